This design comes from an exercise in tuning for small area, a short achievable clock period and few clock cycles on the open sky130 flow, not from production work. At most, simulation tests tie the RTL to the original design; equivalence was not proved. Runs are listed by start time; runs that overlapped did not see each other's results, and the first one shown may already differ from the original design. The series may have gaps, and a smaller design here may also do less where the tests do not look. The RTL of runs 1 and 2 was laid out without a check of its function.

==> flow/design.v <==
module fc_layout (
    input  wire [5:0] format,
    output reg  [4:0] w1,
    output reg  [4:0] w2,
    output reg  [4:0] w3,
    output reg  [4:0] w4,
    output reg  [4:0] w5,
    output reg  [4:0] w6,
    output reg  [4:0] w7,
    output reg  [4:0] w8
);
    always @(*) begin
        {w1, w2, w3, w4, w5, w6, w7, w8} = {8{5'd0}};
        case (format)
            6'd63: {w1, w2, w3, w4, w5, w6, w7, w8} =
                {5'd1, 5'd1, 5'd1, 5'd1, 5'd12, 5'd12, 5'd12, 5'd12};
            6'd1: {w1, w2, w3, w4, w5, w6, w7, w8} =
                {5'd1, 5'd1, 5'd1, 5'd1, 5'd1, 5'd1, 5'd1, 5'd1};
            6'd50: {w1, w2, w3, w4, w5, w6, w7, w8} =
                {5'd1, 5'd1, 5'd1, 5'd1, 5'd1, 5'd1, 5'd0, 5'd0};
            6'd10, 6'd20, 6'd30, 6'd40: {w1, w2, w3, w4, w5, w6, w7, w8} =
                {5'd8, 5'd8, 5'd8, 5'd0, 5'd0, 5'd0, 5'd0, 5'd0};
            6'd11, 6'd21, 6'd31, 6'd41: {w1, w2, w3, w4, w5, w6, w7, w8} =
                {5'd8, 5'd8, 5'd8, 5'd12, 5'd12, 5'd0, 5'd0, 5'd0};
            6'd5, 6'd6, 6'd7, 6'd8: {w1, w2, w3, w4, w5, w6, w7, w8} =
                {5'd12, 5'd12, 5'd12, 5'd0, 5'd0, 5'd0, 5'd0, 5'd0};
            default: ;
        endcase
    end
endmodule
module fc_crc6_serial (
    input  wire        clk,
    input  wire        rst,
    input  wire        start,
    input  wire [63:0] data,
    input  wire [7:0]  poly,
    output wire        busy,
    output wire [5:0]  crc
);
    reg [63:0] sh;
    reg [5:0]  r;
    reg [5:0]  p;
    reg [6:0]  cnt;
    wire fb = sh[63] ^ r[5];
    always @(posedge clk) begin
        if (rst) begin
            sh  <= 64'd0;
            r   <= 6'd0;
            p   <= 6'd0;
            cnt <= 7'd0;
        end else if (start) begin
            sh  <= data;
            r   <= 6'd0;
            p   <= poly[5:0];
            cnt <= 7'd64;
        end else if (cnt != 7'd0) begin
            sh  <= {sh[62:0], 1'b0};
            r   <= {r[4:0], 1'b0} ^ (fb ? p : 6'd0);
            cnt <= cnt - 7'd1;
        end
    end
    assign busy = (cnt != 7'd0);
    assign crc  = r;
endmodule
module fc_pack (
    input  wire [5:0]   format,
    input  wire [127:0] values,    
    output reg  [63:0]  word
);
    wire [4:0] w [1:8];
    fc_layout u_layout (
        .format(format),
        .w1(w[1]), .w2(w[2]), .w3(w[3]), .w4(w[4]),
        .w5(w[5]), .w6(w[6]), .w7(w[7]), .w8(w[8])
    );
    integer k;
    reg [6:0]  off;
    reg [15:0] v;
    reg [15:0] m;
    always @(*) begin
        word = {format, 58'd0};
        off  = 7'd58;
        for (k = 1; k <= 8; k = k + 1) begin
            off  = off - {2'b00, w[k]};
            m    = (w[k] == 5'd16) ? 16'hFFFF : ((16'd1 << w[k]) - 16'd1);
            v    = values[16*k-1 -: 16] & m;
            word = word | ({48'd0, v} << off);
        end
    end
endmodule
module fc_unpack (
    input  wire [63:0]  word,
    output wire [5:0]   format,
    output reg  [127:0] values     
);
    wire [4:0] w [1:8];
    assign format = word[63:58];
    fc_layout u_layout (
        .format(word[63:58]),
        .w1(w[1]), .w2(w[2]), .w3(w[3]), .w4(w[4]),
        .w5(w[5]), .w6(w[6]), .w7(w[7]), .w8(w[8])
    );
    integer k;
    reg [6:0]  off;
    reg [63:0] s;
    reg [15:0] m;
    always @(*) begin
        values = 128'd0;
        off    = 7'd58;
        for (k = 1; k <= 8; k = k + 1) begin
            off = off - {2'b00, w[k]};
            m   = (w[k] == 5'd16) ? 16'hFFFF : ((16'd1 << w[k]) - 16'd1);
            s   = word >> off;
            values[16*k-1 -: 16] = s[15:0] & m;
        end
    end
endmodule
module frame_coproc (
    input  wire        clk,
    input  wire        rst,
    input  wire        bus_we,
    input  wire [7:0]  bus_addr,
    input  wire [31:0] bus_wdata,
    output reg  [31:0] bus_rdata,
    input  wire [7:0]  rx_count,
    input  wire [7:0]  rx_data,
    output reg         rx_pop,
    output reg         rx_flush,
    output wire        tx_valid,
    output wire [7:0]  tx_data,
    input  wire        tx_ready
);
    localparam [3:0] R_OK        = 4'd0;
    localparam [3:0] R_MISMATCH  = 4'd1;
    localparam [3:0] R_EXHAUSTED = 4'd3;
    localparam [3:0] R_NO_DATA   = 4'd4;
    localparam [3:0] R_ILLEGAL   = 4'd5;
    localparam [2:0] C_NOP     = 3'd0;
    localparam [2:0] C_CRC6    = 3'd1;
    localparam [2:0] C_LAYOUT  = 3'd2;
    localparam [2:0] C_ENCODE  = 3'd3;
    localparam [2:0] C_DECODE  = 3'd4;
    localparam [2:0] C_SEND    = 3'd5;
    localparam [2:0] C_RECV    = 3'd6;
    localparam [2:0] C_RESYNC  = 3'd7;
    localparam [2:0] S_IDLE = 3'd0;
    localparam [2:0] S_EXEC = 3'd1;
    localparam [2:0] S_SEED = 3'd2;
    localparam [2:0] S_CRC  = 3'd3;
    localparam [2:0] S_SEND = 3'd4;
    localparam [7:0]  FRAME_POLY = 8'h3F;
    localparam [5:0]  ATTEMPTS   = 6'd32;
    localparam [31:0] CONFIG     = {8'd0, FRAME_POLY, 2'b00, ATTEMPTS, 8'd0};
    reg [63:0]  op_word;
    reg [7:0]   op_poly;
    reg [5:0]   op_format;
    reg [127:0] op_fields;
    reg [3:0]   result;
    reg [5:0]   res_crc;
    reg [63:0]  res_frame;
    reg [31:0]  res_layout_a;
    reg [31:0]  res_layout_b;
    reg [5:0]   pf_format;
    reg [127:0] pf_fields;
    reg [63:0]  rx_word;
    reg [5:0]   rx_checks;
    reg [2:0]   state;
    reg [2:0]   cmd;
    reg         cmd_illegal;
    reg [63:0]  wreg;        
    reg [5:0]   attempts;
    reg [3:0]   k;
    wire busy = (state != S_IDLE);
    reg         crc_start;
    reg  [63:0] crc_data;
    reg  [7:0]  crc_poly;
    wire        crc_busy;
    wire [5:0]  crc_out;
    fc_crc6_serial u_crc (
        .clk(clk), .rst(rst), .start(crc_start), .data(crc_data),
        .poly(crc_poly), .busy(crc_busy), .crc(crc_out)
    );
    wire [63:0] packed_word;
    fc_pack u_pack (.format(op_format), .values(op_fields), .word(packed_word));
    wire [5:0]   dec_format;
    wire [127:0] dec_fields;
    fc_unpack u_unpack (.word(wreg), .format(dec_format), .values(dec_fields));
    wire [4:0] lw1, lw2, lw3, lw4, lw5, lw6, lw7, lw8;
    fc_layout u_layout (
        .format(op_format),
        .w1(lw1), .w2(lw2), .w3(lw3), .w4(lw4),
        .w5(lw5), .w6(lw6), .w7(lw7), .w8(lw8)
    );
    wire        crc_match = (crc_out == wreg[5:0]);
    wire [63:0] shifted   = {wreg[55:0], rx_data};
    wire [5:0]  att_next  = attempts + 6'd1;
    assign tx_valid = (state == S_SEND);
    assign tx_data  = wreg[63:56];
    wire cmd_write = bus_we && (bus_addr[7:2] == 6'h00);
    always @(*) begin
        case (bus_addr[7:2])
            6'h01: bus_rdata = {23'd0, busy, 4'd0, result};
            6'h02: bus_rdata = CONFIG;
            6'h04: bus_rdata = op_word[63:32];
            6'h05: bus_rdata = op_word[31:0];
            6'h06: bus_rdata = {24'd0, op_poly};
            6'h07: bus_rdata = {26'd0, op_format};
            6'h08: bus_rdata = {16'd0, op_fields[15:0]};
            6'h09: bus_rdata = {16'd0, op_fields[31:16]};
            6'h0A: bus_rdata = {16'd0, op_fields[47:32]};
            6'h0B: bus_rdata = {16'd0, op_fields[63:48]};
            6'h0C: bus_rdata = {16'd0, op_fields[79:64]};
            6'h0D: bus_rdata = {16'd0, op_fields[95:80]};
            6'h0E: bus_rdata = {16'd0, op_fields[111:96]};
            6'h0F: bus_rdata = {16'd0, op_fields[127:112]};
            6'h20: bus_rdata = {26'd0, res_crc};
            6'h21: bus_rdata = res_frame[63:32];
            6'h22: bus_rdata = res_frame[31:0];
            6'h23: bus_rdata = res_layout_a;
            6'h24: bus_rdata = res_layout_b;
            6'h25: bus_rdata = {26'd0, pf_format};
            6'h26: bus_rdata = {16'd0, pf_fields[15:0]};
            6'h27: bus_rdata = {16'd0, pf_fields[31:16]};
            6'h28: bus_rdata = {16'd0, pf_fields[47:32]};
            6'h29: bus_rdata = {16'd0, pf_fields[63:48]};
            6'h2A: bus_rdata = {16'd0, pf_fields[79:64]};
            6'h2B: bus_rdata = {16'd0, pf_fields[95:80]};
            6'h2C: bus_rdata = {16'd0, pf_fields[111:96]};
            6'h2D: bus_rdata = {16'd0, pf_fields[127:112]};
            6'h2E: bus_rdata = rx_word[63:32];
            6'h2F: bus_rdata = rx_word[31:0];
            6'h30: bus_rdata = {26'd0, rx_checks};
            default: bus_rdata = 32'd0;
        endcase
    end
    always @(posedge clk) begin
        if (rst) begin
            op_word   <= 64'd0;
            op_poly   <= 8'd0;
            op_format <= 6'd0;
            op_fields <= 128'd0;
        end else if (bus_we) begin
            case (bus_addr[7:2])
                6'h04: op_word[63:32]      <= bus_wdata;
                6'h05: op_word[31:0]       <= bus_wdata;
                6'h06: op_poly             <= bus_wdata[7:0];
                6'h07: op_format           <= bus_wdata[5:0];
                6'h08: op_fields[15:0]     <= bus_wdata[15:0];
                6'h09: op_fields[31:16]    <= bus_wdata[15:0];
                6'h0A: op_fields[47:32]    <= bus_wdata[15:0];
                6'h0B: op_fields[63:48]    <= bus_wdata[15:0];
                6'h0C: op_fields[79:64]    <= bus_wdata[15:0];
                6'h0D: op_fields[95:80]    <= bus_wdata[15:0];
                6'h0E: op_fields[111:96]   <= bus_wdata[15:0];
                6'h0F: op_fields[127:112]  <= bus_wdata[15:0];
                default: ;
            endcase
        end
    end
    always @(*) begin
        crc_start = 1'b0;
        crc_data  = wreg & ~64'h3F;
        crc_poly  = FRAME_POLY;
        rx_pop    = 1'b0;
        rx_flush  = 1'b0;
        case (state)
            S_EXEC: begin
                if (!cmd_illegal) begin
                    case (cmd)
                        C_CRC6: begin
                            crc_start = 1'b1;
                            crc_data  = op_word;
                            crc_poly  = op_poly;
                        end
                        C_ENCODE: begin
                            crc_start = 1'b1;
                            crc_data  = packed_word;
                        end
                        C_DECODE: begin
                            crc_start = 1'b1;
                            crc_data  = op_word & ~64'h3F;
                        end
                        default: ;
                    endcase
                end
            end
            S_SEED: begin
                rx_pop = 1'b1;
                if (k == 4'd7) begin
                    crc_start = 1'b1;
                    crc_data  = shifted & ~64'h3F;
                end
            end
            S_CRC: begin
                if (!crc_busy) begin
                    if (cmd == C_RECV) begin
                        rx_flush = !crc_match;
                    end else if (cmd == C_RESYNC && !crc_match) begin
                        if (rx_count != 8'd0) begin
                            rx_pop = 1'b1;
                            if (att_next == ATTEMPTS) begin
                                rx_flush = 1'b1;
                            end else begin
                                crc_start = 1'b1;
                                crc_data  = shifted & ~64'h3F;
                            end
                        end else begin
                            rx_flush = 1'b1;
                        end
                    end
                end
            end
            default: ;
        endcase
    end
    always @(posedge clk) begin
        if (rst) begin
            state        <= S_IDLE;
            cmd          <= C_NOP;
            cmd_illegal  <= 1'b0;
            wreg         <= 64'd0;
            attempts     <= 6'd0;
            k            <= 4'd0;
            result       <= R_OK;
            res_crc      <= 6'd0;
            res_frame    <= 64'd0;
            res_layout_a <= 32'd0;
            res_layout_b <= 32'd0;
            pf_format    <= 6'd0;
            pf_fields    <= 128'd0;
            rx_word      <= 64'd0;
            rx_checks    <= 6'd0;
        end else begin
            case (state)
                S_IDLE: begin
                    if (cmd_write) begin
                        cmd         <= bus_wdata[2:0];
                        cmd_illegal <= (bus_wdata[31:3] != 29'd0);
                        state       <= S_EXEC;
                    end
                end
                S_EXEC: begin
                    if (cmd_illegal) begin
                        result <= R_ILLEGAL;
                        state  <= S_IDLE;
                    end else begin
                        case (cmd)
                            C_NOP: begin
                                result <= R_OK;
                                state  <= S_IDLE;
                            end
                            C_LAYOUT: begin
                                res_layout_a <= {3'd0, lw4, 3'd0, lw3, 3'd0, lw2, 3'd0, lw1};
                                res_layout_b <= {3'd0, lw8, 3'd0, lw7, 3'd0, lw6, 3'd0, lw5};
                                result <= R_OK;
                                state  <= S_IDLE;
                            end
                            C_CRC6: state <= S_CRC;
                            C_ENCODE: begin
                                wreg  <= packed_word;
                                state <= S_CRC;
                            end
                            C_DECODE: begin
                                wreg  <= op_word;
                                state <= S_CRC;
                            end
                            C_SEND: begin
                                wreg  <= op_word;
                                k     <= 4'd0;
                                state <= S_SEND;
                            end
                            default: begin   
                                if (rx_count < 8'd8) begin
                                    result <= R_NO_DATA;
                                    state  <= S_IDLE;
                                end else begin
                                    k     <= 4'd0;
                                    state <= S_SEED;
                                end
                            end
                        endcase
                    end
                end
                S_SEED: begin
                    wreg <= shifted;
                    k    <= k + 4'd1;
                    if (k == 4'd7) begin
                        attempts <= 6'd0;
                        state    <= S_CRC;
                    end
                end
                S_SEND: begin
                    if (tx_ready) begin
                        wreg <= {wreg[55:0], 8'd0};
                        k    <= k + 4'd1;
                        if (k == 4'd7) begin
                            result <= R_OK;
                            state  <= S_IDLE;
                        end
                    end
                end
                S_CRC: begin
                    if (!crc_busy) begin
                        case (cmd)
                            C_CRC6: begin
                                res_crc <= crc_out;
                                result  <= R_OK;
                                state   <= S_IDLE;
                            end
                            C_ENCODE: begin
                                res_frame <= wreg | {58'd0, crc_out};
                                result    <= R_OK;
                                state     <= S_IDLE;
                            end
                            C_DECODE: begin
                                pf_format <= dec_format;
                                pf_fields <= dec_fields;
                                result    <= crc_match ? R_OK : R_MISMATCH;
                                state     <= S_IDLE;
                            end
                            C_RECV: begin
                                pf_format <= dec_format;
                                pf_fields <= dec_fields;
                                rx_word   <= wreg;
                                rx_checks <= 6'd1;
                                result    <= crc_match ? R_OK : R_MISMATCH;
                                state     <= S_IDLE;
                            end
                            default: begin   
                                if (crc_match) begin
                                    pf_format <= dec_format;
                                    pf_fields <= dec_fields;
                                    rx_word   <= wreg;
                                    rx_checks <= att_next;
                                    result    <= R_OK;
                                    state     <= S_IDLE;
                                end else if (rx_count != 8'd0) begin
                                    wreg     <= shifted;
                                    attempts <= att_next;
                                    if (att_next == ATTEMPTS) begin
                                        rx_word   <= shifted;
                                        rx_checks <= att_next;
                                        result    <= R_EXHAUSTED;
                                        state     <= S_IDLE;
                                    end
                                end else begin
                                    rx_word   <= wreg;
                                    rx_checks <= att_next;
                                    result    <= R_EXHAUSTED;
                                    state     <= S_IDLE;
                                end
                            end
                        endcase
                    end
                end
                default: state <= S_IDLE;
            endcase
        end
    end
endmodule
==> flow/run.sh <==
#!/bin/bash
# synth_recipe.tcl (not shown) runs the flow's synth.tcl, then flattens the netlist and writes it again
# the make line also repeats each setting of config.mk as NAME=value (left out here)
make -C /OpenROAD-flow-scripts/flow DESIGN_CONFIG=/design/flow/config.mk WORK_HOME=/design/flow/orfs CLKGATE_MAP_FILE= SYNTH_SCRIPT=/design/flow/synth_recipe.tcl finish
==> flow/config.mk <==
export PLATFORM = sky130hd
export DESIGN_NAME = frame_coproc
export DESIGN_NICKNAME = frame_coproc
export VERILOG_FILES = /design/flow/design.v
export SDC_FILE = /design/flow/constraint.sdc
export NUM_CORES = 4
export LEC_CHECK = 0
export CAP_MARGIN = 20
export CORE_MARGIN = 2
export CORE_UTILIZATION = 25
export PLACE_DENSITY = 0.5
export SLEW_MARGIN = 20
==> flow/constraint.sdc <==
create_clock -name core_clock -period 10.0 [get_ports {clk}]
set_input_delay 2.0000 -clock core_clock [delete_from_list [all_inputs] [get_ports {clk}]]
set_output_delay 2.0000 -clock core_clock [all_outputs]
set_load 0.01 [all_outputs]
==> results of run 1 <==
[sequential cells by signal (all words and copies together) (netlist names), 6 cells and up]
register / count
pf_fields: 128
attempts: 6
pf_format: 6
op_word: 64
u_unpack.w: 8
res_frame: 64
res_crc: 6
u_crc.p: 6
op_poly: 8
wreg: 64
u_crc.sh: 64
u_crc.cnt: 7
rx_word: 64
rx_checks: 6
u_crc.r: 6
op_format: 6
u_pack.w: 8
op_fields: 128
[per-stage QoR]
stage               area (sq um)  setup slack, ps
floorplan                  59100             15.0
global placement           63800              307
detailed placement         63800              666
CTS                        66600              645
global route               66700              201
finish                     66700              488
[worst register-to-register path: cells and delay by family, from the launching register on]
kind / cells / cell delay (ps)
AND/OR/NAND/NOR: 3 / 1240
buffers and inverters: 11 / 2140
AO/OA/AOI/OAI: 7 / 2480
XOR/XNOR: 5 / 970
adder cells (fa/ha/maj): 6 / 2210
flip-flops: 1 / 320
[cells in the mapped netlist (all sizes together), types with 16 or more instances]
cell type,count
nand2,1369
a21oi,852
nor2,826
clkbuf,721
dfxtp,671
o21ai,519
mux2i,441
nand3,253
a211oi,228
a22oi,220
nor3,187
o211ai,160
mux4,133
mux2,124
a221oi,121
buf,118
inv,109
a31oi,76
xnor2,65
nor2b,63
ha,62
nand4,58
nand2b,54
and3,53
o22ai,52
a22o,50
nor4,49
o221ai,48
a32oi,39
or3,39
or2,38
and2,36
a311oi,34
o21a,32
o31ai,27
a2111oi,26
a222oi,24
o311ai,22
a21o,21
o2111ai,18
a221o,17
a211o,16
o221a,16
xor2,16
[cell families after synthesis]
kind of cell / after synthesis
adder cells (fa/ha/maj): 63
XOR/XNOR: 88
flip-flops: 671
multiplexers: 698
buffers and inverters: 958
AND/OR/NAND/NOR: 3070
AO/OA/AOI/OAI: 2753
[worst min path at each step]
| stage | startpoint | to | slack, ps |
|---|---|---|---|
| detailed placement | rx_checks[3]$_SDFFE_PP0P_ | rx_checks[3]$_SDFFE_PP0P_ | 440 |
| floorplan | pf_fields[97]$_SDFFE_PP0P_ | pf_fields[97]$_SDFFE_PP0P_ | 420 |
| CTS | rx_checks[3]$_SDFFE_PP0P_ | rx_checks[3]$_SDFFE_PP0P_ | 450 |
| finish | rx_checks[3]$_SDFFE_PP0P_ | rx_checks[3]$_SDFFE_PP0P_ | 450 |
| global placement | rx_checks[3]$_SDFFE_PP0P_ | rx_checks[3]$_SDFFE_PP0P_ | 440 |
| global route | res_frame[56]$_SDFFE_PP0P_ | res_frame[56]$_SDFFE_PP0P_ | 470 |
[metal layers]
metal	vias up	GRT usage, %	wire length, um
met5	-	0	93
met4	14	22.0	34000
met3	1057	8.17	45000
met2	4939	46.1	166000
met1	35200	43.0	166000
li1	30000	-	-
[area by class of cell]
| cell class | count | area share, % |
|---|---|---|
| clock buffer | 108 | 3.45 |
| timing repair buffer | 441 | 5.40 |
| inverter | 119 | 0.669 |
| multi-input combinational | 6672 | 63.6 |
| sequential | 671 | 20.2 |
| antenna | 18 | 0.0675 |
| clock inverter | 37 | 0.728 |
| tap | 3150 | 5.91 |
==> results_dict.tcl, run 1 <==
set metrics [dict create \
    grt_max_degree 158 \
    yosysSeqAreaShare_pct 22.7 \
    vias 71200 \
    cts_inserted_buffers 81 \
    rsz0062_at_grt "no" \
    drcViolationCount 0 \
    die_x_um 490 \
    via_per_inst 6.35 \
    pin_count 103 \
    drive_gt1_share_pct 11.6 \
    syn2layout_area_growth_pct 13.0 \
    ys_async_sr_fraction_pct 0 \
    grt_pass1_vias 63700 \
    rrSetupSlack_ps 490 \
    critPathLaunch "u_pack.w[1][2]$_SDFF_PP0_" \
    cts_tree "built" \
    timing.rr.end "u_unpack.w[4][3]$_DFF_P_" \
    crit_path_end_kind "flop" \
    port_buffers 100 \
    antenna_found_initial 44 \
    cts_resized 0 \
    synth_nets 8423 \
    grt_pass1_wl_mm 553 \
    worst_r2r_path_depth 32 \
    cts_root_buf "clkbuf_16" \
    fin_crit_sh_pct 95.1 \
    firstDrtPassIters 9 \
    clockBufferDepth 3 \
    fin_skew_ps 38.1 \
    final_cell_mix "1361 x nand2_1, 850 x a21oi_1, 804 x nor2_1, 662 x dfxtp_1, 511 x o21ai_0" \
    hp-class "reg -> reg" \
    arrival_ps 10060 \
    dieArea_sq_mm 0.240 \
    routed_wl_mm 412 \
    min_path_cells 2 \
    dp_hpwl_mm 303 \
    cap_violations 0 \
    min_period_ps 9510 \
    synth_top_cell_by_area "dfxtp_1" \
    fin_util_pct 28.4 \
    max_freq_mhz 105 \
    tightestPinTransition_ps 1340 \
    overflow 0 \
    coreArea_sq_mm 0.235 \
    layout.area.seq_sq_mm 0.0134 \
    slew_viol_final 0 \
    synth_top_area_share_pct 22.7 \
    place_congestion 1.05 \
    synth_area_leaders "dfxtp_1 23%, nand2_1 8.7%, mux2i_1 7.5%" \
    path_depth 32 \
    synth_fa_ha_area_share_pct 1.33 \
    worstReg2RegStart "u_pack.w[1][2]$_SDFF_PP0_" \
    grt_use_total_pct 32.5 \
    synth_compound_area_share_pct 30.4 \
    crit_end "u_unpack.w[4][3]$_DFF_P_" \
    post_cts_buffers 0 \
    hold_violations 0 \
    synth_comb_area_leader "compound AO/OA/AOI/OAI gates" \
    synth_area_sq_mm 0.0591 \
    synth_cell_types 102 \
    htree_levels 3 \
    finalSetupTns_ps 0 \
    crit_required_ps 10550 \
    yosysWarnings 5 \
    final_cells 11200 \
    max_slew_margin_pct 10.7 \
    synth_area_per_cell_sq_um 7.11 \
    die_h_um 490 \
    ctsHoldBuffers 0 \
    fill_cells 25600 \
    synthMuxAreaShare_pct 14.9 \
    yosys.area_share.simple_pct 22.5 \
    wl_per_cell_um 36.7 \
    critPathMaxStageDelay_ps 670 \
    cpMaxStageDelayCell "a211oi_2" \
    synth_edf_count 0 \
    startpoint_type "flop" \
    fin_nets 8108 \
    timing.hold.ws_ps 452 \
    postRouteAntennaNets 0 \
    clk_latency_ps 720 \
    start_util_pct 25.1 \
    dp_cells 11100 \
    yosys.area_share.xor_xnor_pct 1.89 \
    clkTransAtPathRegs_ps 60 \
    syn_inst 8301 \
    multi_input_area_sq_mm 0.0425 \
    final_common_cell "nand2_1" \
    ys_ff_latch 671 \
    status "finished clean" \
    drtIter0Drc 12200 \
    cpLargestDelayFamily "compound AO/OA/AOI/OAI gates" \
    cp_num_buf_inv 11 \
    cp_max_fo 18 \
    finalSetupViolations 0 \
    synth_ff_type "dfxtp_1" \
    cts_sinks 671 \
    fp-row-count 178 \
    worstSetupPathType "reg -> reg" \
]
Power of run 1 is not shown: the default activity estimate is doubtful for this run.
==> run 2: changes to the inputs <==
==> flow/design.v (replaced) <==
module fc_layout (
    input  wire [5:0] format,
    output wire [5:0] cls
);
    assign cls[0] = (format == 6'd63);
    assign cls[1] = (format == 6'd1);
    assign cls[2] = (format == 6'd50);
    assign cls[3] = (format == 6'd10) | (format == 6'd20) | (format == 6'd30) | (format == 6'd40);
    assign cls[4] = (format == 6'd11) | (format == 6'd21) | (format == 6'd31) | (format == 6'd41);
    assign cls[5] = (format == 6'd5)  | (format == 6'd6)  | (format == 6'd7)  | (format == 6'd8);
endmodule
module fc_layout_widths (
    input  wire [2:0]  code,
    output reg  [31:0] lay_a,    
    output reg  [31:0] lay_b     
);
    always @(*) begin
        case (code)
            3'd1:    begin lay_a = 32'h01010101; lay_b = 32'h0C0C0C0C; end
            3'd2:    begin lay_a = 32'h01010101; lay_b = 32'h01010101; end
            3'd3:    begin lay_a = 32'h01010101; lay_b = 32'h00000101; end
            3'd4:    begin lay_a = 32'h00080808; lay_b = 32'h00000000; end
            3'd5:    begin lay_a = 32'h0C080808; lay_b = 32'h0000000C; end
            3'd6:    begin lay_a = 32'h000C0C0C; lay_b = 32'h00000000; end
            default: begin lay_a = 32'h00000000; lay_b = 32'h00000000; end
        endcase
    end
endmodule
module fc_crc6_step #(parameter K = 8) (
    input  wire [5:0]   r_in,
    input  wire [K-1:0] d,
    input  wire [5:0]   poly,
    output reg  [5:0]   r_out
);
    integer i;
    always @(*) begin
        r_out = r_in;
        for (i = K - 1; i >= 0; i = i - 1)
            r_out = {r_out[4:0], 1'b0} ^ ((d[i] ^ r_out[5]) ? poly : 6'd0);
    end
endmodule
module fc_crc6_syn (
    input  wire [63:0] w,
    output wire [5:0]  s
);
    localparam [63:0] SM0 = 64'h83060C183060C181;
    localparam [63:0] SM1 = 64'h850A142850A14282;
    localparam [63:0] SM2 = 64'h8912244891224484;
    localparam [63:0] SM3 = 64'h9122448912244888;
    localparam [63:0] SM4 = 64'hA142850A14285090;
    localparam [63:0] SM5 = 64'hC183060C183060E0;
    assign s = {^(w & SM5), ^(w & SM4), ^(w & SM3), ^(w & SM2), ^(w & SM1), ^(w & SM0)};
endmodule
module fc_pack (
    input  wire [5:0]   cls,       
    input  wire [127:0] values,
    output wire [57:6]  word
);
    wire [15:0] v1 = values[15:0],   v2 = values[31:16],  v3 = values[47:32];
    wire [15:0] v4 = values[63:48],  v5 = values[79:64],  v6 = values[95:80];
    wire [15:0] v7 = values[111:96], v8 = values[127:112];
    wire [57:6] pa = {v1[0], v2[0], v3[0], v4[0], v5[11:0], v6[11:0], v7[11:0], v8[11:0]};
    wire [57:6] pb = {v1[0], v2[0], v3[0], v4[0], v5[0], v6[0], v7[0], v8[0], 44'd0};
    wire [57:6] pc = {v1[0], v2[0], v3[0], v4[0], v5[0], v6[0], 46'd0};
    wire [57:6] pd = {v1[7:0], v2[7:0], v3[7:0], 28'd0};
    wire [57:6] pe = {v1[7:0], v2[7:0], v3[7:0], v4[11:0], v5[11:0], 4'd0};
    wire [57:6] pf = {v1[11:0], v2[11:0], v3[11:0], 16'd0};
    assign word = ({52{cls[0]}} & pa) | ({52{cls[1]}} & pb) | ({52{cls[2]}} & pc)
                | ({52{cls[3]}} & pd) | ({52{cls[4]}} & pe) | ({52{cls[5]}} & pf);
endmodule
module fc_unpack (
    input  wire [63:6]  word,
    output wire [127:0] values     
);
    wire [5:0] c;
    fc_layout u_layout (.format(word[63:58]), .cls(c));
    wire [127:0] fa = {4'd0, word[17:6], 4'd0, word[29:18], 4'd0, word[41:30], 4'd0, word[53:42],
                       15'd0, word[54], 15'd0, word[55], 15'd0, word[56], 15'd0, word[57]};
    wire [127:0] fb = {15'd0, word[50], 15'd0, word[51], 15'd0, word[52], 15'd0, word[53],
                       15'd0, word[54], 15'd0, word[55], 15'd0, word[56], 15'd0, word[57]};
    wire [127:0] fc = {32'd0,
                       15'd0, word[52], 15'd0, word[53],
                       15'd0, word[54], 15'd0, word[55], 15'd0, word[56], 15'd0, word[57]};
    wire [127:0] fd = {80'd0, 8'd0, word[41:34], 8'd0, word[49:42], 8'd0, word[57:50]};
    wire [127:0] fe = {48'd0, 4'd0, word[21:10], 4'd0, word[33:22],
                       8'd0, word[41:34], 8'd0, word[49:42], 8'd0, word[57:50]};
    wire [127:0] ff = {80'd0, 4'd0, word[33:22], 4'd0, word[45:34], 4'd0, word[57:46]};
    assign values = ({128{c[0]}} & fa) | ({128{c[1]}} & fb) | ({128{c[2]}} & fc)
                  | ({128{c[3]}} & fd) | ({128{c[4]}} & fe) | ({128{c[5]}} & ff);
endmodule
module frame_coproc (
    input  wire        clk,
    input  wire        rst,
    input  wire        bus_we,
    input  wire [7:0]  bus_addr,
    input  wire [31:0] bus_wdata,
    output reg  [31:0] bus_rdata,
    input  wire [7:0]  rx_count,
    input  wire [7:0]  rx_data,
    output reg         rx_pop,
    output reg         rx_flush,
    output wire        tx_valid,
    output wire [7:0]  tx_data,
    input  wire        tx_ready
);
    localparam K  = 8;             
    localparam NC = 64 / K;        
    localparam [2:0] R_OK        = 3'd0;
    localparam [2:0] R_MISMATCH  = 3'd1;
    localparam [2:0] R_EXHAUSTED = 3'd3;
    localparam [2:0] R_NO_DATA   = 3'd4;
    localparam [2:0] R_ILLEGAL   = 3'd5;
    localparam [2:0] C_NOP     = 3'd0;
    localparam [2:0] C_CRC6    = 3'd1;
    localparam [2:0] C_LAYOUT  = 3'd2;
    localparam [2:0] C_ENCODE  = 3'd3;
    localparam [2:0] C_DECODE  = 3'd4;
    localparam [2:0] C_SEND    = 3'd5;
    localparam [2:0] C_RECV    = 3'd6;
    localparam [2:0] C_RESYNC  = 3'd7;
    localparam [31:0] CONFIG = 32'h003F2000;
    reg [63:0]  op_word;
    reg [7:0]   op_poly;
    reg [5:0]   op_format;
    reg [127:0] op_fields;
    reg [2:0]   result;
    reg [5:0]   res_crc;       
    reg [63:0]  res_frame;
    reg [2:0]   lay_code;      
    reg [63:6]  pf_word;       
    reg [63:0]  rx_word;       
    reg [5:0]   rx_checks;     
    reg         busy;
    reg [2:0]   cmd;
    reg [3:0]   cnt;           
    wire       cmd_write = bus_we && (bus_addr[7:2] == 6'h00);
    wire       go        = cmd_write && !busy;
    wire       legal     = (bus_wdata[31:3] == 29'd0);
    wire [2:0] op        = bus_wdata[2:0];
    wire       have8     = (rx_count[7:3] != 5'd0);
    wire       have1     = (rx_count != 8'd0);
    wire go_crc    = go && legal && (op == C_CRC6);
    wire go_layout = go && legal && (op == C_LAYOUT);
    wire go_encode = go && legal && (op == C_ENCODE);
    wire go_decode = go && legal && (op == C_DECODE);
    wire go_send   = go && legal && (op == C_SEND);
    wire go_rx     = go && legal && (op[2:1] == 2'b11);    
    wire go_rxdata = go_rx && have8;
    wire b_crc    = busy && (cmd == C_CRC6);
    wire b_send   = busy && (cmd == C_SEND);
    wire b_rx     = busy && (cmd[2:1] == 2'b11);
    wire b_resync = busy && (cmd == C_RESYNC);
    wire fill     = b_rx && (cnt[2:0] != 3'd0);        
    wire fill_end = b_rx && (cnt[2:0] == 3'd7);        
    wire [5:0] op_cls;
    fc_layout u_cls (.format(op_format), .cls(op_cls));
    wire [2:0] op_code = op_cls[0] ? 3'd1 : op_cls[1] ? 3'd2 : op_cls[2] ? 3'd3 :
                         op_cls[3] ? 3'd4 : op_cls[4] ? 3'd5 : op_cls[5] ? 3'd6 : 3'd0;
    wire [57:6] pkd;
    fc_pack u_pack (.cls(op_cls), .values(op_fields), .word(pkd));
    wire [5:0] enc_crc;
    fc_crc6_syn u_enc_crc (.w({op_format, pkd, 6'd0}), .s(enc_crc));
    wire [5:0] dec_syn;
    fc_crc6_syn u_dec_syn (.w(op_word), .s(dec_syn));
    wire dec_ok = (dec_syn == 6'd0);
    wire [63:0] shifted = {rx_word[55:0], rx_data};
    wire [5:0] win_syn;
    fc_crc6_syn u_win_syn (.w(shifted), .s(win_syn));
    wire win_ok = (win_syn == 6'd0);
    wire [7:0] send_byte = op_word[63 - 8 * cnt[2:0] -: 8];
    wire [K-1:0] chunk   = op_word[63 - K * cnt[$clog2(NC)-1:0] -: K];
    wire [5:0] crc_next;
    fc_crc6_step #(.K(K)) u_step (
        .r_in(busy ? res_crc : 6'd0), .d(chunk), .poly(op_poly[5:0]), .r_out(crc_next)
    );
    assign tx_valid = go_send || b_send;
    assign tx_data  = send_byte;
    always @(*) begin
        rx_pop   = go_rxdata || fill || (b_rx && !fill && have1 && cmd == C_RESYNC);
        rx_flush = b_rx && !fill &&
                   (cmd == C_RECV || !have1 || rx_checks == 6'd32);
    end
    wire [127:0] pf_fields;
    fc_unpack u_unpack (.word(pf_word), .values(pf_fields));
    wire [31:0] lay_a, lay_b;
    fc_layout_widths u_lw (.code(lay_code), .lay_a(lay_a), .lay_b(lay_b));
    always @(*) begin
        case (bus_addr[7:2])
            6'h01: bus_rdata = {23'd0, busy, 5'd0, result};
            6'h02: bus_rdata = CONFIG;
            6'h04: bus_rdata = op_word[63:32];
            6'h05: bus_rdata = op_word[31:0];
            6'h06: bus_rdata = {24'd0, op_poly};
            6'h07: bus_rdata = {26'd0, op_format};
            6'h08: bus_rdata = {16'd0, op_fields[15:0]};
            6'h09: bus_rdata = {16'd0, op_fields[31:16]};
            6'h0A: bus_rdata = {16'd0, op_fields[47:32]};
            6'h0B: bus_rdata = {16'd0, op_fields[63:48]};
            6'h0C: bus_rdata = {16'd0, op_fields[79:64]};
            6'h0D: bus_rdata = {16'd0, op_fields[95:80]};
            6'h0E: bus_rdata = {16'd0, op_fields[111:96]};
            6'h0F: bus_rdata = {16'd0, op_fields[127:112]};
            6'h20: bus_rdata = {26'd0, res_crc};
            6'h21: bus_rdata = res_frame[63:32];
            6'h22: bus_rdata = res_frame[31:0];
            6'h23: bus_rdata = lay_a;
            6'h24: bus_rdata = lay_b;
            6'h25: bus_rdata = {26'd0, pf_word[63:58]};
            6'h26: bus_rdata = {16'd0, pf_fields[15:0]};
            6'h27: bus_rdata = {16'd0, pf_fields[31:16]};
            6'h28: bus_rdata = {16'd0, pf_fields[47:32]};
            6'h29: bus_rdata = {16'd0, pf_fields[63:48]};
            6'h2A: bus_rdata = {16'd0, pf_fields[79:64]};
            6'h2B: bus_rdata = {16'd0, pf_fields[95:80]};
            6'h2C: bus_rdata = {16'd0, pf_fields[111:96]};
            6'h2D: bus_rdata = {16'd0, pf_fields[127:112]};
            6'h2E: bus_rdata = rx_word[63:32];
            6'h2F: bus_rdata = rx_word[31:0];
            6'h30: bus_rdata = {26'd0, rx_checks};
            default: bus_rdata = 32'd0;
        endcase
    end
    always @(posedge clk) begin
        if (rst) begin
            op_word   <= 64'd0;
            op_poly   <= 8'd0;
            op_format <= 6'd0;
            op_fields <= 128'd0;
        end else if (bus_we) begin
            case (bus_addr[7:2])
                6'h04: op_word[63:32]      <= bus_wdata;
                6'h05: op_word[31:0]       <= bus_wdata;
                6'h06: op_poly             <= bus_wdata[7:0];
                6'h07: op_format           <= bus_wdata[5:0];
                6'h08: op_fields[15:0]     <= bus_wdata[15:0];
                6'h09: op_fields[31:16]    <= bus_wdata[15:0];
                6'h0A: op_fields[47:32]    <= bus_wdata[15:0];
                6'h0B: op_fields[63:48]    <= bus_wdata[15:0];
                6'h0C: op_fields[79:64]    <= bus_wdata[15:0];
                6'h0D: op_fields[95:80]    <= bus_wdata[15:0];
                6'h0E: op_fields[111:96]   <= bus_wdata[15:0];
                6'h0F: op_fields[127:112]  <= bus_wdata[15:0];
                default: ;
            endcase
        end
    end
    always @(posedge clk) begin
        if (go_decode)
            pf_word[57:6] <= op_word[57:6];
        else if ((fill_end && (cmd == C_RECV || win_ok)) || (b_resync && !fill && have1 &&
                  rx_checks != 6'd32 && win_ok))
            pf_word[57:6] <= shifted[57:6];
    end
    always @(posedge clk) begin
        if (rst) begin
            busy      <= 1'b0;
            cnt       <= 4'd0;
            result    <= R_OK;
            res_crc   <= 6'd0;
            res_frame <= 64'd0;
            lay_code  <= 3'd0;
            pf_word[63:58] <= 6'd0;
            rx_word   <= 64'd0;
            rx_checks <= 6'd0;
        end else if (!busy) begin
            if (go) begin
                cmd <= op;
                if (!legal) begin
                    result <= R_ILLEGAL;
                end else begin
                    case (op)
                        C_NOP: result <= R_OK;
                        C_CRC6: begin
                            res_crc <= crc_next;
                            cnt     <= 4'd1;
                            busy    <= 1'b1;
                        end
                        C_LAYOUT: begin
                            lay_code <= op_code;
                            result   <= R_OK;
                        end
                        C_ENCODE: begin
                            res_frame <= {op_format, pkd, enc_crc};
                            result    <= R_OK;
                        end
                        C_DECODE: begin
                            pf_word[63:58] <= op_word[63:58];
                            result <= dec_ok ? R_OK : R_MISMATCH;
                        end
                        C_SEND: begin
                            cnt  <= tx_ready ? 4'd1 : 4'd0;
                            busy <= 1'b1;
                        end
                        default: begin   
                            if (!have8) begin
                                result <= R_NO_DATA;
                            end else begin
                                rx_word   <= shifted;
                                rx_checks <= 6'd0;
                                cnt       <= 4'd1;
                                busy      <= 1'b1;
                            end
                        end
                    endcase
                end
            end
        end else begin
            case (cmd)
                C_CRC6: begin
                    res_crc <= crc_next;
                    cnt     <= (cnt == NC - 1) ? 4'd0 : cnt + 4'd1;
                    if (cnt == NC - 1) begin
                        result <= R_OK;
                        busy   <= 1'b0;
                    end
                end
                C_SEND: begin
                    if (tx_ready) begin
                        cnt <= (cnt == 4'd7) ? 4'd0 : cnt + 4'd1;
                        if (cnt == 4'd7) begin
                            result <= R_OK;
                            busy   <= 1'b0;
                        end
                    end
                end
                C_RECV: begin
                    if (fill) begin
                        rx_word <= shifted;
                        cnt     <= (cnt == 4'd7) ? 4'd0 : cnt + 4'd1;
                        if (fill_end) begin
                            rx_checks      <= 6'd1;
                            pf_word[63:58] <= shifted[63:58];
                            result         <= win_ok ? R_OK : R_MISMATCH;
                            busy           <= !win_ok;      
                        end
                    end else begin
                        busy <= 1'b0;                       
                    end
                end
                default: begin   
                    if (fill) begin
                        rx_word <= shifted;
                        cnt     <= (cnt == 4'd7) ? 4'd0 : cnt + 4'd1;
                        if (fill_end) begin
                            rx_checks <= 6'd1;
                            if (win_ok) begin
                                pf_word[63:58] <= shifted[63:58];
                                result         <= R_OK;
                                busy           <= 1'b0;
                            end
                        end
                    end else if (have1) begin
                        rx_word <= shifted;
                        if (rx_checks == 6'd32) begin
                            result <= R_EXHAUSTED;
                            busy   <= 1'b0;
                        end else begin
                            rx_checks <= rx_checks + 6'd1;
                            if (win_ok) begin
                                pf_word[63:58] <= shifted[63:58];
                                result         <= R_OK;
                                busy           <= 1'b0;
                            end
                        end
                    end else begin
                        result <= R_EXHAUSTED;
                        busy   <= 1'b0;
                    end
                end
            endcase
        end
    end
endmodule
==> results_dict.tcl, run 2 <==
set metrics [dict create \
    status "finished clean" \
    fill_cells 9764 \
    synth_edf_count 55 \
    timing.hold.ws_ps 455 \
    path_common_cell "clkdlybuf4s50_1" \
    fin_ws_ps 1960 \
    postRouteAntennaNets 0 \
    yosys.area_share.xor_xnor_pct 7.79 \
    hold_violations 0 \
    startpoint_type "primary input" \
    via_per_inst 5.81 \
    syn2layout_area_growth_pct 17.5 \
    synth_area_leaders "dfxtp_1 32%, nand2_1 10%, edfxtp_1 7.2%" \
    dieArea_sq_mm 0.0942 \
    hp-class "reg -> reg" \
    port_buffers 100 \
    max_slew_margin_pct 19.2 \
    antenna_found_initial 12 \
    syn_inst 2824 \
    dp_hpwl_mm 86.0 \
    fp-row-count 111 \
    synth_nets 2894 \
    grt_pass1_wl_mm 169 \
    tightestPinTransition_ps 1210 \
    coreArea_sq_mm 0.0912 \
    drtIter0Drc 3975 \
    fin_area_sq_mm 0.0270 \
    cp_max_fo 21 \
    cts_root_buf "clkbuf_16" \
    synth_top_area_share_pct 31.7 \
    min_period_ps 8040 \
    slew_viol_final 0 \
    synth_top_cell_by_area "dfxtp_1" \
    crit_path_end_kind "output port" \
    post_cts_buffers 0 \
    cts_tree "built" \
    dp_slack_ps 2120 \
    fin_skew_ps 41.8 \
    die_x_um 307 \
    synth_compound_area_share_pct 24.6 \
    final_common_cell "nand2_1" \
    htree_levels 2 \
    final_cell_mix "618 x nand2_1, 362 x dfxtp_1, 324 x a21oi_1, 166 x nor2_1, 157 x xnor2_1" \
    wl_per_cell_um 29.9 \
    synth.most_common_cell "nand2_1" \
    vias 23600 \
    synth_area_sq_mm 0.0229 \
    fin_crit_sh_pct 80.4 \
    cp_cell_sequence "clkdlybuf4s50_1 > nor2b_1 > nand2_1 > nor2_2 > buf_4 > a22oi_1 > o2111ai_1 > nor3_1 > o21ai_0 > clkdlybuf4s50_1" \
    yosys.area_share.simple_pct 19.2 \
    drcViolationCount 0 \
    yosys-top-cells-count "618 x nand2_1, 363 x dfxtp_1, 324 x a21oi_1" \
    top_register "op_fields" \
    max_freq_mhz 124 \
    drive_gt1_share_pct 9.37 \
    start_util_pct 25.1 \
    antenna_cells 0 \
    cap_violations 0 \
    die_h_um 307 \
    fin_nets 2899 \
    grt_pass1_vias 21400 \
    rsz0062_at_grt "no" \
    synth_cell_types 83 \
    clk_latency_ps 640 \
    cts_inserted_buffers 50 \
    pin_count 103 \
    worstSetupPathType "in -> out" \
    grt_use_total_pct 24.9 \
    place_congestion 1.04 \
    cts_resized 0 \
    critPathMaxStageDelay_ps 720 \
    synthMuxAreaShare_pct 4.83 \
    dpl_cell_area_sq_mm 0.0253 \
    ys_ff_latch 418 \
    synth_area_per_cell_sq_um 8.13 \
    finalSetupTns_ps 0 \
    clkTransAtPathRegs_ps 60 \
    firstDrtPassIters 10 \
    synth_comb_area_leader "compound AO/OA/AOI/OAI gates" \
    crit_required_ps 8000 \
    ys_async_sr_fraction_pct 0 \
    clockBufferDepth 3 \
    routed_wl_mm 121 \
    cpMaxStageDelayCell "clkdlybuf4s50_1" \
    cts_sinks 418 \
    largest_reg_flops 128 \
    yosysSeqAreaShare_pct 38.9 \
    arrival_ps 6040 \
    grt_max_degree 185 \
    synth_ff_type "dfxtp_1" \
    synth_fa_ha_area_share_pct 0.545 \
    yosysWarnings 3 \
    finalSetupViolations 0 \
    ctsHoldBuffers 0 \
    overflow 0 \
]
[run 2: cell count changes after synthesis, moves of 109 or more]
cell,previous run,this run
mux4_2,133,4
dfxtp_1,671,363
o21ai_0,512,27
a21oi_1,852,324
a211oi_1,228,63
clkbuf_1,720,208
nand3_1,253,63
o211ai_1,160,7
nor2_1,824,181
mux2i_1,441,26
xnor2_1,48,157
nor3_1,184,31
nand2_1,1367,618
[run 2: per-stage QoR]
step | instances | util [%]
after floorplan | 2824 | -
after global placement | 3962 | 27.7
after detailed placement | 3962 | 27.7
after CTS | 4056 | 29.5
after global routing | 4057 | 29.6
final | 4057 | 29.6
[run 2: final cells by class]
cell class / count / area, sq um / area share (%)
Tap cell: 1186 / 1480 / 5.50
Timing Repair Buffer: 181 / 1630 / 6.05
Multi-Input combinational cell: 2157 / 13200 / 48.8
Clock inverter: 21 / 267 / 0.988
Inverter: 21 / 78.8 / 0.292
Sequential cell: 418 / 8920 / 33.1
Clock buffer: 73 / 1420 / 5.27
[run 2: worst max-delay path: cells and delay by family]
family | cells | cell delay [ps]
buffers and inverters | 3 | 1870
AND/OR/NAND/NOR | 4 | 1490
AO/OA/AOI/OAI | 3 | 650
[run 2: final timing paths]
path / from / endpoint / slack (ps) / cells past startpoint
setup / recovery: bus_addr[2] / bus_rdata[3] / 1960 / 10
hold / removal: res_frame[8]$_SDFFE_PP0P_ / res_frame[8]$_SDFFE_PP0P_ / 450 / 2
setup reg to reg: cnt[0]$_SDFFE_PP0P_ / res_crc[4]$_SDFFE_PP0P_ / 2990 / 18
hold reg to reg: res_frame[8]$_SDFFE_PP0P_ / res_frame[8]$_SDFFE_PP0P_ / 450 / 2
[run 2: logic make-up after synthesis]
family | after synthesis
adders and majority gates | 10
AOI/OAI and AO/OA | 823
xor gates and xnor gates | 198
muxes | 97
DFF | 418
buffers and inverters | 249
and+or+nand+nor | 1029
[run 2: routing by layer]
layer	wire length, um	track usage [%]	up-vias
met5	49	0	-
met2	52000	37.7	1381
met1	49900	33.8	11600
met3	12200	4.81	299
met4	7040	12.3	8
li1	-	-	10200
Power of run 2 is not shown: the default activity estimate is doubtful for this run.
==> run 3: changes to the inputs <==
--- a/flow/design.v
+++ b/flow/design.v
@@ -30,3 +30,3 @@
     input  wire [5:0]   r_in,
-    input  wire [K-1:0] d,
+    input  wire [K-1:0] d,        
     input  wire [5:0]   poly,
@@ -34,20 +34,32 @@
 );
-    integer i;
+    reg [K-1:0] fb;               
+    integer t, s, j, k;
     always @(*) begin
-        r_out = r_in;
-        for (i = K - 1; i >= 0; i = i - 1)
-            r_out = {r_out[4:0], 1'b0} ^ ((d[i] ^ r_out[5]) ? poly : 6'd0);
+        for (t = 0; t < K; t = t + 1) begin
+            fb[t] = d[K-1-t];
+            if (t <= 5) fb[t] = fb[t] ^ r_in[5-t];
+            for (s = 0; s < t; s = s + 1)
+                if (t - 1 - s <= 5) fb[t] = fb[t] ^ (fb[s] & poly[5-t+1+s]);
+        end
+        for (j = 0; j < 6; j = j + 1) begin
+            r_out[j] = (j >= K) ? r_in[j-K] : 1'b0;
+            for (t = 0; t < K; t = t + 1) begin
+                k = j - (K - 1 - t);
+                if (k >= 0 && k <= 5) r_out[j] = r_out[j] ^ (fb[t] & poly[k]);
+            end
+        end
     end
 endmodule
-module fc_crc6_syn (
+module fc_fold7 (
     input  wire [63:0] w,
-    output wire [5:0]  s
+    output wire [6:0]  h
 );
-    localparam [63:0] SM0 = 64'h83060C183060C181;
-    localparam [63:0] SM1 = 64'h850A142850A14282;
-    localparam [63:0] SM2 = 64'h8912244891224484;
-    localparam [63:0] SM3 = 64'h9122448912244888;
-    localparam [63:0] SM4 = 64'hA142850A14285090;
-    localparam [63:0] SM5 = 64'hC183060C183060E0;
-    assign s = {^(w & SM5), ^(w & SM4), ^(w & SM3), ^(w & SM2), ^(w & SM1), ^(w & SM0)};
+    localparam [63:0] G0 = 64'h0204081020408101;
+    localparam [63:0] G1 = 64'h0408102040810202;
+    localparam [63:0] G2 = 64'h0810204081020404;
+    localparam [63:0] G3 = 64'h1020408102040808;
+    localparam [63:0] G4 = 64'h2040810204081010;
+    localparam [63:0] G5 = 64'h4081020408102060;
+    localparam [63:0] G6 = 64'h8102040810204080;
+    assign h = {^(w & G6), ^(w & G5), ^(w & G4), ^(w & G3), ^(w & G2), ^(w & G1), ^(w & G0)};
 endmodule
@@ -160,16 +172,29 @@
     fc_pack u_pack (.cls(op_cls), .values(op_fields), .word(pkd));
-    wire [5:0] enc_crc;
-    fc_crc6_syn u_enc_crc (.w({op_format, pkd, 6'd0}), .s(enc_crc));
-    wire [5:0] dec_syn;
-    fc_crc6_syn u_dec_syn (.w(op_word), .s(dec_syn));
-    wire dec_ok = (dec_syn == 6'd0);
+    wire [6:0] enc_h;
+    fc_fold7 u_enc_fold (.w({op_format, pkd, 6'd0}), .h(enc_h));
+    wire [5:0] enc_crc = enc_h[5:0] ^ {6{enc_h[6]}};
+    wire [6:0] dec_h;
+    fc_fold7 u_dec_fold (.w(op_word), .h(dec_h));
+    wire dec_ok = (dec_h == 7'd0) || (dec_h == 7'h7F);
     wire [63:0] shifted = {rx_word[55:0], rx_data};
-    wire [5:0] win_syn;
-    fc_crc6_syn u_win_syn (.w(shifted), .s(win_syn));
-    wire win_ok = (win_syn == 6'd0);
-    wire [7:0] send_byte = op_word[63 - 8 * cnt[2:0] -: 8];
-    wire [K-1:0] chunk   = op_word[63 - K * cnt[$clog2(NC)-1:0] -: K];
+    wire [6:0] win_h;
+    fc_fold7 u_win_fold (.w(shifted), .h(win_h));
+    wire win_ok = (win_h == 7'd0) || (win_h == 7'h7F);
+    reg [7:0] send_byte;
+    always @(*) begin
+        case (cnt[2:0])
+            3'd0: send_byte = op_word[63:56];
+            3'd1: send_byte = op_word[55:48];
+            3'd2: send_byte = op_word[47:40];
+            3'd3: send_byte = op_word[39:32];
+            3'd4: send_byte = op_word[31:24];
+            3'd5: send_byte = op_word[23:16];
+            3'd6: send_byte = op_word[15:8];
+            default: send_byte = op_word[7:0];
+        endcase
+    end
+    wire [K-1:0] chunk = send_byte;
     wire [5:0] crc_next;
     fc_crc6_step #(.K(K)) u_step (
-        .r_in(busy ? res_crc : 6'd0), .d(chunk), .poly(op_poly[5:0]), .r_out(crc_next)
+        .r_in(res_crc & {6{busy}}), .d(chunk), .poly(op_poly[5:0]), .r_out(crc_next)
     );
--- a/flow/config.mk
+++ b/flow/config.mk
@@ -9,4 +9,5 @@
 export CORE_MARGIN = 2
-export CORE_UTILIZATION = 25
-export PLACE_DENSITY = 0.5
+export CORE_UTILIZATION = 40
+export PLACE_DENSITY = 0.6
+export SETUP_SLACK_MARGIN = 4.5
 export SLEW_MARGIN = 20
==> results_dict.tcl, run 3 <==
set metrics [dict create \
    min_period_ps 6350 \
    drtIter0Drc 4054 \
    rsz0062_at_grt "yes" \
    cts_sinks 418 \
    synth_cell_types 75 \
    hp-class "reg -> reg" \
    finalSetupViolations 0 \
    hold_violations 0 \
    synthMuxAreaShare_pct 4.12 \
    grt_pass1_vias 23000 \
    die_x_um 243 \
    cts_root_buf "clkbuf_16" \
    cpMaxStageDelayCell "a222oi_1" \
    coreArea_sq_mm 0.0564 \
    cp_max_fo 7 \
    synth_compound_area_share_pct 25.6 \
    syn_inst 2821 \
    finalSetupTns_ps 0 \
    final_common_cell "nand2_1" \
    clk_latency_ps 620 \
    grt_pass1_wl_mm 171 \
    cpLargestDelayFamily "compound AO/OA/AOI/OAI gates" \
    synth_top_cell_by_area "dfxtp_1" \
    dp_hpwl_mm 83.1 \
    crit_path_end_kind "output port" \
    synth_ff_type "dfxtp_1" \
    synth_edf_count 55 \
    slew_viol_final 0 \
    fin_nets 3110 \
    clockBufferDepth 3 \
    cap_violations 0 \
    synth_top_area_share_pct 31.9 \
    drive_gt1_share_pct 23.5 \
    worstReg2RegStart "cnt[1]$_SDFFE_PP0P_" \
    pin_count 103 \
    port_buffers 100 \
    final_cell_mix "616 x nand2_1, 360 x dfxtp_1, 318 x a21oi_1, 212 x buf_4, 155 x xnor2_1" \
    critPathLaunch "bus_addr[7]" \
    crit_required_ps 8000 \
    top_register "op_fields" \
    clkTransAtPathRegs_ps 60 \
    status "finished clean" \
    synth.most_common_cell "nand2_1" \
    syn2layout_area_growth_pct 30.3 \
    yosys.area_share.xor_xnor_pct 7.69 \
    fp-row-count 87 \
    die_h_um 243 \
    ys_ff_latch 418 \
    fin_skew_ps 22.6 \
    synth_comb_area_leader "compound AO/OA/AOI/OAI gates" \
    via_per_inst 6.63 \
    grt_use_total_pct 40.0 \
    fill_cells 5339 \
    postRouteAntennaNets 0 \
    largest_reg_flops 128 \
    cp_num_buf_inv 4 \
    synth_fa_ha_area_share_pct 0.439 \
    yosysSeqAreaShare_pct 39.1 \
    fin_crit_sh_pct 63.5 \
    vias 25500 \
    path_depth 10 \
    rrSetupSlack_ps 4610 \
    worstSetupPathType "in -> out" \
    grt_max_degree 220 \
    synth_area_sq_mm 0.0228 \
    overflow 0 \
    yosysWarnings 3 \
    place_congestion 1.03 \
    worst_r2r_path_depth 20 \
    wl_per_cell_um 32.2 \
    critPathMaxStageDelay_ps 790 \
    cts_inserted_buffers 50 \
    routed_wl_mm 124 \
    htree_levels 2 \
    firstDrtPassIters 13 \
    min_path_cells 2 \
    dieArea_sq_mm 0.0589 \
    tightestPinTransition_ps 1320 \
    start_util_pct 40.4 \
    ys_async_sr_fraction_pct 0 \
    synth_area_per_cell_sq_um 8.08 \
    crit_end "bus_rdata[4]" \
    max_freq_mhz 158 \
    cp_cell_sequence "buf_8 > or2_4 > buf_12 > buf_6 > nor2_4 > a222oi_1 > o2111ai_1 > a311oi_1 > nand3_1 > buf_2" \
    antenna_found_initial 4 \
    max_slew_margin_pct 12.0 \
    yosys.area_share.simple_pct 19.0 \
    timing.rr.end "res_crc[5]$_SDFFE_PP0P_" \
    synth_nets 2889 \
    synth_area_leaders "dfxtp_1 32%, nand2_1 10%, edfxtp_1 7.2%" \
    yosys-top-cells-count "628 x nand2_1, 363 x dfxtp_1, 323 x a21oi_1" \
    drcViolationCount 0 \
    cts_tree "built" \
    startpoint_type "primary input" \
    ctsHoldBuffers 0 \
    arrival_ps 4350 \
]
==> run 3: repair_timing <==
item | in CTS | in global routing
setup buffers | 140 | 85
gates cloned | 8 | 0
pin swaps | 112 | 106
endpoints found under the hold margin | 0 | 0
endpoints found under the setup margin | 151 | 40
gates resized for setup | 491 | 136
==> run 3: cell families (layout without fill, tap and decap cells) <==
family,Yosys count,count (layout)
flip-flops,418,418
adder cells (fa/ha/maj),8,8
buffers and inverters,242,496
other,0,3
AO/OA/AOI/OAI,850,850
AND/OR/NAND/NOR,1021,1027
XOR/XNOR,196,196
multiplexers,86,86
==> run 3: how the worst min path moves through the flow <==
stage                          startpoint                         end
6_report       op_fields[77]$_SDFFE_PP0P_  op_fields[77]$_SDFFE_PP0P_
4_1_cts        op_fields[77]$_SDFFE_PP0P_  op_fields[77]$_SDFFE_PP0P_
3_3_place_gp     rx_word[56]$_SDFFE_PP0P_    rx_word[56]$_SDFFE_PP0P_
2_1_floorplan  op_fields[29]$_SDFFE_PP0P_  op_fields[29]$_SDFFE_PP0P_
5_1_grt        op_fields[28]$_SDFFE_PP0P_  op_fields[28]$_SDFFE_PP0P_
3_5_place_dp   op_fields[77]$_SDFFE_PP0P_  op_fields[77]$_SDFFE_PP0P_
==> run 3: area by class of cell <==
| cell class | count | area, sq um | area share (%) |
|---|---|---|---|
| diodes | 3 | 7.51 | 0.0253 |
| clock buffers | 69 | 1380 | 4.66 |
| clock inverters | 22 | 211 | 0.712 |
| inverters | 14 | 56.3 | 0.190 |
| multi-input cells | 2167 | 14500 | 48.8 |
| flip-flops and latches | 418 | 8930 | 30.1 |
| well taps | 756 | 946 | 3.18 |
| repair buffers | 391 | 3670 | 12.4 |
==> run 3: layer usage <==
| layer | routed length (um) | global-route usage, % | vias to the layer above |
|---|---|---|---|
| met5 | 161 | 1.55 | - |
| met4 | 11500 | 28.8 | 10 |
| met3 | 15700 | 12.7 | 518 |
| met2 | 51100 | 58.6 | 1924 |
| met1 | 45300 | 49.2 | 12200 |
| li1 | - | - | 10800 |
==> run 3: per-stage QoR <==
stage,cells,instance area (sq um),setup WS [ps],util (%),hold slack [ps]
after floorplan,2821,23300,4250,-,436
after global placement,3513,24700,2080,43.8,442
after detailed placement,3513,24700,2050,43.9,448
after CTS,3752,28500,3760,50.6,456
after global routing,3837,29700,3660,52.7,477
final,3840,29700,3650,52.7,454
==> run 3: tightest hold or removal path: stages, from the launching register on <==
cell	delay, ps
dfxtp_1	310
nand2_1	50
a21oi_1	50
Testbench counts for the RTL of run 3, summed over its fixed seeds: cycles 37,748.
Power of run 3 is not shown: the default activity estimate is doubtful for this run.
==> run 4: changes to the inputs <==
--- a/flow/config.mk
+++ b/flow/config.mk
@@ -11,3 +11,3 @@
 export PLACE_DENSITY = 0.6
-export SETUP_SLACK_MARGIN = 4.5
+export SETUP_SLACK_MARGIN = 3.0
 export SLEW_MARGIN = 20
==> results_dict.tcl, run 4 <==
set metrics [dict create \
    status "finished clean" \
    largest_reg_flops 128 \
    synth_top_area_share_pct 31.9 \
    max_slew_margin_pct 17.7 \
    fin_area_sq_mm 0.0266 \
    top_register "op_fields" \
    fin_crit_sh_pct 70.8 \
    synth_cell_types 75 \
    grt_use_total_pct 39.9 \
    min_period_ps 7080 \
    clkTransAtPathRegs_ps 60 \
    port_buffers 100 \
    dp_hpwl_mm 87.4 \
    fp-row-count 87 \
    wl_per_cell_um 33.5 \
    start_util_pct 40.4 \
    drtIter0Drc 3706 \
    clk_latency_ps 620 \
    coreArea_sq_mm 0.0564 \
    max_freq_mhz 141 \
    synth_area_per_cell_sq_um 8.08 \
    grt_max_degree 135 \
    synth.most_common_cell "nand2_1" \
    worstSetupPathType "in -> out" \
    use_met1_pct 51.2 \
    overflow 0 \
    synth_edf_count 55 \
    cap_violations 0 \
    rsz0062_at_grt "no" \
    firstDrtPassIters 11 \
    rrSetupSlack_ps 3400 \
    crit_required_ps 8000 \
    use_met2_pct 60.5 \
    timing.hold.ws_ps 455 \
    place_congestion 1.02 \
    yosysSeqAreaShare_pct 39.1 \
    cts_inserted_buffers 50 \
    drcViolationCount 0 \
    cts_tree "built" \
    use_met3_pct 8.62 \
    synth_ff_type "dfxtp_1" \
    synth_top_cell_by_area "dfxtp_1" \
    startpoint_type "primary input" \
    die_x_um 243 \
    hold_violations 0 \
    die_h_um 243 \
    via_per_inst 6.60 \
    antenna_found_initial 4 \
    postRouteAntennaNets 0 \
    arrival_ps 5080 \
    finalSetupTns_ps 0 \
    ctsHoldBuffers 0 \
    fin_nets 2905 \
    synth_area_leaders "dfxtp_1 32%, nand2_1 10%, edfxtp_1 7.2%" \
    crit_path_end_kind "output port" \
    htree_levels 2 \
    vias 24000 \
    routed_wl_mm 122 \
    ys_ff_latch 418 \
    cts_sinks 418 \
    syn2layout_area_growth_pct 16.8 \
    hp-class "reg -> reg" \
    final_common_cell "nand2_1" \
    synth_area_sq_mm 0.0228 \
    cp_max_fo 11 \
    drive_gt1_share_pct 11.3 \
    grt_pass1_wl_mm 168 \
    yosys-top-cells-count "628 x nand2_1, 363 x dfxtp_1, 323 x a21oi_1" \
    fin_skew_ps 43.4 \
    final_cell_mix "625 x nand2_1, 361 x dfxtp_1, 323 x a21oi_1, 158 x xnor2_1, 144 x nor2_1" \
    tightestPinTransition_ps 1230 \
    pin_count 103 \
    syn_inst 2821 \
    dieArea_sq_mm 0.0589 \
    cts_root_buf "clkbuf_16" \
    slew_viol_final 0 \
    grt_pass1_vias 22000 \
    yosysWarnings 3 \
    gr-max-usage-layer "met2" \
    ys_async_sr_fraction_pct 0 \
    dpl_cell_area_sq_mm 0.0246 \
    synth_nets 2889 \
    clockBufferDepth 3 \
    finalSetupViolations 0 \
]
==> run 4: per-layer routing <==
metal | up-vias | share of wire [%]
met1 | 11700 | 38
met4 | 2 | 7.8
met2 | 1568 | 43
li1 | 10300 | -
met3 | 368 | 11
met5 | - | 0.0074
==> run 4: through the flow <==
step | instances | setup WS [ps] | util (%)
floorplan | 2821 | 3870 | -
global placement | 3523 | 2050 | 43.6
detailed placement | 3525 | 2060 | 43.6
CTS | 3628 | 2870 | 47.0
global route | 3632 | 3010 | 47.2
finish | 3634 | 2920 | 47.2
==> run 4: final timing paths <==
check | end | from | cells past startpoint
worst min register to register | op_fields[29]$_SDFFE_PP0P_ | op_fields[29]$_SDFFE_PP0P_ | 2
worst max register to register | res_crc[3]$_SDFFE_PP0P_ | cnt[2]$_SDFFE_PP0P_ | 17
worst max-delay path | bus_rdata[4] | bus_addr[2] | 10
worst min-delay path | op_fields[29]$_SDFFE_PP0P_ | op_fields[29]$_SDFFE_PP0P_ | 2
==> run 4: logic make-up after synthesis <==
logic type	Yosys count	share of synthesized area, %
adder cells (fa/ha/maj)	8	0.439
multiplexers	86	4.12
flip-flops	418	39.1
AO/OA/AOI/OAI	850	25.6
XOR/XNOR	196	7.69
AND/OR/NAND/NOR	1021	19.0
buffers and inverters	242	4.01
==> run 4: cell type report <==
class	count	area, sq um
fillers	5616	29800
repair buffers	192	1720
clock inverters	22	243
inverters	14	52.6
well taps	756	946
clock buffers	69	1450
multi-input cells	2161	13300
flip-flops and latches	418	8920
diodes	2	5.00
==> run 4: what timing repair did <==
action	CTS	global route
setup buffers	12	4
gates cloned	0	0
gates resized for setup	64	22
endpoints found under the setup margin	36	17
pin swaps	11	9
==> run 4: worst max-delay path: stages <==
cell and delay (ps):
clkdlybuf4s15_2 280, nor2b_1 240, nand3_1 240, nor2_4 120
buf_4 240, a222oi_1 780, o2111ai_1 250, a311oi_1 350
nand3_1 210, dlygate4sd2_1 340
Power of run 4 is not shown: the default activity estimate is doubtful for this run.
==> run 5: changes to the inputs <==
--- a/flow/design.v
+++ b/flow/design.v
@@ -34,18 +34,7 @@
 );
-    reg [K-1:0] fb;               
-    integer t, s, j, k;
+    integer i;
     always @(*) begin
-        for (t = 0; t < K; t = t + 1) begin
-            fb[t] = d[K-1-t];
-            if (t <= 5) fb[t] = fb[t] ^ r_in[5-t];
-            for (s = 0; s < t; s = s + 1)
-                if (t - 1 - s <= 5) fb[t] = fb[t] ^ (fb[s] & poly[5-t+1+s]);
-        end
-        for (j = 0; j < 6; j = j + 1) begin
-            r_out[j] = (j >= K) ? r_in[j-K] : 1'b0;
-            for (t = 0; t < K; t = t + 1) begin
-                k = j - (K - 1 - t);
-                if (k >= 0 && k <= 5) r_out[j] = r_out[j] ^ (fb[t] & poly[k]);
-            end
-        end
+        r_out = r_in;
+        for (i = K - 1; i >= 0; i = i - 1)
+            r_out = {r_out[4:0], 1'b0} ^ ((d[i] ^ r_out[5]) ? poly : 6'd0);
     end
@@ -179,25 +168,31 @@
     wire [63:0] shifted = {rx_word[55:0], rx_data};
-    wire [6:0] win_h;
-    fc_fold7 u_win_fold (.w(shifted), .h(win_h));
+    wire [6:0] win_h_w, win_h_b;
+    fc_fold7 u_win_fold_w (.w({rx_word[55:0], 8'd0}), .h(win_h_w));
+    fc_fold7 u_win_fold_b (.w({56'd0, rx_data}), .h(win_h_b));
+    wire [6:0] win_h = win_h_w ^ win_h_b;
     wire win_ok = (win_h == 7'd0) || (win_h == 7'h7F);
-    reg [7:0] send_byte;
+    reg  [7:0] cur_byte;
+    wire [7:0] byte_now = busy ? cur_byte : op_word[63:56];
+    wire       step     = go_crc || b_crc || ((go_send || b_send) && tx_ready);
+    wire [2:0] cnt_next = cnt[2:0] + {2'd0, step};
+    reg  [7:0] byte_next;
     always @(*) begin
-        case (cnt[2:0])
-            3'd0: send_byte = op_word[63:56];
-            3'd1: send_byte = op_word[55:48];
-            3'd2: send_byte = op_word[47:40];
-            3'd3: send_byte = op_word[39:32];
-            3'd4: send_byte = op_word[31:24];
-            3'd5: send_byte = op_word[23:16];
-            3'd6: send_byte = op_word[15:8];
-            default: send_byte = op_word[7:0];
+        case (cnt_next)
+            3'd0: byte_next = op_word[63:56];
+            3'd1: byte_next = op_word[55:48];
+            3'd2: byte_next = op_word[47:40];
+            3'd3: byte_next = op_word[39:32];
+            3'd4: byte_next = op_word[31:24];
+            3'd5: byte_next = op_word[23:16];
+            3'd6: byte_next = op_word[15:8];
+            default: byte_next = op_word[7:0];
         endcase
     end
-    wire [K-1:0] chunk = send_byte;
+    always @(posedge clk) cur_byte <= byte_next;
     wire [5:0] crc_next;
     fc_crc6_step #(.K(K)) u_step (
-        .r_in(res_crc & {6{busy}}), .d(chunk), .poly(op_poly[5:0]), .r_out(crc_next)
+        .r_in(res_crc & {6{busy}}), .d(byte_now), .poly(op_poly[5:0]), .r_out(crc_next)
     );
     assign tx_valid = go_send || b_send;
-    assign tx_data  = send_byte;
+    assign tx_data  = byte_now;
     always @(*) begin
==> flow/flow/run.sh (new file) <==
#!/bin/bash
# Layout flow: the standard synthesis unchanged, then the standard ORFS
# layout with two differences: every port gets a buf_2 as its buffer (ORFS
# would pick a slow delay cell), and the delay cells are kept out of timing
# repair. Each tool's output goes to a log file of its own here.
set -uo pipefail
bash standard.sh synth > synth.log 2>&1 || { tail -20 synth.log; exit 1; }
export BUFFER_PORTS_ARGS="-buffer_cell sky130_fd_sc_hd__buf_2"
export DONT_USE_CELLS="sky130_fd_sc_hd__clkdlybuf4s15_1 sky130_fd_sc_hd__clkdlybuf4s15_2 \
sky130_fd_sc_hd__clkdlybuf4s18_1 sky130_fd_sc_hd__clkdlybuf4s18_2 \
sky130_fd_sc_hd__clkdlybuf4s25_1 sky130_fd_sc_hd__clkdlybuf4s25_2 \
sky130_fd_sc_hd__clkdlybuf4s50_1 sky130_fd_sc_hd__clkdlybuf4s50_2 \
sky130_fd_sc_hd__dlygate4sd1_1 sky130_fd_sc_hd__dlygate4sd2_1 sky130_fd_sc_hd__dlygate4sd3_1 \
sky130_fd_sc_hd__dlymetal6s2s_1 sky130_fd_sc_hd__dlymetal6s4s_1 sky130_fd_sc_hd__dlymetal6s6s_1"
bash standard.sh > layout.log 2>&1 || { tail -20 layout.log; exit 1; }
==> flow/standard.sh (new file) <==
#!/bin/bash
# synth_recipe.tcl (not shown) runs the flow's synth.tcl, then flattens the netlist and writes it again
# the make line also repeats each setting of config.mk as NAME=value (left out here)
make -C /OpenROAD-flow-scripts/flow DESIGN_CONFIG=/design/flow/config.mk WORK_HOME=/design/flow/orfs CLKGATE_MAP_FILE= SYNTH_SCRIPT=/design/flow/synth_recipe.tcl "${@:-finish}"
--- a/flow/config.mk
+++ b/flow/config.mk
@@ -10,4 +10,7 @@
 export CORE_UTILIZATION = 40
+export CTS_BUF_LIST = sky130_fd_sc_hd__clkbuf_16
+export CTS_CLUSTER_DIAMETER = 100
+export CTS_CLUSTER_SIZE = 24
 export PLACE_DENSITY = 0.6
-export SETUP_SLACK_MARGIN = 3.0
+export SETUP_SLACK_MARGIN = 4.0
 export SLEW_MARGIN = 20
removed: flow/run.sh
==> results_dict.tcl, run 5 <==
set metrics [dict create \
    cts_root_buf "clkbuf_16" \
    synth_cell_types 84 \
    synth_top_area_share_pct 31.7 \
    fp-row-count 88 \
    drive_gt1_share_pct 17.4 \
    cap_violations 0 \
    cp_cell_sequence "buf_12 > or2_4 > buf_6 > nor2_4 > buf_6 > buf_6 > a222oi_1 > o21ai_1 > nor3_1 > nand3_1 > buf_2" \
    max_freq_mhz 152 \
    synth_ff_type "dfxtp_1" \
    grt_pass1_wl_mm 167 \
    cpLargestDelayFamily "compound AO/OA/AOI/OAI gates" \
    dpl_cell_area_sq_mm 0.0245 \
    die_h_um 246 \
    cp_max_fo 6 \
    grt_max_degree 124 \
    timing.hold.ws_ps 459 \
    port_buffers 100 \
    finalSetupViolations 0 \
    startpoint_type "primary input" \
    cts_inserted_buffers 24 \
    synth_top_cell_by_area "dfxtp_1" \
    max_slew_margin_pct 12.9 \
    synth.most_common_cell "nand2_1" \
    crit_required_ps 8000 \
    cts_tree "built" \
    path_common_cell "buf_6" \
    drcViolationCount 0 \
    dp_hpwl_mm 84.2 \
    dp_slack_ps 3010 \
    syn2layout_area_growth_pct 16.3 \
    htree_levels 1 \
    postRouteAntennaNets 0 \
    routed_wl_mm 120 \
    yosysWarnings 3 \
    die_x_um 246 \
    rrSetupSlack_ps 4600 \
    clockBufferDepth 3 \
    dieArea_sq_mm 0.0605 \
    arrival_ps 4560 \
    ys_ff_latch 426 \
    synth_area_per_cell_sq_um 8.09 \
    status "finished clean" \
    hold_violations 0 \
    synth_edf_count 55 \
    fin_crit_sh_pct 65.6 \
    antenna_found_initial 2 \
    ys_async_sr_fraction_pct 0 \
    slew_viol_final 0 \
    pin_count 103 \
    ctsHoldBuffers 0 \
    clk_latency_ps 610 \
    yosysSeqAreaShare_pct 38.8 \
    min_period_ps 6560 \
    drtIter0Drc 4138 \
    fin_skew_ps 39.2 \
    clkTransAtPathRegs_ps 100 \
    grt_use_total_pct 38.2 \
    rsz0062_at_grt "yes" \
    fill_cells 5692 \
    syn_inst 2893 \
    final_common_cell "nand2_1" \
    tightestPinTransition_ps 1310 \
    fin_nets 3026 \
    synth_nets 2960 \
    cpMaxStageDelayCell "a222oi_1" \
    yosys-top-cells-count "629 x nand2_1, 371 x dfxtp_1, 326 x a21oi_1" \
    fin_ws_ps 3440 \
    place_congestion 1.02 \
    grt_pass1_vias 22400 \
    finalSetupTns_ps 0 \
    firstDrtPassIters 11 \
    final_cell_mix "622 x nand2_1, 370 x dfxtp_1, 324 x a21oi_1, 151 x nor2_1, 149 x xnor2_1" \
    cp_num_buf_inv 5 \
    top_register "op_fields" \
    largest_reg_flops 128 \
    start_util_pct 40.5 \
    wl_per_cell_um 32.1 \
    synth_area_sq_mm 0.0234 \
    cts_sinks 426 \
    synth_area_leaders "dfxtp_1 32%, nand2_1 10%, edfxtp_1 7.1%" \
    fin_area_sq_mm 0.0272 \
    overflow 0 \
    crit_path_end_kind "output port" \
    critPathMaxStageDelay_ps 1090 \
    hp-class "reg -> reg" \
    coreArea_sq_mm 0.0578 \
    vias 24900 \
    worstSetupPathType "in -> out" \
    via_per_inst 6.65 \
]
run 5: cell count changes in the layout (fill, tap and decap cells not counted), sizes merged, moves of 8 or more:
| cell | change |
|---|---|
| a221oi | -11 |
| clkdlybuf4s50 | -76 |
| nor2 | +8 |
| buf | +178 |
| xnor2 | -9 |
| inv | +12 |
| nand4 | +17 |
| clkinv | -8 |
| a22oi | +17 |
| dlygate4sd2 | -13 |
| dfxtp | +8 |
| a311oi | -12 |
| a211oi | +9 |
| clkbuf | -44 |
run 5: final timing paths:
| check | from | to | depth (start not counted) |
|---|---|---|---|
| max | bus_addr[6] | bus_rdata[4] | 11 |
| max reg2reg | busy$_SDFF_PP0_ | res_crc[1]$_SDFFE_PP0P_ | 13 |
| min reg2reg | op_fields[94]$_SDFFE_PP0P_ | op_fields[94]$_SDFFE_PP0P_ | 2 |
| min | op_fields[94]$_SDFFE_PP0P_ | op_fields[94]$_SDFFE_PP0P_ | 2 |
run 5: kinds of logic after synthesis:
logic type / synth area share (%)
flops: 38.8
xor+xnor: 7.38
simple gates: 19.4
buf+inv: 4.12
mux: 4.53
fa+ha+maj: 0.374
compound gates: 25.4
run 5: routing by layer:
layer | share of wire, % | GRT usage [%]
met2 | 42 | 57.5
met3 | 12 | 8.77
met4 | 7.3 | 20.5
met1 | 39 | 50.8
met5 | 0.023 | 0
run 5: repair_timing:
| item | in CTS | in global routing |
|---|---|---|
| setup buffers | 54 | 64 |
| gates cloned | 2 | 3 |
| resized for setup | 145 | 62 |
| pin swaps | 50 | 53 |
| setup endpoints to repair | 42 | 22 |
run 5: cell type report:
cell class                      instances  area [sq um]  area share [%]
Tap cell                              765           957            3.52
Clock inverter                         15           143           0.524
Timing Repair Buffer                  273          2220            8.17
Antenna cell                            3          7.51          0.0276
Clock buffer                           25           626            2.30
Sequential cell                       426          9080            33.4
Multi-Input combinational cell       2214         14100            51.8
Inverter                               20          75.1           0.276
run 5: tightest hold or removal path, stage by stage (launching register included):
cell     delay [ps]
dfxtp_1         320
nand2_1          50
a21oi_1          50
run 5: per-stage QoR:
step	cells	util (%)
2_1_floorplan	2893	-
3_3_place_gp	3575	42.4
3_5_place_dp	3575	42.4
4_1_cts	3671	45.6
5_1_grt	3738	47.1
6_report	3741	47.1
Testbench counts for the RTL of run 5, summed over its fixed seeds: cycles 37,748.
Power of run 5 is not shown: the default activity estimate is doubtful for this run.
==> run 6: changes to the inputs <==
--- a/flow/design.v
+++ b/flow/design.v
@@ -173,26 +173,22 @@
     wire win_ok = (win_h == 7'd0) || (win_h == 7'h7F);
-    reg  [7:0] cur_byte;
-    wire [7:0] byte_now = busy ? cur_byte : op_word[63:56];
-    wire       step     = go_crc || b_crc || ((go_send || b_send) && tx_ready);
-    wire [2:0] cnt_next = cnt[2:0] + {2'd0, step};
-    reg  [7:0] byte_next;
+    reg [7:0] send_byte;
     always @(*) begin
-        case (cnt_next)
-            3'd0: byte_next = op_word[63:56];
-            3'd1: byte_next = op_word[55:48];
-            3'd2: byte_next = op_word[47:40];
-            3'd3: byte_next = op_word[39:32];
-            3'd4: byte_next = op_word[31:24];
-            3'd5: byte_next = op_word[23:16];
-            3'd6: byte_next = op_word[15:8];
-            default: byte_next = op_word[7:0];
+        case (cnt[2:0])
+            3'd0: send_byte = op_word[63:56];
+            3'd1: send_byte = op_word[55:48];
+            3'd2: send_byte = op_word[47:40];
+            3'd3: send_byte = op_word[39:32];
+            3'd4: send_byte = op_word[31:24];
+            3'd5: send_byte = op_word[23:16];
+            3'd6: send_byte = op_word[15:8];
+            default: send_byte = op_word[7:0];
         endcase
     end
-    always @(posedge clk) cur_byte <= byte_next;
+    wire [K-1:0] chunk = send_byte;
     wire [5:0] crc_next;
     fc_crc6_step #(.K(K)) u_step (
-        .r_in(res_crc & {6{busy}}), .d(byte_now), .poly(op_poly[5:0]), .r_out(crc_next)
+        .r_in(res_crc & {6{busy}}), .d(chunk), .poly(op_poly[5:0]), .r_out(crc_next)
     );
     assign tx_valid = go_send || b_send;
-    assign tx_data  = byte_now;
+    assign tx_data  = send_byte;
     always @(*) begin
--- a/flow/config.mk
+++ b/flow/config.mk
@@ -14,3 +14,3 @@
 export PLACE_DENSITY = 0.6
-export SETUP_SLACK_MARGIN = 4.0
+export SETUP_SLACK_MARGIN = 3.5
 export SLEW_MARGIN = 20
==> results_dict.tcl, run 6 <==
set metrics [dict create \
    worst_r2r_path_depth 16 \
    ys_ff_latch 418 \
    fp-row-count 87 \
    min_path_cells 2 \
    ys_async_sr_fraction_pct 0 \
    via_per_inst 6.72 \
    fin_ws_ps 3450 \
    htree_levels 1 \
    drcViolationCount 0 \
    cts_sinks 418 \
    drtIter0Drc 3916 \
    tightestPinTransition_ps 1210 \
    rsz0062_at_grt "yes" \
    ctsHoldBuffers 0 \
    min_period_ps 6550 \
    cts_root_buf "clkbuf_16" \
    synth_ff_type "dfxtp_1" \
    arrival_ps 4550 \
    overflow 0 \
    dieArea_sq_mm 0.0595 \
    yosysSeqAreaShare_pct 38.7 \
    grt_pass1_vias 21400 \
    crit_path_end_kind "output port" \
    wl_per_cell_um 33.3 \
    vias 24100 \
    syn2layout_area_growth_pct 10.4 \
    clkTransAtPathRegs_ps 100 \
    cp_max_fo 10 \
    synth_top_area_share_pct 31.6 \
    fin_crit_sh_pct 65.5 \
    start_util_pct 40.7 \
    coreArea_sq_mm 0.0566 \
    synth_nets 2913 \
    dp_hpwl_mm 84.6 \
    max_slew_margin_pct 19.2 \
    top_register "op_fields" \
    timing.hold.ws_ps 461 \
    synth.most_common_cell "nand2_1" \
    die_h_um 244 \
    hp-class "reg -> reg" \
    synth_area_leaders "dfxtp_1 32%, nand2_1 10%, edfxtp_1 7.2%" \
    cpMaxStageDelayCell "a221oi_1" \
    cp_num_buf_inv 3 \
    fin_nets 2888 \
    cp_cell_sequence "buf_2 > nor2b_2 > nand3_1 > nor2_1 > buf_4 > a22o_1 > a221oi_1 > nand4_1 > buf_2" \
    firstDrtPassIters 9 \
    worstReg2RegStart "cnt[2]$_SDFFE_PP0P_" \
    synth_edf_count 55 \
    status "finished clean" \
    yosysWarnings 3 \
    yosys-top-cells-count "622 x nand2_1, 363 x dfxtp_1, 317 x a21oi_1" \
    holdCritStartpoint "rx_word[60]$_SDFFE_PP0P_" \
    routed_wl_mm 120 \
    clk_latency_ps 610 \
    antenna_found_initial 5 \
    die_x_um 244 \
    port_buffers 100 \
    hold_violations 0 \
    path_common_cell "buf_2" \
    cpLargestDelayFamily "compound AO/OA/AOI/OAI gates" \
    pin_count 103 \
    finalSetupViolations 0 \
    final_common_cell "nand2_1" \
    critPathMaxStageDelay_ps 850 \
    cap_violations 0 \
    postRouteAntennaNets 0 \
    timing.rr.end "res_crc[4]$_SDFFE_PP0P_" \
    synth_top_cell_by_area "dfxtp_1" \
    synth_cell_types 91 \
    drive_gt1_share_pct 13.3 \
    startpoint_type "primary input" \
    cts_tree "built" \
    worstSetupPathType "in -> out" \
    finalSetupTns_ps 0 \
    crit_required_ps 8000 \
    largest_reg_flops 128 \
    grt_max_degree 155 \
    max_freq_mhz 153 \
    rrSetupSlack_ps 3760 \
    dp_slack_ps 2790 \
    place_congestion 1.03 \
    worstHoldEndpoint "rx_word[60]$_SDFFE_PP0P_" \
    synth_area_per_cell_sq_um 8.09 \
    final_cell_mix "620 x nand2_1, 362 x dfxtp_1, 316 x a21oi_1, 170 x nor2_1, 155 x xnor2_1" \
    grt_pass1_wl_mm 165 \
    fin_skew_ps 19.9 \
    synth_area_sq_mm 0.0230 \
    clockBufferDepth 3 \
    slew_viol_final 0 \
    cts_inserted_buffers 24 \
    grt_use_total_pct 38.7 \
    syn_inst 2845 \
]
## run 6: cell types whose count changed in the layout (fill, tap and decap cells not counted), moves of 13 or more
| cell | delta |
|---|---|
| a221oi_1 | +14 |
| a221oi_2 | -13 |
| buf_12 | -15 |
| buf_4 | -59 |
| buf_6 | -24 |
| nor2_1 | +19 |
## run 6: per-stage QoR
stage | instance area (sq um) | std cells | utilization [%]
3_5_place_dp | 24200 | 3529 | 42.7
4_1_cts | 25100 | 3570 | 44.4
6_report | 25400 | 3589 | 44.9
2_1_floorplan | 23000 | 2845 | -
3_3_place_gp | 24200 | 3527 | 42.7
5_1_grt | 25400 | 3588 | 44.9
## run 6: kinds of logic after synthesis
group	after synthesis	share of synthesized area, %
simple gates	1044	19.4
compound gates	840	25.3
flops	418	38.7
buf+inv	253	4.26
xor+xnor	197	7.91
mux	85	4.00
fa+ha+maj	8	0.435
## run 6: worst min-delay path: stages (launching register included)
cell and delay, ps:
dfxtp_1 320, nand2_1 50, a21oi_1 50
## run 6: worst max path at each step
stage	start	endpoint	slack (ps)	cells past startpoint
6_report	bus_addr[5]	bus_rdata[13]	3450	9
5_1_grt	cnt[2]$_SDFFE_PP0P_	res_crc[4]$_SDFFE_PP0P_	3450	16
4_1_cts	bus_addr[6]	bus_rdata[7]	3440	10
3_5_place_dp	bus_addr[6]	bus_rdata[7]	2790	10
3_3_place_gp	bus_addr[6]	bus_rdata[7]	2770	10
2_1_floorplan	rx_data[2]	pf_word[10]$_DFFE_PP_	3610	8
## run 6: what timing repair did
item / 4_1_cts / 5_1_grt
setup buffers: 3 / 15
pin swaps: 6 / 11
endpoints found under the setup margin: 37 / 18
gates resized for setup: 31 / 26
## run 6: metal layers
| metal | GRT usage [%] | routed length (um) | part of all wire (%) |
|---|---|---|---|
| met3 | 8.96 | 14900 | 12 |
| met4 | 24.1 | 9800 | 8.2 |
| met5 | 0 | 24 | 0.020 |
| met2 | 57.1 | 49700 | 42 |
| met1 | 51.0 | 45200 | 38 |
## run 6: layout make-up
class,count,area [sq um]
Fill cell,5713,31200
Multi-Input combinational cell,2174,13600
Sequential cell,418,8920
Timing Repair Buffer,181,1150
Tap cell,756,946
Clock buffer,26,651
Clock inverter,12,111
Inverter,21,78.8
Antenna cell,1,2.50
Testbench counts for the RTL of run 6, summed over its fixed seeds: cycles 37,748.
Power of run 6 is not shown: the default activity estimate is doubtful for this run.

==> re-timing with driven ports <==
How much do the figures lean on ideal ports? The routed layouts below were timed once more, with nothing changed but the port constraints.
Step 1, drivers: a clkbuf_16 drives clk and a buf_2 each remaining input, both assumed.
Step 2 also shifts input and output timing later by t, the mid clock arrival at the registers, as if the neighbouring blocks saw the same clock.
Slacks: no drivers / after step 1 / after step 2; pairs: no drivers / after step 1.
run | shift t [ns] | slack for setup (ns) | latest minus earliest clock arrival (ns) | pins driven straight from the clock port
run 1 | 0.786 | 0.488 / 0.488 / 0.488 | 0.038 / 0.039 | 1
run 2 | 0.683 | 1.963 / 1.941 / 1.941 | 0.042 / 0.042 | 1
run 3 | 0.667 | 3.653 / 3.600 / 3.600 | 0.023 / 0.023 | 1
run 4 | 0.656 | 2.922 / 2.898 / 2.898 | 0.046 / 0.046 | 1
run 5 | 0.663 | 3.442 / 3.373 / 3.373 | 0.044 / 0.044 | 1
run 6 | 0.659 | 3.449 / 3.410 / 3.410 | 0.023 / 0.023 | 1
After both steps every run listed still meets setup and hold. The setup slack of run 5, which loses most, moves by -0.069 ns with the drivers and by -0.069 ns with both steps.
